What follows belongs to an exercise in optimizing a design on an open flow for small area and few clock cycles per item; a production flow would make more cautious choices.
Only simulation tests tie the RTL to the original design; equivalence was not proved.
Order is by start time. A run may have started before the one above it ended, and the first run may already hold edits.
Some runs may be left out. An edit can pass the tests and still lose a function that they never use.

## run.sh

```bash
#!/bin/bash
# synth_recipe.tcl (not shown) runs the flow's synth.tcl, then flattens the netlist and writes it again
# the make line also repeats each setting of config.mk as NAME=value (left out here)
make -C /OpenROAD-flow-scripts/flow DESIGN_CONFIG=/design/flow/config.mk WORK_HOME=/design/flow/orfs CLKGATE_MAP_FILE= SYNTH_SCRIPT=/design/flow/synth_recipe.tcl finish
```

## config.mk

```make
export PLATFORM = sky130hd
export DESIGN_NAME = aes_core
export DESIGN_NICKNAME = aes_core
export VERILOG_FILES = /design/flow/design.v
export SDC_FILE = /design/flow/constraint.sdc
export NUM_CORES = 4
export LEC_CHECK = 0
export CAP_MARGIN = 20
export CORE_MARGIN = 2
export CORE_UTILIZATION = 40
export SLEW_MARGIN = 20
```

## constraint.sdc

```tcl
create_clock -name core_clock -period 14.0 [get_ports {clk}]
set_input_delay 2.8000 -clock core_clock [delete_from_list [all_inputs] [get_ports {clk}]]
set_output_delay 2.8000 -clock core_clock [all_outputs]
set_load 0.01 [all_outputs]
```

## design.v

```verilog
module aes_sbox (
    input  wire [7:0] a,
    output wire [7:0] y
);
    function [3:0] gf16_mul;   
        input [3:0] p, q;
        reg [6:0] t;
        begin
            t = ({7{q[0]}} & {3'b0, p}) ^ ({7{q[1]}} & {2'b0, p, 1'b0}) ^
                ({7{q[2]}} & {1'b0, p, 2'b0}) ^ ({7{q[3]}} & {p, 3'b0});
            if (t[6]) t = t ^ 7'b1001100;
            if (t[5]) t = t ^ 7'b0100110;
            if (t[4]) t = t ^ 7'b0010011;
            gf16_mul = t[3:0];
        end
    endfunction
    function [3:0] gf16_sq;
        input [3:0] p;
        gf16_sq = gf16_mul(p, p);
    endfunction
    function [3:0] gf16_inv;
        input [3:0] p;
        case (p)
            4'd0: gf16_inv = 4'd0;
            4'd1: gf16_inv = 4'd1;
            4'd2: gf16_inv = 4'd9;
            4'd3: gf16_inv = 4'd14;
            4'd4: gf16_inv = 4'd13;
            4'd5: gf16_inv = 4'd11;
            4'd6: gf16_inv = 4'd7;
            4'd7: gf16_inv = 4'd6;
            4'd8: gf16_inv = 4'd15;
            4'd9: gf16_inv = 4'd2;
            4'd10: gf16_inv = 4'd12;
            4'd11: gf16_inv = 4'd5;
            4'd12: gf16_inv = 4'd10;
            4'd13: gf16_inv = 4'd4;
            4'd14: gf16_inv = 4'd3;
            4'd15: gf16_inv = 4'd8;
            default: gf16_inv = 4'd0;
        endcase
    endfunction
    wire [7:0] t;
    assign t[0] = a[0] ^ a[5] ^ a[7];
    assign t[1] = a[2];
    assign t[2] = a[2] ^ a[3] ^ a[4] ^ a[5] ^ a[6] ^ a[7];
    assign t[3] = a[3] ^ a[4];
    assign t[4] = a[4] ^ a[5] ^ a[6];
    assign t[5] = a[1] ^ a[4] ^ a[6] ^ a[7];
    assign t[6] = a[2] ^ a[3] ^ a[5] ^ a[7];
    assign t[7] = a[5] ^ a[7];
    wire [3:0] ah = t[7:4];
    wire [3:0] al = t[3:0];
    wire [3:0] d  = gf16_mul(gf16_sq(ah), 4'd8) ^ gf16_mul(ah, al) ^ gf16_sq(al);
    wire [3:0] di = gf16_inv(d);
    wire [7:0] v  = {gf16_mul(ah, di), gf16_mul(ah ^ al, di)};
    assign y[0] = v[0] ^ v[2] ^ v[6] ^ 1'b1;
    assign y[1] = v[0] ^ v[1] ^ v[2] ^ v[3] ^ v[4] ^ v[5] ^ 1'b1;
    assign y[2] = v[0] ^ v[3] ^ v[5] ^ v[6];
    assign y[3] = v[0] ^ v[2] ^ v[5];
    assign y[4] = v[0] ^ v[1] ^ v[3] ^ v[4] ^ v[5];
    assign y[5] = v[1] ^ v[2] ^ v[3] ^ v[5] ^ v[6] ^ v[7] ^ 1'b1;
    assign y[6] = v[4] ^ v[6] ^ v[7] ^ 1'b1;
    assign y[7] = v[1] ^ v[2];
endmodule
module aes_core (
    input  wire         clk,
    input  wire         rst,         
    input  wire         start,       
    input  wire         key_256,
    input  wire [255:0] key,
    input  wire [127:0] block_in,
    output wire         ready,
    output reg          done,        
    output wire [127:0] block_out
);
    reg  [127:0] state;
    reg  [255:0] kreg;
    reg          busy;
    reg          mode256;
    reg  [3:0]   rnd;
    wire [3:0] last_rnd = mode256 ? 4'd14 : 4'd10;
    wire       final_rnd = (rnd == last_rnd);
    assign ready     = !busy;
    assign block_out = state;
    function [7:0] rcon;
        input [3:0] i;
        case (i)
            4'd0: rcon = 8'h01;
            4'd1: rcon = 8'h02;
            4'd2: rcon = 8'h04;
            4'd3: rcon = 8'h08;
            4'd4: rcon = 8'h10;
            4'd5: rcon = 8'h20;
            4'd6: rcon = 8'h40;
            4'd7: rcon = 8'h80;
            4'd8: rcon = 8'h1b;
            4'd9: rcon = 8'h36;
            default: rcon = 8'h00;
        endcase
    endfunction
    function [31:0] rotword;
        input [31:0] w;
        rotword = {w[23:0], w[31:24]};
    endfunction
    wire        rnd_odd = rnd[0];
    wire [31:0] ks_word = mode256 ? (rnd_odd ? rotword(kreg[31:0]) : kreg[31:0])
                                  : rotword(kreg[159:128]);
    wire [7:0]  ks_rcon = mode256 ? (rnd_odd ? rcon((rnd - 4'd1) >> 1) : 8'h00)
                                  : rcon(rnd - 4'd1);
    wire [31:0] ks_sub;
    aes_sbox u_ks_sbox0 (.a(ks_word[31:24]), .y(ks_sub[31:24]));
    aes_sbox u_ks_sbox1 (.a(ks_word[23:16]), .y(ks_sub[23:16]));
    aes_sbox u_ks_sbox2 (.a(ks_word[15:8]),  .y(ks_sub[15:8]));
    aes_sbox u_ks_sbox3 (.a(ks_word[7:0]),   .y(ks_sub[7:0]));
    wire [31:0] ks_t = ks_sub ^ {ks_rcon, 24'h000000};
    wire [127:0] ks_base = kreg[255:128];
    wire [31:0]  nk0 = ks_base[127:96] ^ ks_t;
    wire [31:0]  nk1 = ks_base[95:64]  ^ nk0;
    wire [31:0]  nk2 = ks_base[63:32]  ^ nk1;
    wire [31:0]  nk3 = ks_base[31:0]   ^ nk2;
    wire [127:0] next_words = {nk0, nk1, nk2, nk3};
    wire [127:0] round_key = mode256 ? kreg[127:0] : next_words;
    wire [127:0] sb_out;
    genvar gi;
    generate
        for (gi = 0; gi < 16; gi = gi + 1) begin : g_sbox
            aes_sbox u_sbox (.a(state[127 - 8*gi -: 8]), .y(sb_out[127 - 8*gi -: 8]));
        end
    endgenerate
    function [127:0] shift_rows;
        input [127:0] s;
        integer c, r;
        begin
            for (c = 0; c < 4; c = c + 1)
                for (r = 0; r < 4; r = r + 1)
                    shift_rows[127 - 8*(4*c + r) -: 8] = s[127 - 8*(4*((c + r) % 4) + r) -: 8];
        end
    endfunction
    function [7:0] xtime;
        input [7:0] a;
        xtime = {a[6:0], 1'b0} ^ (a[7] ? 8'h1b : 8'h00);
    endfunction
    function [31:0] mix_column;
        input [31:0] col;
        reg [7:0] a0, a1, a2, a3;
        begin
            a0 = col[31:24];
            a1 = col[23:16];
            a2 = col[15:8];
            a3 = col[7:0];
            mix_column[31:24] = xtime(a0) ^ (xtime(a1) ^ a1) ^ a2 ^ a3;
            mix_column[23:16] = a0 ^ xtime(a1) ^ (xtime(a2) ^ a2) ^ a3;
            mix_column[15:8]  = a0 ^ a1 ^ xtime(a2) ^ (xtime(a3) ^ a3);
            mix_column[7:0]   = (xtime(a0) ^ a0) ^ a1 ^ a2 ^ xtime(a3);
        end
    endfunction
    wire [127:0] sr_out = shift_rows(sb_out);
    wire [127:0] mc_out = {mix_column(sr_out[127:96]), mix_column(sr_out[95:64]),
                           mix_column(sr_out[63:32]),  mix_column(sr_out[31:0])};
    wire [127:0] round_out = (final_rnd ? sr_out : mc_out) ^ round_key;
    always @(posedge clk) begin
        if (rst) begin
            busy <= 1'b0;
            done <= 1'b0;
            rnd  <= 4'd0;
        end else begin
            done <= 1'b0;
            if (busy) begin
                state <= round_out;
                if (mode256)
                    kreg <= {kreg[127:0], next_words};
                else
                    kreg[255:128] <= next_words;
                if (final_rnd) begin
                    busy <= 1'b0;
                    done <= 1'b1;
                end
                rnd <= rnd + 4'd1;
            end else if (start) begin
                state   <= block_in ^ key[255:128];   
                kreg    <= key;
                mode256 <= key_256;
                busy    <= 1'b1;
                rnd     <= 4'd1;
            end
        end
    end
endmodule
```

==> metrics.cfg, run 1 <==
[status]
outcome=no timing/DRC/antenna violations

[logic_synthesis]
yosys_register_bits=391
syn_inst=6872
synthesis.nets=7476
synth_area_um2=62100
synth_top_cell_by_area=edfxtp_1
synth_edf_count=385
synth.area.top_cells=edfxtp_1, xnor2_1, xnor3_1, xor2_1, mux2i_1
synth_seq_area_share_pct=18.8
yosysTopAreaCellShare_pct=18.6
synthArstFlopShare_pct=0
ys.flop_type=edfxtp_1
avgSynthCellArea_um2=9.04
synthDistinctLibCells=108
synth-warning-count=2

[cts]
cts.sinks=391
root_buffer=clkbuf_16
cts_buffer_depth=3
clkLatencyLatePin_ns=0.68
cts_setup_buffers=0
cts.reportedPaths.clkPinSlew_ns=0.06
cts_buffers=52
cts_hold_buf=0
cts_resized=0
htree_levels=2
cts_tree=done

[worst_hold_path]
hold_start=rnd[2]$_SDFFE_PP0N_
min_path_type=reg2reg

[global_routing]
grt_pass1_vias=48700
grt_max_degree=152
grt_pass1_wl_um=346000
gr-total-overflow=0
gr-usage-all-layers_pct=29.8
antenna_found_initial=13

[cells_and_area]
final_common_cell=xnor2_1
n_fill_cell=14900
final_cell_mix=xnor2_1, nand2_1, xor2_1
nNetsFinal=7744
areaGrowthSynthToFinish_pct=13.7
finalInstanceArea_um2=70600
regArea_um2=11700
finalNonFillerCells=9233
multi_input_area_um2=48200
layout-drive-gt1-share_pct=6.54

[timing]
slew_viol_final=0
finalHoldViolCount=0
layout_min_cycle_time_ns=9.29
fmax_ghz=0.108
min_period_over_period_pct=66.4
rsz0062_at_grt=no
setup_viol=0
relSlewSlack_pct=17.9
skew_ns=0.0428
tns_ns=0
worst_pin_slew_ns=1.20
fin_ws_ns=4.71

[critical_path]
slowest_stage=a21oi_1
cp-end-kind=flop
critPathKind=reg2reg
cpMostUsedCell=xnor2_1
cp_max_fo=131
startpoint=mode256$_DFFE_PP_
slowest_delay_ns=0.76
crit_required_ns=14.38
crit_path_start_kind=flop
timing.rr.start=mode256$_DFFE_PP_
arrival_ns=9.67

[drt]
dr.pass1.iters=5
routed_wl_um=245000
drtAntennaViolNets=0
drc_errors=0
vias_per_cell=5.66
via_count=52300
dr.first_iter.drc_count=6423
post_drt_wl_per_cell_um=26.5

[placement]
dpl_cell_area_um2=68800
dpl.hpwl_um=198000
dp_cells=9130
dp_slack_ns=4.86
portBuffers=517
place_congestion=1.03

[die]
die_h_um=398
num_rows=144
die_area_um2=158000
core_um2=154000
io_pins=518
die_x_um=398
start_util_pct=40.3

[flow_run]
drv_cap=0

worst paths after layout:
kind	end	slack, ns	cells past startpoint
max	state[20]$_DFFE_PP_	4.71	25
max reg2reg	state[20]$_DFFE_PP_	4.71	25
min	rnd[2]$_SDFFE_PP0N_	0.58	2
min reg2reg	rnd[2]$_SDFFE_PP0N_	0.58	2
logic make-up after synthesis:
logic type / after synthesis / synth area share (%)
flip-flops: 391 / 18.8
XOR/XNOR: 2278 / 40.4
buffers and inverters: 548 / 3.58
AO/OA/AOI/OAI: 1086 / 10.7
multiplexers: 479 / 8.54
adder cells (fa/ha/maj): 251 / 4.92
AND/OR/NAND/NOR: 1839 / 13.0
registers in the layout (all words and copies together), names as in the netlist:
name,count
kreg,256
state,128
done,1
rnd,4
busy,1
mode256,1
stage by stage:
stage	utilization (%)	hold slack, ns
floorplan	-	0.579
global placement	44.7	0.565
detailed placement	44.7	0.575
CTS	45.8	0.586
global route	45.8	0.634
finish	45.8	0.582
metal layers:
layer | wire length (um) | GRT usage [%] | part of all wire [%]
met1 | 104000 | 41.1 | 42
met4 | 12000 | 12.8 | 4.9
met5 | 18 | 0 | 0.0073
met2 | 106000 | 45.3 | 43
met3 | 23600 | 5.76 | 9.6
cell type report:
| class | count | share of cell area, % |
|---|---|---|
| multi-input cells | 5933 | 68.3 |
| flip-flops and latches | 391 | 16.5 |
| repair buffers | 567 | 7.95 |
| well taps | 2044 | 3.62 |
| clock buffers | 57 | 1.90 |
| inverters | 195 | 1.05 |
| clock inverters | 41 | 0.581 |
| diodes | 5 | 0.0177 |
critical path, delay by kind of cell (launching register included):
family | cells | cell delay (ns)
adders and majority gates | 2 | 0.63
AOI/OAI and AO/OA | 4 | 1.22
DFF | 1 | 0.38
buffers and inverters | 2 | 0.85
and+or+nand+nor | 4 | 1.13
xor gates and xnor gates | 12 | 4.22
muxes | 1 | 0.44
cells in the mapped netlist, types with 75 or more instances:
master and instances:
mux2_2 154, xnor3_1 257, edfxtp_1 385, buf_2 76, xnor2_1 1271, a21oi_1 318
ha_1 216, xor2_1 615, o21ai_0 328, nor3_1 81, inv_1 179, mux2i_1 293
nand2b_1 75, nand2_1 740, clkbuf_1 233, nor2_1 600
Testbench counts, summed over its fixed seeds: cycles 20,072, items 1,536.
Power of run 1 is left out: the tool's default activity adds up to more than one toggle a clock period on the data nets, which glitch-free logic cannot reach.
==> inputs of run 2 (changes only) <==
==> design.v (replaced) <==
module aes_sbox (
    input  wire [7:0] a,
    output wire [7:0] y
);
    wire U0, U1, U2, U3, U4, U5, U6, U7;
    assign {U0, U1, U2, U3, U4, U5, U6, U7} = a;
    wire T1, T2, T3, T4, T5, T6, T7, T8, T9, T10, T11, T12, T13, T14, T15, T16, T17, T18, T19, T20, T21, T22, T23, T24, T25, T26, T27, M1, M2, M3, M4, M5, M6, M7, M8, M9, M10, M11, M12, M13, M14, M15, M16, M17, M18, M19, M20, M21, M22, M23, M24, M25, M26, M27, M28, M29, M30, M31, M32, M33, M34, M35, M36, M37, M38, M39, M40, M41, M42, M43, M44, M45, M46, M47, M48, M49, M50, M51, M52, M53, M54, M55, M56, M57, M58, M59, M60, M61, M62, M63, L0, L1, L2, L3, L4, L5, L6, L7, L8, L9, L10, L11, L12, L13, L14, L15, L16, L17, L18, L19, L20, L21, L22, L23, L24, L25, L26, L27, L28, L29;
    assign T1 = U0 ^ U3;
    assign T2 = U0 ^ U5;
    assign T3 = U0 ^ U6;
    assign T4 = U3 ^ U5;
    assign T5 = U4 ^ U6;
    assign T6 = T1 ^ T5;
    assign T7 = U1 ^ U2;
    assign T8 = U7 ^ T6;
    assign T9 = U7 ^ T7;
    assign T10 = T6 ^ T7;
    assign T11 = U1 ^ U5;
    assign T12 = U2 ^ U5;
    assign T13 = T3 ^ T4;
    assign T14 = T6 ^ T11;
    assign T15 = T5 ^ T11;
    assign T16 = T5 ^ T12;
    assign T17 = T9 ^ T16;
    assign T18 = U3 ^ U7;
    assign T19 = T7 ^ T18;
    assign T20 = T1 ^ T19;
    assign T21 = U6 ^ U7;
    assign T22 = T7 ^ T21;
    assign T23 = T2 ^ T22;
    assign T24 = T2 ^ T10;
    assign T25 = T20 ^ T17;
    assign T26 = T3 ^ T16;
    assign T27 = T1 ^ T12;
    assign M1 = T13 & T6;
    assign M2 = T23 & T8;
    assign M3 = T14 ^ M1;
    assign M4 = T19 & U7;
    assign M5 = M4 ^ M1;
    assign M6 = T3 & T16;
    assign M7 = T22 & T9;
    assign M8 = T26 ^ M6;
    assign M9 = T20 & T17;
    assign M10 = M9 ^ M6;
    assign M11 = T1 & T15;
    assign M12 = T4 & T27;
    assign M13 = M12 ^ M11;
    assign M14 = T2 & T10;
    assign M15 = M14 ^ M11;
    assign M16 = M3 ^ M2;
    assign M17 = M5 ^ T24;
    assign M18 = M8 ^ M7;
    assign M19 = M10 ^ M15;
    assign M20 = M16 ^ M13;
    assign M21 = M17 ^ M15;
    assign M22 = M18 ^ M13;
    assign M23 = M19 ^ T25;
    assign M24 = M22 ^ M23;
    assign M25 = M22 & M20;
    assign M26 = M21 ^ M25;
    assign M27 = M20 ^ M21;
    assign M28 = M23 ^ M25;
    assign M29 = M28 & M27;
    assign M30 = M26 & M24;
    assign M31 = M20 & M23;
    assign M32 = M27 & M31;
    assign M33 = M27 ^ M25;
    assign M34 = M21 & M22;
    assign M35 = M24 & M34;
    assign M36 = M24 ^ M25;
    assign M37 = M21 ^ M29;
    assign M38 = M32 ^ M33;
    assign M39 = M23 ^ M30;
    assign M40 = M35 ^ M36;
    assign M41 = M38 ^ M40;
    assign M42 = M37 ^ M39;
    assign M43 = M37 ^ M38;
    assign M44 = M39 ^ M40;
    assign M45 = M42 ^ M41;
    assign M46 = M44 & T6;
    assign M47 = M40 & T8;
    assign M48 = M39 & U7;
    assign M49 = M43 & T16;
    assign M50 = M38 & T9;
    assign M51 = M37 & T17;
    assign M52 = M42 & T15;
    assign M53 = M45 & T27;
    assign M54 = M41 & T10;
    assign M55 = M44 & T13;
    assign M56 = M40 & T23;
    assign M57 = M39 & T19;
    assign M58 = M43 & T3;
    assign M59 = M38 & T22;
    assign M60 = M37 & T20;
    assign M61 = M42 & T1;
    assign M62 = M45 & T4;
    assign M63 = M41 & T2;
    assign L0 = M61 ^ M62;
    assign L1 = M50 ^ M56;
    assign L2 = M46 ^ M48;
    assign L3 = M47 ^ M55;
    assign L4 = M54 ^ M58;
    assign L5 = M49 ^ M61;
    assign L6 = M62 ^ L5;
    assign L7 = M46 ^ L3;
    assign L8 = M51 ^ M59;
    assign L9 = M52 ^ M53;
    assign L10 = M53 ^ L4;
    assign L11 = M60 ^ L2;
    assign L12 = M48 ^ M51;
    assign L13 = M50 ^ L0;
    assign L14 = M52 ^ M61;
    assign L15 = M55 ^ L1;
    assign L16 = M56 ^ L0;
    assign L17 = M57 ^ L1;
    assign L18 = M58 ^ L8;
    assign L19 = M63 ^ L4;
    assign L20 = L0 ^ L1;
    assign L21 = L1 ^ L7;
    assign L22 = L3 ^ L12;
    assign L23 = L18 ^ L2;
    assign L24 = L15 ^ L9;
    assign L25 = L6 ^ L10;
    assign L26 = L7 ^ L9;
    assign L27 = L8 ^ L10;
    assign L28 = L11 ^ L14;
    assign L29 = L11 ^ L17;
    assign y[7] = L6 ^ L24;
    assign y[6] = ~(L16 ^ L26);
    assign y[5] = ~(L19 ^ L28);
    assign y[4] = L6 ^ L21;
    assign y[3] = L20 ^ L22;
    assign y[2] = L25 ^ L29;
    assign y[1] = ~(L13 ^ L27);
    assign y[0] = ~(L6 ^ L23);
endmodule
module aes_core (
    input  wire         clk,
    input  wire         rst,         
    input  wire         start,       
    input  wire         key_256,
    input  wire [255:0] key,
    input  wire [127:0] block_in,
    output wire         ready,
    output reg          done,        
    output wire [127:0] block_out
);
    reg  [127:0] state;
    reg  [255:0] kreg;
    reg          busy;
    reg          mode256;
    reg  [2:0]   cnt;       
    assign ready     = !busy;
    assign block_out = state;
    wire         m    = busy ? mode256 : key_256;
    wire [2:0]   j    = busy ? cnt : 3'd0;
    wire [255:0] kin  = busy ? kreg : key;
    wire [127:0] din  = busy ? state : (block_in ^ key[255:128]);   
    wire         last = busy && (cnt == (mode256 ? 3'd6 : 3'd4));
    function [7:0] rcon;
        input [3:0] i;
        case (i)
            4'd0: rcon = 8'h01;
            4'd1: rcon = 8'h02;
            4'd2: rcon = 8'h04;
            4'd3: rcon = 8'h08;
            4'd4: rcon = 8'h10;
            4'd5: rcon = 8'h20;
            4'd6: rcon = 8'h40;
            4'd7: rcon = 8'h80;
            4'd8: rcon = 8'h1b;
            4'd9: rcon = 8'h36;
            default: rcon = 8'h00;
        endcase
    endfunction
    function [31:0] rotword;
        input [31:0] w;
        rotword = {w[23:0], w[31:24]};
    endfunction
    function [127:0] expand4;    
        input [127:0] base;
        input [31:0]  t;
        reg   [31:0]  w0, w1, w2, w3;
        begin
            w0 = base[127:96] ^ t;
            w1 = base[95:64]  ^ w0;
            w2 = base[63:32]  ^ w1;
            w3 = base[31:0]   ^ w2;
            expand4 = {w0, w1, w2, w3};
        end
    endfunction
    wire [127:0] k_hi = kin[255:128];
    wire [127:0] k_lo = kin[127:0];
    wire [7:0]  rcon_a = m ? rcon({1'b0, j}) : rcon({j, 1'b0});
    wire [7:0]  rcon_b = m ? 8'h00 : rcon({j, 1'b1});
    wire [31:0] sa_in = rotword(m ? k_lo[31:0] : k_hi[31:0]);
    wire [31:0] sa_out;
    wire [127:0] nw_a = expand4(k_hi, sa_out ^ {rcon_a, 24'h000000});
    wire [31:0] sb_in = m ? nw_a[31:0] : rotword(nw_a[31:0]);
    wire [31:0] sb_out;
    wire [127:0] nw_b = expand4(m ? k_lo : nw_a, sb_out ^ {rcon_b, 24'h000000});
    aes_sbox u_ks_a0 (.a(sa_in[31:24]), .y(sa_out[31:24]));
    aes_sbox u_ks_a1 (.a(sa_in[23:16]), .y(sa_out[23:16]));
    aes_sbox u_ks_a2 (.a(sa_in[15:8]),  .y(sa_out[15:8]));
    aes_sbox u_ks_a3 (.a(sa_in[7:0]),   .y(sa_out[7:0]));
    aes_sbox u_ks_b0 (.a(sb_in[31:24]), .y(sb_out[31:24]));
    aes_sbox u_ks_b1 (.a(sb_in[23:16]), .y(sb_out[23:16]));
    aes_sbox u_ks_b2 (.a(sb_in[15:8]),  .y(sb_out[15:8]));
    aes_sbox u_ks_b3 (.a(sb_in[7:0]),   .y(sb_out[7:0]));
    wire [127:0] rk_a = m ? k_lo : nw_a;
    wire [127:0] rk_b = m ? nw_a : nw_b;
    function [127:0] shift_rows;
        input [127:0] s;
        integer c, r;
        begin
            for (c = 0; c < 4; c = c + 1)
                for (r = 0; r < 4; r = r + 1)
                    shift_rows[127 - 8*(4*c + r) -: 8] = s[127 - 8*(4*((c + r) % 4) + r) -: 8];
        end
    endfunction
    function [7:0] xtime;
        input [7:0] a;
        xtime = {a[6:0], 1'b0} ^ (a[7] ? 8'h1b : 8'h00);
    endfunction
    function [31:0] mix_column;
        input [31:0] col;
        reg [7:0] a0, a1, a2, a3, t;
        begin
            a0 = col[31:24];
            a1 = col[23:16];
            a2 = col[15:8];
            a3 = col[7:0];
            t  = a0 ^ a1 ^ a2 ^ a3;
            mix_column[31:24] = a0 ^ t ^ xtime(a0 ^ a1);
            mix_column[23:16] = a1 ^ t ^ xtime(a1 ^ a2);
            mix_column[15:8]  = a2 ^ t ^ xtime(a2 ^ a3);
            mix_column[7:0]   = a3 ^ t ^ xtime(a3 ^ a0);
        end
    endfunction
    function [127:0] mix_columns;
        input [127:0] s;
        mix_columns = {mix_column(s[127:96]), mix_column(s[95:64]),
                       mix_column(s[63:32]),  mix_column(s[31:0])};
    endfunction
    wire [127:0] sb1, sb2;
    wire [127:0] r1_out;
    genvar gi;
    generate
        for (gi = 0; gi < 16; gi = gi + 1) begin : g_sbox
            aes_sbox u_sbox1 (.a(din[127 - 8*gi -: 8]),    .y(sb1[127 - 8*gi -: 8]));
            aes_sbox u_sbox2 (.a(r1_out[127 - 8*gi -: 8]), .y(sb2[127 - 8*gi -: 8]));
        end
    endgenerate
    assign r1_out = mix_columns(shift_rows(sb1)) ^ rk_a;
    wire [127:0] sr2 = shift_rows(sb2);
    wire [127:0] r2_out = (last ? sr2 : mix_columns(sr2)) ^ rk_b;
    always @(posedge clk) begin
        state <= r2_out;
        kreg  <= {m ? nw_a : nw_b, nw_b};
        if (rst) begin
            busy <= 1'b0;
            done <= 1'b0;
        end else begin
            done <= last;
            if (busy) begin
                if (last)
                    busy <= 1'b0;
                cnt <= cnt + 3'd1;
            end else if (start) begin
                mode256 <= key_256;
                busy    <= 1'b1;
                cnt     <= 3'd1;
            end
        end
    end
endmodule
==> flow/run.sh (new file) <==
#!/bin/bash
# The standard layout (standard.sh), with synthesis run through
# flow/my_synth.tcl. Tool logs: orfs/logs/..., and make's output in make.log.
set -euo pipefail
W=$PWD
export MY_CELLMAP=$W/flow/cellmap.v
export FLOW_SYNTH=$W/synth_recipe.tcl
sed "s#SYNTH_SCRIPT=[^ ]*#SYNTH_SCRIPT=$W/flow/my_synth.tcl#" standard.sh > my_standard.sh
grep -q "SYNTH_SCRIPT=$W/flow/my_synth.tcl" my_standard.sh
bash my_standard.sh > make.log 2>&1
==> flow/cellmap.v (new file) <==
module \$_XOR_ (input A, B, output Y); sky130_fd_sc_hd__xor2_1 _TECHMAP_REPLACE_ (.A(A), .B(B), .X(Y)); endmodule
module \$_XNOR_ (input A, B, output Y); sky130_fd_sc_hd__xnor2_1 _TECHMAP_REPLACE_ (.A(A), .B(B), .Y(Y)); endmodule
module \$_AND_ (input A, B, output Y); sky130_fd_sc_hd__and2_1 _TECHMAP_REPLACE_ (.A(A), .B(B), .X(Y)); endmodule
module \$_NAND_ (input A, B, output Y); sky130_fd_sc_hd__nand2_1 _TECHMAP_REPLACE_ (.A(A), .B(B), .Y(Y)); endmodule
module \$_OR_ (input A, B, output Y); sky130_fd_sc_hd__or2_1 _TECHMAP_REPLACE_ (.A(A), .B(B), .X(Y)); endmodule
module \$_NOR_ (input A, B, output Y); sky130_fd_sc_hd__nor2_1 _TECHMAP_REPLACE_ (.A(A), .B(B), .Y(Y)); endmodule
module \$_NOT_ (input A, output Y); sky130_fd_sc_hd__inv_1 _TECHMAP_REPLACE_ (.A(A), .Y(Y)); endmodule
module \$_MUX_ (input A, B, S, output Y); sky130_fd_sc_hd__mux2_1 _TECHMAP_REPLACE_ (.A0(A), .A1(B), .S(S), .X(Y)); endmodule
module \$_ANDNOT_ (input A, B, output Y); sky130_fd_sc_hd__and2b_1 _TECHMAP_REPLACE_ (.A_N(B), .B(A), .X(Y)); endmodule
module \$_ORNOT_ (input A, B, output Y); sky130_fd_sc_hd__or2b_1 _TECHMAP_REPLACE_ (.B_N(B), .A(A), .X(Y)); endmodule
==> flow/my_synth.tcl (new file) <==
# The standard flow's synthesis (synth_recipe.tcl, ORFS synth.tcl) with one change: the
# technology mapping keeps the XOR structure of the RTL. abc maps the logic to
# simple gates only, which are then mapped one to one onto library cells.
proc abc {args} {
  yosys abc -g AND,NAND,OR,NOR,XOR,XNOR,MUX
  yosys techmap -map $::env(MY_CELLMAP)
  yosys opt_clean
}
source $::env(FLOW_SYNTH)
==> standard.sh (new file) <==
#!/bin/bash
# synth_recipe.tcl (not shown) runs the flow's synth.tcl, then flattens the netlist and writes it again
# the make line also repeats each setting of config.mk as NAME=value (left out here)
make -C /OpenROAD-flow-scripts/flow DESIGN_CONFIG=/design/flow/config.mk WORK_HOME=/design/flow/orfs CLKGATE_MAP_FILE= SYNTH_SCRIPT=/design/flow/synth_recipe.tcl "${@:-finish}"
removed: run.sh
==> run 2 against run 1 <==
  * Still clean
  * Synthesized cell count up 23%
  * Clock skew down 0.0020 ns
  * Area after synthesis up 13%
  * Via count up 29%
  * Worst setup slack worse by 4.3 ns
  * Critical endpoint is now state[106]$_DFF_P_
  * Highest routed layer unchanged
==> metrics.cfg, run 2 <==
[status]
outcome=no timing/DRC/antenna violations

[critical_path]
critPathKind=in2reg
crit_required_ns=14.56
slowest_delay_ns=0.54
ff2ff_path_depth=51
slowest_stage=clkdlybuf4s50_1
crit_buf_inv=8
timing.rr.start=busy$_SDFF_PP0_
r2r_setup_slack_ns=1.44
cp.depth=53
worstSetupEndpoint=state[106]$_DFF_P_
arrival_ns=14.18
crit_family=XOR/XNOR gates
cpMostUsedCell=xnor2_1
cp_max_fo=5
crit_path_start_kind=input pin
cp-end-kind=flop
startpoint=key[154]
r2r_end=state[3]$_DFF_P_

[global_routing]
gr-usage-all-layers_pct=35.3
antenna_found_initial=20
grt_pass1_wl_um=463000
gr-total-overflow=0
grt_max_degree=97
grt_pass1_vias=68900

[cts]
cts.reportedPaths.clkPinSlew_ns=0.06
root_buffer=clkbuf_16
cts.sinks=390
cts_buffer_depth=3
clkLatencyLatePin_ns=0.70
cts_buffers=55
htree_levels=2
cts_tree=done

[die]
start_util_pct=40.4
die_h_um=424
num_rows=153
die_x_um=424
die_area_um2=179000
core_um2=174000
io_pins=518

[logic_synthesis]
synthArstFlopShare_pct=0
synth_seq_area_share_pct=11.1
synth.area.top_cells=xnor2_1, xor2_1, mux2_1, dfxtp_1, and2_1
avgSynthCellArea_um2=8.31
synthTopCellsByCount=xnor2_1, xor2_1, nand2_1, and2_1, mux2_1
synth_area_um2=70400
syn_inst=8477
ys.flop_type=dfxtp_1
synth-warning-count=1
synthDistinctLibCells=11
yosys_register_bits=390
synth_edf_count=4
synth_top_cell_by_area=xnor2_1
post-synth-top-count-cell=xnor2_1
yosysTopAreaCellShare_pct=40.0
synthesis.nets=8946

[cells_and_area]
multi_input_area_um2=68900
final_common_cell=buf_4
regArea_um2=7850
layout-drive-gt1-share_pct=32.4
largestRegisters=kreg: 256 flops, state: 128 flops, cnt: 3 flops
fin_util_pct=62.6
areaGrowthSynthToFinish_pct=54.9
finalNonFillerCells=14200
final_cell_mix=buf_4, xnor2_1, xor2_1
largest_register_ff_count=256
n_fill_cell=15200
max_flop_register=kreg
nNetsFinal=12200
finalInstanceArea_um2=109000

[drt]
dr.first_iter.drc_count=4289
post_drt_wl_per_cell_um=23.1
dr.pass1.iters=6
routed_wl_um=327000
via_count=67500
drtAntennaViolNets=0
vias_per_cell=4.77
drc_errors=0

[flow_run]
drv_cap=0

[placement]
dpl.hpwl_um=291000
dp_cells=14000
portBuffers=517
dpl_cell_area_um2=105000
place_congestion=1.09

[timing]
layout_min_cycle_time_ns=13.62
rsz0062_at_grt=yes
worst_pin_slew_ns=0.991
fmax_ghz=0.0734
min_period_over_period_pct=97.3
relSlewSlack_pct=34.0
finalHoldViolCount=0
setup_viol=0
slew_viol_final=0
skew_ns=0.0408

[worst_hold_path]
min_path_type=reg2reg
worstHoldPathCells=2

-- run 2: layout make-up --
cell class / count / area share [%]
tap: 2325 / 2.67
clock buffer: 73 / 1.41
multi-input combinational: 7820 / 63.2
inverter: 268 / 0.929
antenna: 11 / 0.0252
sequential: 390 / 7.20
clock inverter: 26 / 0.360
timing repair buffer: 3240 / 24.2
-- run 2: per-layer routing --
metal | vias to the layer above | global-route usage [%] | share of wire [%] | wire [um]
li1 | 32800 | - | - | -
met1 | 32200 | 42.6 | 40 | 132000
met2 | 1884 | 58.4 | 46 | 149000
met3 | 578 | 4.94 | 5.8 | 19000
met4 | 6 | 23.4 | 8.4 | 27400
met5 | - | 0 | 0.013 | 43
-- run 2: cell families (layout without fill, tap and decap cells) --
logic type | after synthesis | count (layout) | share of synthesized area, %
adder cells (fa/ha/maj) | 81 | 81 | 1.44
multiplexers | 789 | 790 | 12.6
AND/OR/NAND/NOR | 2434 | 2434 | 17.2
other | 0 | 11 | 0
XOR/XNOR | 4515 | 4515 | 56.2
buffers and inverters | 268 | 3607 | 1.43
flip-flops | 390 | 390 | 11.1
-- run 2: worst min path at each step --
stage / slack [ns] / endpoint / from
3_3_place_gp: 0.72 / cnt[1]$_SDFFCE_PN0P_ / cnt[0]$_SDFFCE_PN1P_
4_1_cts: 0.75 / cnt[2]$_SDFFCE_PN0P_ / cnt[2]$_SDFFCE_PN0P_
6_report: 0.75 / cnt[2]$_SDFFCE_PN0P_ / cnt[2]$_SDFFCE_PN0P_
5_1_grt: 0.80 / cnt[1]$_SDFFCE_PN0P_ / cnt[0]$_SDFFCE_PN1P_
2_1_floorplan: 0.60 / kreg[24]$_DFF_P_ / kreg[24]$_DFF_P_
3_5_place_dp: 0.72 / cnt[2]$_SDFFCE_PN0P_ / cnt[2]$_SDFFCE_PN0P_
-- run 2: repair_timing --
item,4_1_cts,5_1_grt
hold buffers,0,0
gates cloned,0,1
pin swaps,21,102
gates resized for setup,59,241
endpoints found under the setup margin,141,277
setup buffers,6,39
-- run 2: worst register-to-register path: cells and delay by family, from the launching register on --
family,cells,cell delay [ns]
simple gates,13,2.52
xor+xnor,25,5.87
buf+inv,8,1.44
flops,1,0.85
mux,4,1.49
fa+ha+maj,1,0.28
-- run 2: per-stage QoR --
step | hold WS [ns] | TNS (ns) | setup slack (ns)
2_1_floorplan | 0.596 | -51.33 | -0.727
3_3_place_gp | 0.722 | -129.84 | -1.03
3_5_place_dp | 0.723 | -173.32 | -1.21
4_1_cts | 0.746 | 0 | 0.0142
5_1_grt | 0.800 | -5.19 | -0.166
6_report | 0.750 | 0 | 0.384
Testbench counts for the RTL of run 2, summed over its fixed seeds: cycles 9,272, items 1,536.
Power of run 2 is left out for the same reason.
==> inputs of run 3 (changes only) <==
--- a/design.v
+++ b/design.v
@@ -223,5 +223,5 @@
         xtime = {a[6:0], 1'b0} ^ (a[7] ? 8'h1b : 8'h00);
     endfunction
-    function [31:0] mix_column;
+    function [31:0] mix_delta;
         input [31:0] col;
         reg [7:0] a0, a1, a2, a3, t;
@@ -231,15 +231,15 @@
             a2 = col[15:8];
             a3 = col[7:0];
-            t  = a0 ^ a1 ^ a2 ^ a3;
-            mix_column[31:24] = a0 ^ t ^ xtime(a0 ^ a1);
-            mix_column[23:16] = a1 ^ t ^ xtime(a1 ^ a2);
-            mix_column[15:8]  = a2 ^ t ^ xtime(a2 ^ a3);
-            mix_column[7:0]   = a3 ^ t ^ xtime(a3 ^ a0);
-        end
-    endfunction
-    function [127:0] mix_columns;
+            t  = (a0 ^ a1) ^ (a2 ^ a3);
+            mix_delta[31:24] = t ^ xtime(a0 ^ a1);
+            mix_delta[23:16] = t ^ xtime(a1 ^ a2);
+            mix_delta[15:8]  = t ^ xtime(a2 ^ a3);
+            mix_delta[7:0]   = t ^ xtime(a3 ^ a0);
+        end
+    endfunction
+    function [127:0] mix_deltas;
         input [127:0] s;
-        mix_columns = {mix_column(s[127:96]), mix_column(s[95:64]),
-                       mix_column(s[63:32]),  mix_column(s[31:0])};
+        mix_deltas = {mix_delta(s[127:96]), mix_delta(s[95:64]),
+                      mix_delta(s[63:32]),  mix_delta(s[31:0])};
     endfunction
     wire [127:0] sb1, sb2;
@@ -252,7 +252,8 @@
         end
     endgenerate
-    assign r1_out = mix_columns(shift_rows(sb1)) ^ rk_a;
+    wire [127:0] sr1 = shift_rows(sb1);
+    assign r1_out = sr1 ^ mix_deltas(sr1) ^ rk_a;
     wire [127:0] sr2 = shift_rows(sb2);
-    wire [127:0] r2_out = (last ? sr2 : mix_columns(sr2)) ^ rk_b;
+    wire [127:0] r2_out = sr2 ^ (mix_deltas(sr2) & {128{!last}}) ^ rk_b;
     always @(posedge clk) begin
         state <= r2_out;
==> flow/run.sh (replaced) <==
#!/bin/bash
# The standard layout (standard.sh), with synthesis run through
# flow/my_synth.tcl, and with the floorplan-stage timing repair and the
# timing-driven global placement turned off (timing is repaired after CTS).
# Tool logs: orfs/logs/..., and make's output in make.log.
set -euo pipefail
W=$PWD
export MY_ABC_SCRIPT=$W/flow/area.abc
export FLOW_SYNTH=$W/synth_recipe.tcl
sed "s#SYNTH_SCRIPT=[^ ]*#SYNTH_SCRIPT=$W/flow/my_synth.tcl REMOVE_ABC_BUFFERS=1 GPL_TIMING_DRIVEN=0#" standard.sh > my_standard.sh
grep -q "SYNTH_SCRIPT=$W/flow/my_synth.tcl" my_standard.sh
bash my_standard.sh > make.log 2>&1
==> flow/area.abc (new file) <==
strash
dch
map -a
topo
==> flow/my_synth.tcl (replaced) <==
# The standard flow's synthesis (synth_recipe.tcl, ORFS synth.tcl) with one change: the
# technology mapping. abc maps for area onto a small set of cells (XOR/XNOR
# gates, 2-input gates, AOI/OAI21, 2:1 muxes), which keeps the XOR structure
# of the RTL instead of breaking it into AND-OR logic.
proc abc {args} {
  set keep {xor2_1 xnor2_1 xor3_1 xnor3_1 nand2_1 nor2_1 inv_1 mux2i_1 mux2_1 and2_1 or2_1 a21oi_1 o21ai_0}
  set du {}
  foreach lib $::env(LIB_FILES) {
    set f [open $lib r]
    foreach {m c} [regexp -all -inline {cell\s*\(\s*"?(sky130_fd_sc_hd__[a-z0-9_]+)} [read $f]] {
      if { [lsearch -exact $keep [string range $c 17 end]] < 0 } { lappend du -dont_use $c }
    }
    close $f
  }
  set libargs {}
  foreach lib $::env(LIB_FILES) { lappend libargs -liberty $lib }
  yosys abc {*}$libargs {*}$du -constr $::env(OBJECTS_DIR)/abc.constr -script $::env(MY_ABC_SCRIPT) -D 14000
}
source $::env(FLOW_SYNTH)
removed: flow/cellmap.v
==> run 3 against run 2 <==
  * The layout now fails its checks (setup timing)
  * Final area fell by 1.6%
  * Non-clock buffer count fell by 1554
  * Maximum frequency fell by 5.4%
  * Core utilization rose by 2.7 points
  * Critical path type unchanged
  * Critical endpoint is now state[38]$_DFF_P_
==> metrics.cfg, run 3 <==
[timing]
relSlewSlack_pct=4.24
fin_ws_ns=-0.394
skew_ns=0.0424
slew_viol_final=0
min_period_over_period_pct=103
fmax_ghz=0.0695
worst_pin_slew_ns=1.42
rsz0062_at_grt=yes
layout_min_cycle_time_ns=14.39
setup_viol=62
finalHoldViolCount=0

[critical_path]
critPathKind=in2reg
crit_path_start_kind=input pin
crit_required_ns=14.53
arrival_ns=14.92
slowest_stage=a21oi_2
cp_max_fo=4
cp-end-kind=flop
slowest_delay_ns=0.70
cpMostUsedCell=xor2_2

[die]
die_area_um2=168000
num_rows=149
die_x_um=410
core_um2=164000
io_pins=518
start_util_pct=40.1
die_h_um=410

[logic_synthesis]
synthTopCellsByCount=xor2_1, nand2_1, xnor2_1, nor2_1, inv_1
post-synth-top-count-cell=xor2_1
synth_top_cell_by_area=xor2_1
syn_inst=9273
synthDistinctLibCells=14
synth.area.top_cells=xor2_1, xnor2_1, dfxtp_1, nand2_1, nor2_1
ys.flop_type=dfxtp_1
avgSynthCellArea_um2=7.12
yosysTopAreaCellShare_pct=39.8
synth_area_um2=66000
synth-warning-count=1
synthArstFlopShare_pct=0
yosys_register_bits=390
synth_edf_count=4
synth_seq_area_share_pct=11.9

[placement]
dpl.hpwl_um=245000
dpl_cell_area_um2=74700
portBuffers=517
place_congestion=1.10
dp_slack_ns=-5.72

[cts]
cts.sinks=390
cts_buffers=56
root_buffer=clkbuf_16
cts_hold_buf=0
cts_tree=done
cts_buffer_depth=3
clkLatencyLatePin_ns=0.72
htree_levels=2
cts.reportedPaths.clkPinSlew_ns=0.06

[global_routing]
grt_pass1_wl_um=434000
grt_pass1_vias=64800
gr-usage-all-layers_pct=35.4
gr-total-overflow=0
antenna_found_initial=19
grt_max_degree=141

[cells_and_area]
fin_util_pct=65.3
n_fill_cell=12600
final_cell_mix=xor2_1, nand2_1, buf_4
largestRegisters=kreg: 256 flops, state: 128 flops, cnt: 3 flops
layout-drive-gt1-share_pct=31.7
largest_register_ff_count=256
areaGrowthSynthToFinish_pct=62.6
max_flop_register=kreg
finalInstanceArea_um2=107000
regArea_um2=7850
final_common_cell=xor2_1
multi_input_area_um2=75800
nNetsFinal=11500

[flow_run]
drv_cap=0

[drt]
drc_errors=0
dr.first_iter.drc_count=7761
routed_wl_um=338000
post_drt_wl_per_cell_um=25.5
via_count=70400
vias_per_cell=5.31
dr.pass1.iters=6
drtAntennaViolNets=0

[status]
outcome=finished with violations
so.violations=setup timing

[worst_hold_path]
min_path_type=reg2reg

-- run 3: cell count changes after synthesis --
cell     before   now
nand2_1     990  1556
and2_1      911   122
mux2i_1       0    77
mux2_1      789     1
xnor2_1    3216  1429
inv_1       268   669
nor2_1      251  1060
or2_1       282    23
a21oi_1       0   435
xor2_1     1299  3000
o21ai_0       0   430
-- run 3: routing by layer --
layer / global-route usage, % / part of all wire, %
met5: 0 / 0.075
met3: 7.53 / 12
met2: 53.2 / 42
met1: 45.8 / 37
met4: 23.0 / 9.3
-- run 3: logic make-up (layout without fill, tap and decap cells) --
logic type	count (synthesis)	after routing	share of synthesized area [%]
fa+ha+maj	81	81	1.54
buf+inv	669	2461	3.80
mux	78	78	1.18
xor+xnor	4429	4429	58.8
other cells	0	8	0
compound gates	865	865	6.56
simple gates	2761	2761	16.3
flops	390	390	11.9
-- run 3: stage by stage --
step / TNS [ns] / hold slack (ns) / cells
floorplan: -7422.12 / 0.583 / 9273
global placement: - / 0.606 / 12000
detailed placement: -1540.54 / 0.613 / 12000
CTS: -0.169 / 0.638 / 12700
global route: -44.94 / 0.691 / 13300
finish: -8.41 / 0.631 / 13300
-- run 3: path summary, 6_finish.rpt --
kind                                           start              endpoint  slack [ns]  cells after the start
worst max-delay path                        key[240]     state[38]$_DFF_P_       -0.39                     51
worst min-delay path            cnt[2]$_SDFFCE_PN0P_  cnt[2]$_SDFFCE_PN0P_        0.63                      2
worst max register to register       busy$_SDFF_PP0_     state[61]$_DFF_P_        0.18                     59
worst min register to register  cnt[2]$_SDFFCE_PN0P_  cnt[2]$_SDFFCE_PN0P_        0.63                      2
-- run 3: critical path, delay by kind of cell --
family,cells,cell delay [ns]
xor gates and xnor gates,34,7.83
AOI/OAI and AO/OA,3,0.91
adders and majority gates,2,0.59
buffers and inverters,8,1.75
and+or+nand+nor,4,1.01
-- run 3: layout make-up --
type                    instances  share of cell area [%]
diodes                          8                  0.0187
clock buffers                  65                    1.40
clock inverters                38                   0.440
inverters                     669                    2.37
multi-input cells            8214                    70.7
flip-flops and latches        390                    7.32
well taps                    2189                    2.55
repair buffers               1686                    15.2
repair inverters                3                  0.0245
-- run 3: timing repair --
item,4_1_cts,5_1_grt
endpoints found under the setup margin,384,307
pin swaps,298,564
hold endpoints to repair,0,0
setup buffers,531,598
gates cloned,12,7
gates resized for setup,1572,1415
Testbench counts for the RTL of run 3, summed over its fixed seeds: cycles 9,272, items 1,536.
Power of run 3 is left out for the same reason.
==> inputs of run 4 (changes only) <==
--- a/design.v
+++ b/design.v
@@ -146,31 +146,14 @@
     output wire [127:0] block_out
 );
-    reg  [127:0] state;
-    reg  [255:0] kreg;
+    reg  [127:0] state;     
+    reg  [255:0] kreg;      
     reg          busy;
     reg          mode256;
     reg  [2:0]   cnt;       
-    assign ready     = !busy;
-    assign block_out = state;
-    wire         m    = busy ? mode256 : key_256;
-    wire [2:0]   j    = busy ? cnt : 3'd0;
-    wire [255:0] kin  = busy ? kreg : key;
-    wire [127:0] din  = busy ? state : (block_in ^ key[255:128]);   
+    assign ready = !busy;
     wire         last = busy && (cnt == (mode256 ? 3'd6 : 3'd4));
-    function [7:0] rcon;
+    function [7:0] rcon;         
         input [3:0] i;
-        case (i)
-            4'd0: rcon = 8'h01;
-            4'd1: rcon = 8'h02;
-            4'd2: rcon = 8'h04;
-            4'd3: rcon = 8'h08;
-            4'd4: rcon = 8'h10;
-            4'd5: rcon = 8'h20;
-            4'd6: rcon = 8'h40;
-            4'd7: rcon = 8'h80;
-            4'd8: rcon = 8'h1b;
-            4'd9: rcon = 8'h36;
-            default: rcon = 8'h00;
-        endcase
+        rcon = i[3] ? (i[0] ? 8'h36 : 8'h1b) : (8'h01 << i[2:0]);
     endfunction
     function [31:0] rotword;
@@ -190,14 +173,17 @@
         end
     endfunction
-    wire [127:0] k_hi = kin[255:128];
-    wire [127:0] k_lo = kin[127:0];
-    wire [7:0]  rcon_a = m ? rcon({1'b0, j}) : rcon({j, 1'b0});
-    wire [7:0]  rcon_b = m ? 8'h00 : rcon({j, 1'b1});
-    wire [31:0] sa_in = rotword(m ? k_lo[31:0] : k_hi[31:0]);
-    wire [31:0] sa_out;
-    wire [127:0] nw_a = expand4(k_hi, sa_out ^ {rcon_a, 24'h000000});
-    wire [31:0] sb_in = m ? nw_a[31:0] : rotword(nw_a[31:0]);
-    wire [31:0] sb_out;
-    wire [127:0] nw_b = expand4(m ? k_lo : nw_a, sb_out ^ {rcon_b, 24'h000000});
+    wire [127:0] k_hi = kreg[255:128];
+    wire [127:0] k_lo = kreg[127:0];
+    wire [7:0]   rcon_a = mode256 ? 8'h00 : rcon({cnt, 1'b0} - 4'd1);
+    wire [31:0]  sa_in  = mode256 ? k_lo[31:0] : rotword(k_hi[31:0]);
+    wire [31:0]  sa_out;
+    wire [127:0] nw_a   = expand4(k_hi, sa_out ^ {rcon_a, 24'h000000});
+    wire [127:0] rk_r = mode256 ? k_lo : nw_a;
+    wire [7:0]   rcon_b = !busy ? 8'h01 : mode256 ? rcon({1'b0, cnt}) : rcon({cnt, 1'b0});
+    wire [31:0]  sb_w   = !busy ? (key_256 ? key[31:0] : key[159:128]) : nw_a[31:0];
+    wire [31:0]  sb_in  = rotword(sb_w);
+    wire [127:0] sb_base = !busy ? key[255:128] : rk_r;
+    wire [31:0]  sb_out;
+    wire [127:0] nw_b   = expand4(sb_base, sb_out ^ {rcon_b, 24'h000000});
     aes_sbox u_ks_a0 (.a(sa_in[31:24]), .y(sa_out[31:24]));
     aes_sbox u_ks_a1 (.a(sa_in[23:16]), .y(sa_out[23:16]));
@@ -208,6 +194,6 @@
     aes_sbox u_ks_b2 (.a(sb_in[15:8]),  .y(sb_out[15:8]));
     aes_sbox u_ks_b3 (.a(sb_in[7:0]),   .y(sb_out[7:0]));
-    wire [127:0] rk_a = m ? k_lo : nw_a;
-    wire [127:0] rk_b = m ? nw_a : nw_b;
+    wire [127:0] kreg_hi_nx = busy ? (mode256 ? nw_a : nw_b)
+                                   : (key_256 ? key[127:0] : nw_b);
     function [127:0] shift_rows;
         input [127:0] s;
@@ -243,20 +229,22 @@
                       mix_delta(s[63:32]),  mix_delta(s[31:0])};
     endfunction
-    wire [127:0] sb1, sb2;
-    wire [127:0] r1_out;
+    wire [127:0] sr0  = shift_rows(state);
+    wire [127:0] lout = sr0 ^ mix_deltas(sr0) ^ k_hi;
+    wire [127:0] sb1;
+    wire [127:0] sr1  = shift_rows(sb1);
+    wire [127:0] r1_out = sr1 ^ (mix_deltas(sr1) & {128{busy}}) ^ rk_r;
+    assign block_out = r1_out;
+    wire [127:0] din2 = busy ? r1_out : (block_in ^ key[255:128]);   
+    wire [127:0] sb2;
     genvar gi;
     generate
         for (gi = 0; gi < 16; gi = gi + 1) begin : g_sbox
-            aes_sbox u_sbox1 (.a(din[127 - 8*gi -: 8]),    .y(sb1[127 - 8*gi -: 8]));
-            aes_sbox u_sbox2 (.a(r1_out[127 - 8*gi -: 8]), .y(sb2[127 - 8*gi -: 8]));
+            aes_sbox u_sbox1 (.a(lout[127 - 8*gi -: 8]), .y(sb1[127 - 8*gi -: 8]));
+            aes_sbox u_sbox2 (.a(din2[127 - 8*gi -: 8]), .y(sb2[127 - 8*gi -: 8]));
         end
     endgenerate
-    wire [127:0] sr1 = shift_rows(sb1);
-    assign r1_out = sr1 ^ mix_deltas(sr1) ^ rk_a;
-    wire [127:0] sr2 = shift_rows(sb2);
-    wire [127:0] r2_out = sr2 ^ (mix_deltas(sr2) & {128{!last}}) ^ rk_b;
     always @(posedge clk) begin
-        state <= r2_out;
-        kreg  <= {m ? nw_a : nw_b, nw_b};
+        state <= sb2;
+        kreg  <= {kreg_hi_nx, nw_b};
         if (rst) begin
             busy <= 1'b0;
==> flow/run.sh (replaced) <==
#!/bin/bash
# The standard layout (standard.sh), with synthesis run through
# flow/my_synth.tcl, and with the floorplan-stage timing repair and the
# timing-driven global placement turned off (timing is repaired after CTS),
# and the ports buffered with buf_1 cells.
# Tool logs: orfs/logs/..., and make's output in make.log.
set -euo pipefail
W=$PWD
export MY_ABC_SCRIPT=$W/flow/area.abc
export FLOW_SYNTH=$W/synth_recipe.tcl
sed "s#SYNTH_SCRIPT=[^ ]*#SYNTH_SCRIPT=$W/flow/my_synth.tcl REMOVE_ABC_BUFFERS=1 GPL_TIMING_DRIVEN=0 BUFFER_PORTS_ARGS=\"-buffer_cell sky130_fd_sc_hd__buf_1\"#" standard.sh > my_standard.sh
grep -q "SYNTH_SCRIPT=$W/flow/my_synth.tcl" my_standard.sh
bash my_standard.sh > make.log 2>&1
--- a/config.mk
+++ b/config.mk
@@ -8,4 +8,4 @@
 export CAP_MARGIN = 20
 export CORE_MARGIN = 2
-export CORE_UTILIZATION = 40
+export CORE_UTILIZATION = 60
 export SLEW_MARGIN = 20
==> run 4 against run 3 <==
  * Now clean on timing, DRC and antenna
  * Global-route usage rose by 10 points
  * Sequential cell count is the same
  * Worst hold slack gained 0.038 ns
  * First-iteration DRC count fell by 5.2%
  * Largest cell class unchanged
  * Wire length fell by 20%
  * Die area decreased by 33%
  * Final area is 29% lower
  * Via count is 10% lower
  * Critical path type is now reg2reg
  * Worst setup slack better by 0.60 ns
  * Clock skew up 0.0033 ns
  * Cell count shrank 15%
==> metrics.cfg, run 4 <==
[logic_synthesis]
synth_seq_area_share_pct=11.9
synthTopCellsByCount=xor2_1, xnor2_1, nor2_1, nand2_1, inv_1
synth_area_um2=65700
synth.area.top_cells=xor2_1, xnor2_1, dfxtp_1, nor2_1, nand2_1
yosysTopAreaCellShare_pct=40.4
synth_edf_count=4
synthArstFlopShare_pct=0
synth_top_cell_by_area=xor2_1
yosys_register_bits=390
synth-warning-count=1
post-synth-top-count-cell=xor2_1
syn_inst=9143
ys.flop_type=dfxtp_1
synthDistinctLibCells=13
avgSynthCellArea_um2=7.19

[cts]
cts.sinks=390
cts_buffers=48
cts_hold_buf=0
htree_levels=2
cts.reportedPaths.clkPinSlew_ns=0.07
cts_buffer_depth=3
cts_tree=done
clkLatencyLatePin_ns=0.66
root_buffer=clkbuf_16

[cells_and_area]
finalInstanceArea_um2=75900
largestRegisters=kreg: 256 flops, state: 128 flops, cnt: 3 flops
max_flop_register=kreg
largest_register_ff_count=256
areaGrowthSynthToFinish_pct=15.4
n_fill_cell=9411
final_common_cell=xor2_1
final_cell_mix=xor2_1, xnor2_1, nor2_1
layout-drive-gt1-share_pct=5.25
nNetsFinal=10300

[critical_path]
worstSetupEndpoint=kreg[158]$_DFF_P_
crit_required_ns=14.57
ff2ff_path_depth=50
cp-end-kind=flop
startpoint=mode256$_DFFE_PP_
slowest_delay_ns=0.66
r2r_setup_slack_ns=0.21
critPathKind=reg2reg
cp_max_fo=23
arrival_ns=14.36
crit_path_start_kind=flop
slowest_stage=o21ai_1
cpMostUsedCell=xor2_1
timing.rr.start=mode256$_DFFE_PP_
r2r_end=kreg[158]$_DFF_P_

[timing]
slew_viol_final=0
hold_ws_ns=0.668
fin_ws_ns=0.206
tns_ns=0
min_period_over_period_pct=98.5
skew_ns=0.0457
worst_pin_slew_ns=1.22
relSlewSlack_pct=17.8
setup_viol=0
fmax_ghz=0.0725
layout_min_cycle_time_ns=13.79
finalHoldViolCount=0

[placement]
dp_slack_ns=-2.06
dpl_cell_area_um2=70200
dpl.hpwl_um=227000
portBuffers=517
place_congestion=1.11

[die]
die_area_um2=112000
num_rows=121
core_um2=109000
io_pins=518
die_x_um=335
start_util_pct=60.5
die_h_um=335

[global_routing]
antenna_found_initial=21
grt_max_degree=125
use_met2_pct=67.1
grt_pass1_wl_um=379000
grt-busiest-layer=met2
gr-usage-all-layers_pct=45.7
use_met1_pct=58.9
grt_pass1_vias=58400
gr-total-overflow=0
grtUsageMet3_pct=11.0

[drt]
routed_wl_um=270000
drtAntennaViolNets=0
drc_errors=0
via_count=63200
vias_per_cell=5.63
dr.pass1.iters=6
post_drt_wl_per_cell_um=24.1
dr.first_iter.drc_count=7356

[worst_hold_path]
min_path_type=reg2reg

[status]
outcome=no timing/DRC/antenna violations

[flow_run]
drv_cap=0

## run 4: how the worst min path moves through the flow
stage / startpoint / endpoint / slack [ns] / cells past startpoint
floorplan: kreg[156]$_DFF_P_ / kreg[156]$_DFF_P_ / 0.60 / 4
global placement: cnt[0]$_SDFFCE_PN1P_ / cnt[0]$_SDFFCE_PN1P_ / 0.64 / 1
detailed placement: cnt[0]$_SDFFCE_PN1P_ / cnt[0]$_SDFFCE_PN1P_ / 0.65 / 1
CTS: cnt[0]$_SDFFCE_PN1P_ / cnt[0]$_SDFFCE_PN1P_ / 0.67 / 1
global route: cnt[0]$_SDFFCE_PN1P_ / cnt[0]$_SDFFCE_PN1P_ / 0.67 / 1
finish: cnt[0]$_SDFFCE_PN1P_ / cnt[0]$_SDFFCE_PN1P_ / 0.67 / 1
## run 4: per-stage QoR
stage | cells | utilization [%]
after floorplan | 9143 | -
after global placement | 11100 | 63.9
after detailed placement | 11100 | 64.6
after CTS | 11200 | 67.6
after global routing | 11200 | 69.8
final | 11200 | 69.8
## run 4: area by class of cell
cell class | count | area [um2] | share of cell area, %
Inverter | 759 | 2880 | 3.79
Multi-Input combinational cell | 7994 | 58600 | 77.3
Clock inverter | 23 | 392 | 0.516
Timing Repair Buffer | 581 | 2980 | 3.93
Tap cell | 1414 | 1770 | 2.33
Clock buffer | 63 | 1360 | 1.79
Sequential cell | 390 | 7850 | 10.3
Antenna cell | 9 | 22.5 | 0.0297
## run 4: metal layers
layer  routed length, um  share of wire (%)
met3               33900                 13
met1              104000                 38
met2              110000                 41
met4               22800                8.4
met5                  44              0.016
## run 4: what timing repair did
item	CTS	global route
pin swaps	2	21
cloned	1	0
resized for setup	189	266
setup buffers	2	29
setup endpoints to repair	295	310
## run 4: worst max-delay path, delay by kind of cell, from the launching register on
family | cells | cell delay (ns)
flip-flops | 1 | 0.58
AND/OR/NAND/NOR | 4 | 0.54
adder cells (fa/ha/maj) | 2 | 0.55
XOR/XNOR | 31 | 9.01
AO/OA/AOI/OAI | 5 | 1.73
buffers and inverters | 8 | 1.24
## run 4: logic make-up (layout without fill, tap and decap cells)
logic type	Yosys count	count (layout)	synth area share, %
fa+ha+maj	88	88	1.67
xor+xnor	4461	4461	59.4
compound gates	1108	1108	8.43
other cells	0	9	0
buf+inv	759	1426	4.33
flops	390	390	11.9
mux	59	59	0.898
simple gates	2278	2278	13.3
Testbench counts for the RTL of run 4, summed over its fixed seeds: cycles 9,272, items 1,536.
Power of run 4 is left out for the same reason.
==> inputs of run 5 (changes only) <==
--- a/config.mk
+++ b/config.mk
@@ -8,4 +8,4 @@
 export CAP_MARGIN = 20
 export CORE_MARGIN = 2
-export CORE_UTILIZATION = 60
+export CORE_UTILIZATION = 70
 export SLEW_MARGIN = 20
==> run 5 against run 4 <==
  * The layout now fails its checks (setup timing)
  * Core utilization grew 11 points
  * Non-clock buffer count shrank 6
  * Worst hold slack gained 0.042 ns
  * Highest routed layer unchanged
==> metrics.cfg, run 5 <==
[global_routing]
gr-total-overflow=0
gr-usage-all-layers_pct=52.9
grt_pass1_wl_um=377000
grt_max_degree=93
grt_pass1_vias=60900
antenna_found_initial=24

[die]
io_pins=518
num_rows=112
die_x_um=310
die_area_um2=96400
die_h_um=310
core_um2=93200
start_util_pct=70.6

[drt]
drc_errors=0
routed_wl_um=280000
dr.first_iter.drc_count=10100
vias_per_cell=6.04
drtAntennaViolNets=0
dr.pass1.iters=12
post_drt_wl_per_cell_um=25.3
via_count=66800

[cts]
root_buffer=clkbuf_16
clkLatencyLatePin_ns=0.68
cts_tree=done
cts.sinks=390
cts_buffer_depth=3
cts_buffers=47
cts_hold_buf=0
htree_levels=2
cts.reportedPaths.clkPinSlew_ns=0.07

[cells_and_area]
largestRegisters=kreg: 256 flops, state: 128 flops, cnt: 3 flops
max_flop_register=kreg
layout-drive-gt1-share_pct=4.85
largest_register_ff_count=256
areaGrowthSynthToFinish_pct=14.0
n_fill_cell=6432
final_common_cell=xor2_1
multi_input_area_um2=58100
regArea_um2=7850
nNetsFinal=10200
final_cell_mix=xor2_1, xnor2_1, nor2_1

[logic_synthesis]
synth-warning-count=1
synth.area.top_cells=xor2_1, xnor2_1, dfxtp_1, nor2_1, nand2_1
synthArstFlopShare_pct=0
synth_area_um2=65700
ys.flop_type=dfxtp_1
synth_edf_count=4
syn_inst=9143
yosys_register_bits=390
post-synth-top-count-cell=xor2_1
synthTopCellsByCount=xor2_1, xnor2_1, nor2_1, nand2_1, inv_1
synth_top_cell_by_area=xor2_1
synthDistinctLibCells=13
yosysTopAreaCellShare_pct=40.4
synth_seq_area_share_pct=11.9
avgSynthCellArea_um2=7.19

[critical_path]
slowest_delay_ns=0.83
crit_buf_inv=5
arrival_ns=15.13
cp_max_fo=24
cpMostUsedCell=xor2_1
crit_path_start_kind=flop
critPathKind=reg2reg
cp-end-kind=flop
crit_required_ns=14.52
slowest_stage=o21ai_1
crit_family=XOR/XNOR gates

[status]
outcome=finished with violations
so.violations=setup timing

[timing]
slew_viol_final=0
relSlewSlack_pct=15.6
hold_ws_ns=0.711
layout_min_cycle_time_ns=14.60
rsz0062_at_grt=yes
finalHoldViolCount=0
worst_pin_slew_ns=1.26
min_period_over_period_pct=104
fin_ws_ns=-0.604
fmax_ghz=0.0685
skew_ns=0.0460
setup_viol=43

[placement]
portBuffers=517
dp_slack_ns=-2.34
place_congestion=1.15
dpl.hpwl_um=219000

[worst_hold_path]
min_path_type=reg2reg

[flow_run]
drv_cap=0

run 5: per-layer routing:
layer / vias up / share of wire, % / GRT usage [%]
li1: 29200 / - / -
met1: 30600 / 34 / 63.2
met2: 5353 / 39 / 75.3
met3: 1637 / 16 / 18.6
met4: 18 / 11 / 45.5
met5: - / 0.039 / 0
run 5: repair_timing:
| item | 4_1_cts | 5_1_grt |
|---|---|---|
| cloned | 2 | 0 |
| pin swaps | 1 | 17 |
| gates resized for setup | 144 | 259 |
| endpoints found under the setup margin | 277 | 315 |
| setup buffers | 6 | 24 |
run 5: worst paths after layout:
check	from	to	slack [ns]	cells past startpoint
worst min register to register	cnt[0]$_SDFFCE_PN1P_	cnt[0]$_SDFFCE_PN1P_	0.71	1
worst min-delay path	cnt[0]$_SDFFCE_PN1P_	cnt[0]$_SDFFCE_PN1P_	0.71	1
worst max-delay path	mode256$_DFFE_PP_	kreg[134]$_DFF_P_	-0.60	49
worst max register to register	mode256$_DFFE_PP_	kreg[134]$_DFF_P_	-0.60	49
run 5: logic make-up (layout without fill, tap and decap cells):
group	after synthesis	count (layout)	synth area share [%]
compound gates	1108	1108	8.43
xor+xnor	4461	4461	59.4
fa+ha+maj	88	88	1.67
buf+inv	759	1421	4.33
flops	390	390	11.9
mux	59	59	0.898
other cells	0	11	0
simple gates	2278	2278	13.3
run 5: metrics by stage:
step	cell area, um2	std cells	utilization (%)	TNS (ns)
floorplan	65700	9143	-	-3618.09
global placement	69300	10900	74.3	-
detailed placement	69900	10900	75.0	-283.62
CTS	72600	11000	77.9	0
global route	75000	11100	80.4	-24.35
finish	75000	11100	80.5	-12.28
run 5: final cells by class:
| type | instances | area share [%] |
|---|---|---|
| sequential | 390 | 10.5 |
| clock buffer | 57 | 1.69 |
| timing repair buffer | 575 | 3.85 |
| clock inverter | 29 | 0.497 |
| inverter | 759 | 3.85 |
| tap | 1254 | 2.09 |
| antenna | 11 | 0.0367 |
| multi-input combinational | 7994 | 77.5 |
| timing repair inverter | 1 | 0.0117 |
Power of run 5 is left out for the same reason.
==> inputs of run 6 (changes only) <==
--- a/config.mk
+++ b/config.mk
@@ -9,3 +9,4 @@
 export CORE_MARGIN = 2
 export CORE_UTILIZATION = 70
+export CTS_BUF_LIST = sky130_fd_sc_hd__clkbuf_4 sky130_fd_sc_hd__clkbuf_8
 export SLEW_MARGIN = 20
==> run 6 against run 5 <==
  * The layout still fails its checks (setup timing)
  * Core utilization barely moved
  * Sequential share of layout area barely moved
  * Critical path depth decreased by 1
  * First-iteration DRC count decreased by 5.0%
  * Synthesized cell count unchanged
  * Critical path type unchanged
  * Largest cell class unchanged
==> metrics.cfg, run 6 <==
[status]
outcome=finished with violations
so.violations=setup timing

[critical_path]
worstSetupEndpoint=kreg[159]$_DFF_P_
ff2ff_path_depth=48
critPathKind=reg2reg
cp_max_fo=24
crit_family=XOR/XNOR gates
cpMostUsedCell=xor2_1
r2r_setup_slack_ns=-0.40
crit_required_ns=14.60
crit_path_start_kind=flop
r2r_end=kreg[159]$_DFF_P_
timing.rr.start=mode256$_DFFE_PP_
arrival_ns=15.01
cp.depth=48
slowest_delay_ns=1.12
cp-end-kind=flop
crit_buf_inv=6
slowest_stage=xor2_2
startpoint=mode256$_DFFE_PP_

[placement]
place_congestion=1.15
dpl.hpwl_um=219000
portBuffers=517

[cts]
clkLatencyLatePin_ns=0.78
htree_levels=3
cts.reportedPaths.clkPinSlew_ns=0.08
cts_tree=done
cts_buffers=74
cts.sinks=390
cts_buffer_depth=3
cts_hold_buf=0
root_buffer=clkbuf_8

[drt]
vias_per_cell=6.04
dr.first_iter.drc_count=9625
dr.pass1.iters=17
drc_errors=0
via_count=67100
drtAntennaViolNets=0
post_drt_wl_per_cell_um=25.3
routed_wl_um=281000

[global_routing]
gr-usage-all-layers_pct=53.2
gr-total-overflow=0
grt_pass1_vias=61400
grt_pass1_wl_um=378000
grt_max_degree=93
antenna_found_initial=23

[logic_synthesis]
synth_top_cell_by_area=xor2_1
synthDistinctLibCells=13
synth_edf_count=4
synth.area.top_cells=xor2_1, xnor2_1, dfxtp_1, nor2_1, nand2_1
ys.flop_type=dfxtp_1
avgSynthCellArea_um2=7.19
yosys_register_bits=390
synth_area_um2=65700
post-synth-top-count-cell=xor2_1
synth_seq_area_share_pct=11.9
syn_inst=9143
yosysTopAreaCellShare_pct=40.4
synthArstFlopShare_pct=0
synth-warning-count=1
synthTopCellsByCount=xor2_1, xnor2_1, nor2_1, nand2_1, inv_1

[die]
core_um2=93200
start_util_pct=70.6
die_x_um=310
die_h_um=310
num_rows=112
io_pins=518
die_area_um2=96400

[cells_and_area]
layout-drive-gt1-share_pct=5.35
largestRegisters=kreg: 256 flops, state: 128 flops, cnt: 3 flops
final_common_cell=xor2_1
max_flop_register=kreg
largest_register_ff_count=256
nNetsFinal=10300
final_cell_mix=xor2_1, xnor2_1, nor2_1
areaGrowthSynthToFinish_pct=14.1

[timing]
rsz0062_at_grt=yes
worst_pin_slew_ns=1.42
relSlewSlack_pct=5.44
setup_viol=6
layout_min_cycle_time_ns=14.40
finalHoldViolCount=0
min_period_over_period_pct=103
skew_ns=0.0916
fin_ws_ns=-0.402
tns_ns=-1.15
slew_viol_final=0
fmax_ghz=0.0694

[worst_hold_path]
min_path_type=reg2reg

[flow_run]
drv_cap=0

[run 6: cell counts after synthesis]
No cell type changed its count.
[run 6: worst min path at each step]
stage	startpoint	to	slack (ns)	cells after the start
after global routing	kreg[156]$_DFF_P_	kreg[156]$_DFF_P_	0.72	4
after detailed placement	kreg[156]$_DFF_P_	kreg[156]$_DFF_P_	0.67	4
after floorplan	kreg[156]$_DFF_P_	kreg[156]$_DFF_P_	0.60	4
after CTS	kreg[156]$_DFF_P_	kreg[156]$_DFF_P_	0.69	4
final	cnt[0]$_SDFFCE_PN1P_	cnt[0]$_SDFFCE_PN1P_	0.71	1
after global placement	kreg[156]$_DFF_P_	kreg[156]$_DFF_P_	0.65	4
[run 6: routing by layer]
metal  vias up  routed length (um)  track usage (%)
met4        16               31100             45.0
met3      1700               45500             19.8
met2      5508              109000             76.1
li1      29300                   -                -
met5         -                 263                0
met1     30600               94600             62.7
[run 6: cells by family (layout without fill, tap and decap cells)]
group | after synthesis | after routing | share of synthesized area, %
compound gates | 1108 | 1108 | 8.43
xor+xnor | 4461 | 4461 | 59.4
fa+ha+maj | 88 | 88 | 1.67
buf+inv | 759 | 1466 | 4.33
flops | 390 | 390 | 11.9
mux | 59 | 59 | 0.898
other cells | 0 | 8 | 0
simple gates | 2278 | 2278 | 13.3
[run 6: cell type report]
class	instances	area (um2)
Fill cell	6437	18200
Antenna cell	8	20.0
Multi-Input combinational cell	7994	58100
Clock inverter	32	423
Timing Repair inverter	1	8.76
Sequential cell	390	7850
Tap cell	1254	1570
Timing Repair Buffer	573	2820
Inverter	759	2890
Clock buffer	101	1290
[run 6: through the flow]
stage | utilization (%) | worst slack, ns | cell area (um2) | cells | hold slack [ns]
after floorplan | - | -8.80 | 65700 | 9143 | 0.605
after global placement | 74.3 | -32.27 | 69300 | 10900 | 0.647
after detailed placement | 75.0 | -2.34 | 69900 | 10900 | 0.671
after CTS | 77.9 | 0.000750 | 72600 | 11100 | 0.687
after global routing | 80.4 | -0.696 | 75000 | 11100 | 0.722
final | 80.5 | -0.402 | 75000 | 11100 | 0.706
[run 6: repair_timing]
item / CTS / global route
resized for setup: 129 / 272
endpoints found under the setup margin: 272 / 319
pin swaps: 1 / 15
gates cloned: 2 / 0
setup buffers: 4 / 26
Power of run 6 is left out for the same reason.
==> inputs of run 7 (changes only) <==
==> flow/area.abc (replaced) <==
strash
dch
map -D 7500
topo
--- a/flow/my_synth.tcl
+++ b/flow/my_synth.tcl
@@ -1,5 +1,6 @@
 # The standard flow's synthesis (synth_recipe.tcl, ORFS synth.tcl) with one change: the
 # technology mapping. abc maps for area onto a small set of cells (XOR/XNOR
-# gates, 2-input gates, AOI/OAI21, 2:1 muxes), which keeps the XOR structure
+# gates, 2-input gates, AOI/OAI21, 2:1 muxes) under a delay target tighter than
+# the clock (its delay model has no wires), which keeps the XOR structure
 # of the RTL instead of breaking it into AND-OR logic.
 proc abc {args} {
--- a/config.mk
+++ b/config.mk
@@ -8,5 +8,4 @@
 export CAP_MARGIN = 20
 export CORE_MARGIN = 2
-export CORE_UTILIZATION = 70
-export CTS_BUF_LIST = sky130_fd_sc_hd__clkbuf_4 sky130_fd_sc_hd__clkbuf_8
+export CORE_UTILIZATION = 60
 export SLEW_MARGIN = 20
==> run 7 against run 6 <==
  * The run now finishes clean
  * Sequential share of layout area increased by 0.082 points
  * Cell count increased by 2.6%
  * Sequential cell count unchanged
  * Worst hold slack got worse by 0.016 ns
  * Register-to-register slack improved by 0.82 ns
  * Critical path depth decreased by 3
  * Highest routed layer unchanged
==> metrics.cfg, run 7 <==
[status]
outcome=no timing/DRC/antenna violations

[global_routing]
grt_pass1_wl_um=383000
gr-usage-all-layers_pct=46.2
grt_pass1_vias=59500
antenna_found_initial=8
grt_max_degree=106
gr-total-overflow=0

[die]
start_util_pct=60.7
num_rows=121
die_x_um=336
die_h_um=336
core_um2=109000
die_area_um2=113000
io_pins=518

[placement]
place_congestion=1.13
dpl.hpwl_um=234000
portBuffers=517

[timing]
min_period_over_period_pct=97.0
setup_viol=0
worst_pin_slew_ns=1.32
skew_ns=0.0310
layout_min_cycle_time_ns=13.58
rsz0062_at_grt=yes
relSlewSlack_pct=11.0
fmax_ghz=0.0736
finalHoldViolCount=0
slew_viol_final=0
hold_ws_ns=0.690
tns_ns=0

[cts]
cts_hold_buf=0
cts.reportedPaths.clkPinSlew_ns=0.06
cts.sinks=390
root_buffer=clkbuf_16
cts_buffers=49
cts_buffer_depth=3
clkLatencyLatePin_ns=0.66
cts_tree=done
htree_levels=2

[drt]
via_count=63600
drtAntennaViolNets=0
vias_per_cell=5.57
dr.pass1.iters=7
routed_wl_um=273000
dr.first_iter.drc_count=7555
drc_errors=0
post_drt_wl_per_cell_um=24.0

[flow_run]
drv_cap=0

[cells_and_area]
layout-drive-gt1-share_pct=3.53
fin_util_pct=68.2
nNetsFinal=10400
n_fill_cell=9600
final_cell_mix=xor2_1, xnor2_1, nand2_1
areaGrowthSynthToFinish_pct=12.4
largestRegisters=kreg: 256 flops, state: 128 flops, cnt: 3 flops
final_common_cell=xor2_1
regArea_um2=7850
largest_register_ff_count=256
max_flop_register=kreg
multi_input_area_um2=57200

[logic_synthesis]
post-synth-top-count-cell=xor2_1
ys.flop_type=dfxtp_1
synth_edf_count=4
avgSynthCellArea_um2=7.14
synth-warning-count=1
synth_top_cell_by_area=xor2_1
syn_inst=9271
synthTopCellsByCount=xor2_1, xnor2_1, nand2_1, nor2_1, inv_1
synthDistinctLibCells=14
yosys_register_bits=390
synthArstFlopShare_pct=0
synth.area.top_cells=xor2_1, xnor2_1, dfxtp_1, nand2_1, nor2_1
synth_area_um2=66200
yosysTopAreaCellShare_pct=41.9
synth_seq_area_share_pct=11.9

[critical_path]
cp-end-kind=flop
crit_buf_inv=3
crit_required_ns=14.52
cpMostUsedCell=xor2_1
slowest_stage=xor2_1
slowest_delay_ns=0.81
cp_max_fo=7
arrival_ns=14.10
critPathKind=reg2reg
crit_path_start_kind=flop
crit_family=XOR/XNOR gates

[worst_hold_path]
min_path_type=reg2reg

==> run 7: final cells by class <==
| class | count | area share (%) |
|---|---|---|
| clock buffer | 58 | 1.76 |
| sequential | 390 | 10.6 |
| tap | 1476 | 2.48 |
| antenna | 3 | 0.0101 |
| inverter | 815 | 4.13 |
| clock inverter | 34 | 0.472 |
| multi-input combinational | 8066 | 76.9 |
| timing repair buffer | 560 | 3.72 |
==> run 7: logic make-up (layout without fill, tap and decap cells) <==
group	after synthesis	count (layout)	synth area share, %
AOI/OAI and AO/OA	1120	1120	8.47
xor gates and xnor gates	4447	4447	59.0
adders and majority gates	88	88	1.66
buffers and inverters	815	1467	4.62
DFF	390	390	11.9
muxes	50	50	0.756
other	0	3	0
and+or+nand+nor	2361	2361	13.7
==> run 7: per-layer routing <==
layer  vias to the layer above  share of wire [%]  global-route usage, %
met5                         -              0.014                      0
met4                         6                9.5                   35.1
met3                       812                 11                   9.94
met2                      3498                 41                   68.5
met1                     29700                 38                   58.4
li1                      29600                  -                      -
==> run 7: path summary, 6_finish.rpt <==
kind / start / to / slack (ns) / cells past startpoint
setup reg to reg: state[39]$_DFF_P_ / state[74]$_DFF_P_ / 0.42 / 45
hold reg to reg: kreg[156]$_DFF_P_ / kreg[156]$_DFF_P_ / 0.69 / 4
hold / removal: kreg[156]$_DFF_P_ / kreg[156]$_DFF_P_ / 0.69 / 4
setup / recovery: state[39]$_DFF_P_ / state[74]$_DFF_P_ / 0.42 / 45
==> run 7: through the flow <==
stage	std cells	setup WS [ns]	instance area (um2)
5_1_grt	11400	-0.138	74400
4_1_cts	11400	0.00566	73000
6_report	11400	0.416	74400
3_3_place_gp	11300	-35.70	70000
2_1_floorplan	9271	-9.67	66200
3_5_place_dp	11300	-1.99	70800
==> run 7: tightest hold or removal path, delay by kind of cell, from the launching register on <==
kind,cells,cell delay (ns)
simple gates,1,0.10
flops,1,0.36
xor+xnor,1,0.10
compound gates,2,0.10
==> run 7: repair_timing <==
action | CTS | global route
pin swaps | 0 | 4
setup buffers | 3 | 3
gates resized for setup | 64 | 191
endpoints found under the setup margin | 190 | 309
Power of run 7 is left out for the same reason.
==> inputs of run 8 (changes only) <==
--- a/design.v
+++ b/design.v
@@ -176,5 +176,5 @@
     wire [127:0] k_lo = kreg[127:0];
     wire [7:0]   rcon_a = mode256 ? 8'h00 : rcon({cnt, 1'b0} - 4'd1);
-    wire [31:0]  sa_in  = mode256 ? k_lo[31:0] : rotword(k_hi[31:0]);
+    reg  [31:0]  sa_in;     
     wire [31:0]  sa_out;
     wire [127:0] nw_a   = expand4(k_hi, sa_out ^ {rcon_a, 24'h000000});
@@ -247,4 +247,5 @@
         state <= sb2;
         kreg  <= {kreg_hi_nx, nw_b};
+        sa_in <= (busy ? mode256 : key_256) ? nw_b[31:0] : rotword(kreg_hi_nx[31:0]);
         if (rst) begin
             busy <= 1'b0;
==> run 8 against run 7 <==
  * Area after synthesis up 0.91%
  * Via count shrank 1.1%
  * Core utilization decreased by 1.1 points
  * Count of clock-buffer cells in the layout rose by 10
  * Synthesized cell count about the same
  * Non-clock buffer count shrank 11
  * Register-to-register slack improved by 0.07 ns
  * Critical path depth is 2 lower
  * Maximum frequency rose by 0.48%
  * Cell count is 0.17% higher
  * Largest cell class unchanged
==> metrics.cfg, run 8 <==
[status]
outcome=no timing/DRC/antenna violations

[cts]
cts_tree=done
cts_buffers=52
htree_levels=2
cts.sinks=422
cts_hold_buf=0
root_buffer=clkbuf_16
cts.reportedPaths.clkPinSlew_ns=0.06
clkLatencyLatePin_ns=0.70
cts_buffer_depth=3

[critical_path]
cpMostUsedCell=xor2_1
cp-end-kind=flop
crit_required_ns=14.54
arrival_ns=14.06
slowest_delay_ns=0.89
cp_max_fo=5
slowest_stage=xor2_1
critPathKind=reg2reg
crit_path_start_kind=flop

[global_routing]
grt_max_degree=120
antenna_found_initial=19
gr-total-overflow=0
grt_pass1_wl_um=372000
gr-usage-all-layers_pct=44.5
grt_pass1_vias=59200

[logic_synthesis]
synth_seq_area_share_pct=12.7
yosys_register_bits=422
syn_inst=9278
synthDistinctLibCells=14
synth.area.top_cells=xor2_1, xnor2_1, dfxtp_1, nand2_1, nor2_1
ys.flop_type=dfxtp_1
synthArstFlopShare_pct=0
synthTopCellsByCount=xor2_1, xnor2_1, nand2_1, nor2_1, inv_1
avgSynthCellArea_um2=7.20
yosysTopAreaCellShare_pct=41.0
synth_top_cell_by_area=xor2_1
synth_area_um2=66800
post-synth-top-count-cell=xor2_1
synth-warning-count=1
synth_edf_count=4

[die]
die_area_um2=114000
start_util_pct=60.5
die_h_um=338
core_um2=111000
die_x_um=338
num_rows=122
io_pins=518

[timing]
skew_ns=0.0482
relSlewSlack_pct=14.5
layout_min_cycle_time_ns=13.52
slew_viol_final=0
hold_ws_ns=0.699
fmax_ghz=0.0740
min_period_over_period_pct=96.6
worst_pin_slew_ns=1.28
finalHoldViolCount=0
setup_viol=0

[cells_and_area]
max_flop_register=kreg
n_fill_cell=10200
final_cell_mix=xor2_1, xnor2_1, nand2_1
nNetsFinal=10400
regArea_um2=8490
largest_register_ff_count=256
layout-drive-gt1-share_pct=2.57
fin_util_pct=67.1
finalNonFillerCells=11400
largestRegisters=kreg: 256 flops, state: 128 flops, sa_in: 32 flops
final_common_cell=xor2_1
areaGrowthSynthToFinish_pct=11.0
multi_input_area_um2=56300

[drt]
routed_wl_um=264000
dr.first_iter.drc_count=6682
dr.pass1.iters=9
vias_per_cell=5.50
via_count=62900
drtAntennaViolNets=0
post_drt_wl_per_cell_um=23.1
drc_errors=0

[worst_hold_path]
min_path_type=reg2reg

[flow_run]
drv_cap=0

[placement]
dp_cells=11300
place_congestion=1.09
dpl.hpwl_um=225000
portBuffers=517

==> run 8: cells by family after synthesis <==
group,after synthesis,share of synthesized area (%)
xor gates and xnor gates,4451,58.5
and+or+nand+nor,2391,13.8
AOI/OAI and AO/OA,1067,7.99
buffers and inverters,798,4.48
DFF,422,12.7
adders and majority gates,88,1.65
muxes,61,0.914
==> run 8: worst paths after layout <==
path                     start                end  slack, ns  depth (start not counted)
max reg2reg  sa_in[30]$_DFF_P_   sa_in[0]$_DFF_P_       0.48                         43
min reg2reg  kreg[136]$_DFF_P_  kreg[136]$_DFF_P_       0.70                          2
max          sa_in[30]$_DFF_P_   sa_in[0]$_DFF_P_       0.48                         43
min          kreg[136]$_DFF_P_  kreg[136]$_DFF_P_       0.70                          2
==> run 8: final cells by class <==
type / instances / share of cell area (%)
multi-input combinational: 8058 / 75.9
sequential: 422 / 11.4
inverter: 798 / 4.06
timing repair buffer: 549 / 3.58
tap: 1488 / 2.51
clock buffer: 68 / 1.96
clock inverter: 29 / 0.552
antenna: 9 / 0.0304
==> run 8: metrics by stage <==
step                      instance area (um2)  TNS [ns]  setup slack [ns]
after floorplan                         66800  -3958.31             -9.19
final                                   74200         0             0.482
after CTS                               73300         0            0.0274
after detailed placement                71400    -0.210           -0.0743
after global placement                  70600         -            -41.00
after global routing                    74200    -0.158           -0.0745
==> run 8: repair_timing <==
action | in CTS | in global routing
resized for setup | 5 | 128
setup buffers | 0 | 2
pin swaps | 0 | 2
setup endpoints to repair | 7 | 140
endpoints found under the hold margin | 0 | 0
==> run 8: per-layer routing <==
layer  vias up  track usage (%)  wire [um]
li1      29600                -          -
met1     29400             53.9     100000
met2      3037             66.8     109000
met3       749             11.8      29300
met4        18             34.4      24700
met5         -                0        111
==> run 8: worst max-delay path, delay by kind of cell, from the launching register on <==
family / cells / cell delay [ns]
flip-flops: 1 / 0.53
AND/OR/NAND/NOR: 4 / 0.36
XOR/XNOR: 29 / 9.68
adder cells (fa/ha/maj): 2 / 0.57
AO/OA/AOI/OAI: 5 / 1.76
buffers and inverters: 3 / 0.46
Testbench counts for the RTL of run 8, summed over its fixed seeds: cycles 9,272, items 1,536.
Power of run 8 is left out for the same reason.
==> inputs of run 9 (changes only) <==
==> flow/area.abc (replaced) <==
strash
dch
map -a
topo
--- a/flow/my_synth.tcl
+++ b/flow/my_synth.tcl
@@ -1,6 +1,5 @@
 # The standard flow's synthesis (synth_recipe.tcl, ORFS synth.tcl) with one change: the
 # technology mapping. abc maps for area onto a small set of cells (XOR/XNOR
-# gates, 2-input gates, AOI/OAI21, 2:1 muxes) under a delay target tighter than
-# the clock (its delay model has no wires), which keeps the XOR structure
+# gates, 2-input gates, AOI/OAI21, 2:1 muxes), which keeps the XOR structure
 # of the RTL instead of breaking it into AND-OR logic.
 proc abc {args} {
==> run 9 against run 8 <==
  * Still clean on timing, DRC and antenna
  * Global-route usage up 0.33 points
  * Worst setup slack got worse by 0.072 ns
  * Die area fell by 0.36%
  * Via count is 0.62% lower
  * Clock skew shrank 0.0048 ns
  * Cell count down 0.55%
  * Critical endpoint is now state[34]$_DFF_P_
  * Largest cell class unchanged
==> metrics.cfg, run 9 <==
[timing]
slew_viol_final=0
fmax_ghz=0.0736
hold_ws_ns=0.691
min_period_over_period_pct=97.1
layout_min_cycle_time_ns=13.59
worst_pin_slew_ns=1.41
skew_ns=0.0434
tns_ns=0
relSlewSlack_pct=4.77
setup_viol=0
fin_ws_ns=0.409
finalHoldViolCount=0

[drt]
dr.first_iter.drc_count=6244
drtAntennaViolNets=0
routed_wl_um=267000
vias_per_cell=5.50
via_count=62500
post_drt_wl_per_cell_um=23.5
drc_errors=0
dr.pass1.iters=8

[placement]
dp_slack_ns=-0.299
portBuffers=517
dp_cells=11300
place_congestion=1.13
dpl.hpwl_um=228000

[global_routing]
grt_pass1_vias=58200
antenna_found_initial=14
gr-total-overflow=0
grt_pass1_wl_um=373000
grt_max_degree=119
gr-usage-all-layers_pct=44.8

[logic_synthesis]
avgSynthCellArea_um2=7.22
synth.area.top_cells=xor2_1, xnor2_1, dfxtp_1, nor2_1, nand2_1
synth.area.mux_share_pct=1.07
synthAdderAreaFrac_pct=1.65
synth_area_um2=66600
synth_seq_area_share_pct=12.8
ys.flop_type=dfxtp_1
synthTopCellsByCount=xor2_1, xnor2_1, nor2_1, nand2_1, inv_1
synthDistinctLibCells=13
synth_edf_count=4
yosysTopAreaCellShare_pct=39.8
synth_compound_area_share_pct=8.18
synth_top_cell_by_area=xor2_1
synthArstFlopShare_pct=0
synth_xor_area_share_pct=58.5
post-synth-top-count-cell=xor2_1
synthSimpleGateAreaFrac_pct=13.2
synth_comb_area_leader=XOR/XNOR gates
synth-warning-count=1
yosys_register_bits=422
syn_inst=9215

[flow_run]
drv_cap=0

[cts]
cts_buffer_depth=3
htree_levels=2
cts_tree=done
cts.sinks=422
cts_buffers=54
cts_hold_buf=0
clkLatencyLatePin_ns=0.71
root_buffer=clkbuf_16
cts.reportedPaths.clkPinSlew_ns=0.06

[critical_path]
crit_required_ns=14.63
slowest_stage=dfxtp_1
cpMostUsedCell=xor2_1
slowest_delay_ns=0.62
critPathKind=reg2reg
arrival_ns=14.22
cp_max_fo=8
cp-end-kind=flop
crit_path_start_kind=flop

[cells_and_area]
areaGrowthSynthToFinish_pct=11.1
finalNonFillerCells=11400
largest_register_ff_count=256
final_common_cell=xor2_1
layout-drive-gt1-share_pct=2.73
nNetsFinal=10300
largestRegisters=kreg: 256 flops, state: 128 flops, sa_in: 32 flops
final_cell_mix=xor2_1, xnor2_1, nor2_1
max_flop_register=kreg

[die]
core_um2=110000
start_util_pct=60.3
num_rows=122
die_h_um=337
io_pins=518
die_x_um=337
die_area_um2=114000

[worst_hold_path]
min_path_type=reg2reg

[status]
outcome=no timing/DRC/antenna violations

==> run 9: layout make-up <==
cell class                      count  area (um2)
Inverter                          812        3070
Antenna cell                        5        12.5
Sequential cell                   422        8490
Clock inverter                     35         440
Multi-Input combinational cell   7981       56000
Tap cell                         1488        1860
Timing Repair Buffer              549        2600
Clock buffer                       66        1480
Fill cell                       10100       36400
==> run 9: logic make-up after synthesis <==
group,Yosys count
AND/OR/NAND/NOR,2286
buffers and inverters,812
XOR/XNOR,4448
multiplexers,71
adder cells (fa/ha/maj),88
AO/OA/AOI/OAI,1088
flip-flops,422
==> run 9: what timing repair did <==
item                                    CTS  global route
resized for setup                        14           129
endpoints found under the setup margin    9           138
pin swaps                                 0             1
setup buffers                             0             2
==> run 9: final timing paths <==
check                           depth (start not counted)                   end                  from  slack (ns)
worst min register to register                          1  cnt[0]$_SDFFCE_PN1P_  cnt[0]$_SDFFCE_PN1P_        0.69
worst max register to register                         43     state[34]$_DFF_P_     state[43]$_DFF_P_        0.41
worst min-delay path                                    1  cnt[0]$_SDFFCE_PN1P_  cnt[0]$_SDFFCE_PN1P_        0.69
worst max-delay path                                   43     state[34]$_DFF_P_     state[43]$_DFF_P_        0.41
==> run 9: worst max-delay path: cells and delay by family, from the launching register on <==
family | cells | cell delay (ns)
xor gates and xnor gates | 30 | 9.91
adders and majority gates | 2 | 0.54
buffers and inverters | 1 | 0.12
DFF | 1 | 0.62
and+or+nand+nor | 4 | 0.38
AOI/OAI and AO/OA | 6 | 1.94
==> run 9: metal layers <==
metal  wire length, um  vias to the layer above  GRT usage (%)
met1            102000                    29100           55.7
li1                  -                    29500              -
met2            110000                     3230           66.7
met3             31300                      671           11.7
met4             23100                       12           32.3
met5                91                        -              0
==> run 9: through the flow <==
step | utilization [%] | instance area, um2
after CTS | 66.2 | 73100
after global routing | 67.0 | 74000
after global placement | 63.8 | 70400
after floorplan | - | 66600
after detailed placement | 64.4 | 71100
final | 67.0 | 74000
Power of run 9 is left out for the same reason.
==> inputs of run 10 (changes only) <==
==> flow/area.abc (replaced) <==
strash
dch
map -D 7500
topo
--- a/flow/my_synth.tcl
+++ b/flow/my_synth.tcl
@@ -1,5 +1,6 @@
 # The standard flow's synthesis (synth_recipe.tcl, ORFS synth.tcl) with one change: the
 # technology mapping. abc maps for area onto a small set of cells (XOR/XNOR
-# gates, 2-input gates, AOI/OAI21, 2:1 muxes), which keeps the XOR structure
+# gates, 2-input gates, AOI/OAI21, 2:1 muxes) under a delay target tighter than
+# the clock (its delay model has no wires), which keeps the XOR structure
 # of the RTL instead of breaking it into AND-OR logic.
 proc abc {args} {
--- a/config.mk
+++ b/config.mk
@@ -9,3 +9,5 @@
 export CORE_MARGIN = 2
 export CORE_UTILIZATION = 60
+export CTS_CLUSTER_DIAMETER = 100
+export CTS_CLUSTER_SIZE = 30
 export SLEW_MARGIN = 20
==> run 10 against run 9 <==
  * Still clean on timing, DRC and antenna
  * Core utilization decreased by 0.68 points
  * Die area increased by 0.36%
  * Non-clock buffer count unchanged
  * Global-route usage decreased by 0.66 points
  * Final area decreased by 0.87%
  * Sequential share of layout area increased by 0.10 points
  * Largest cell class unchanged
==> metrics.cfg, run 10 <==
[critical_path]
ff2ff_path_depth=43
slowest_delay_ns=0.79
slowest_stage=xnor2_1
cpMostUsedCell=xor2_1
crit_buf_inv=3
cp-end-kind=flop
arrival_ns=14.05
crit_path_start_kind=flop
cp_max_fo=5
crit_required_ns=14.50
crit_family=XOR/XNOR gates
critPathKind=reg2reg
cp.depth=43

[cells_and_area]
max_flop_register=kreg
largest_register_ff_count=256
final_common_cell=xor2_1
nNetsFinal=10300
largestRegisters=kreg: 256 flops, state: 128 flops, sa_in: 32 flops
areaGrowthSynthToFinish_pct=9.75
fin_util_pct=66.3
final_cell_mix=xor2_1, xnor2_1, nand2_1
layout-drive-gt1-share_pct=2.11

[logic_synthesis]
yosys_register_bits=422
yosysTopAreaCellShare_pct=41.0
ys.flop_type=dfxtp_1
synthDistinctLibCells=14
syn_inst=9278
synth.area.top_cells=xor2_1, xnor2_1, dfxtp_1, nand2_1, nor2_1
synth_edf_count=4
synthArstFlopShare_pct=0
synth-warning-count=1
synth_top_cell_by_area=xor2_1
synth_area_um2=66800
synth_seq_area_share_pct=12.7
post-synth-top-count-cell=xor2_1
avgSynthCellArea_um2=7.20
synthTopCellsByCount=xor2_1, xnor2_1, nand2_1, nor2_1, inv_1

[global_routing]
grt_pass1_vias=58700
antenna_found_initial=19
grt_pass1_wl_um=370000
gr-total-overflow=0
grt_max_degree=120
gr-usage-all-layers_pct=44.1

[die]
num_rows=122
die_area_um2=114000
start_util_pct=60.5
die_x_um=338
core_um2=111000
die_h_um=338
io_pins=518

[cts]
cts_tree=done
cts_buffers=25
cts.reportedPaths.clkPinSlew_ns=0.12
htree_levels=1
clkLatencyLatePin_ns=0.66
root_buffer=clkbuf_16
cts_buffer_depth=3
cts.sinks=422

[drt]
vias_per_cell=5.50
dr.first_iter.drc_count=6968
drc_errors=0
via_count=62500
post_drt_wl_per_cell_um=23.1
dr.pass1.iters=6
drtAntennaViolNets=0
routed_wl_um=262000

[placement]
dp_slack_ns=-0.0743
portBuffers=517
place_congestion=1.09
dpl.hpwl_um=225000

[timing]
relSlewSlack_pct=16.1
hold_ws_ns=0.712
worst_pin_slew_ns=1.25
skew_ns=0.0451
fmax_ghz=0.0738
rsz0062_at_grt=yes
slew_viol_final=0
tns_ns=0
setup_viol=0
min_period_over_period_pct=96.8
finalHoldViolCount=0
layout_min_cycle_time_ns=13.55
fin_ws_ns=0.447

[worst_hold_path]
worstHoldPathCells=4
min_path_type=reg2reg

[status]
outcome=no timing/DRC/antenna violations

[flow_run]
drv_cap=0

==> run 10: layer usage <==
layer  up-vias  track usage (%)  wire (um)
li1      29600                -          -
met1     29200             54.8     101000
met2      2978             66.6     109000
met3       703             9.62      27600
met4        16             33.5      24700
met5         -                0         97
==> run 10: stage by stage <==
stage	area [um2]	std cells
global placement	70600	11300
CTS	72400	11400
finish	73300	11400
global route	73300	11400
floorplan	66800	9278
detailed placement	71400	11300
==> run 10: final cells by class <==
class                   count  area, um2
flip-flops and latches    422       8490
fillers                 10300      37200
clock inverters            18        378
inverters                 798       3010
well taps                1488       1860
diodes                      8       20.0
repair buffers            549       2640
clock buffers              26        639
multi-input cells        8058      56300
==> run 10: final timing paths <==
kind | startpoint | end | slack (ns)
max | sa_in[30]$_DFF_P_ | sa_in[6]$_DFF_P_ | 0.45
min reg2reg | kreg[137]$_DFF_P_ | kreg[137]$_DFF_P_ | 0.71
max reg2reg | sa_in[30]$_DFF_P_ | sa_in[6]$_DFF_P_ | 0.45
min | kreg[137]$_DFF_P_ | kreg[137]$_DFF_P_ | 0.71
==> run 10: kinds of logic after synthesis <==
family,share of synthesized area (%)
xor+xnor,58.5
simple gates,13.8
compound gates,7.99
buf+inv,4.48
flops,12.7
fa+ha+maj,1.65
mux,0.914
==> run 10: tightest hold or removal path: stages, from the launching register on <==
cell,delay [ns]
dfxtp_1,0.39
xor2_1,0.10
inv_1,0.08
a21oi_1,0.06
nand2_1,0.07
==> run 10: timing repair <==
action | in CTS | in global routing
endpoints found under the setup margin | 7 | 134
gates resized for setup | 5 | 132
endpoints found under the hold margin | 0 | 0
setup buffers | 0 | 2
hold buffers | 0 | 0
pin swaps | 0 | 2
Power of run 10 is left out for the same reason.

-- re-timing with driven ports --
The results above use ideal ports. As a check the final layouts listed here were re-extracted and re-timed, cells and wires unchanged.
Step 1 sets driving cells, clkbuf_16 on the clock port and buf_2 on the other inputs (assumed; they add their load-dependent delay and slew).
Step 2 adds t to the input delays and takes it off the output delays; t is the mean of the earliest and latest rising clock arrival at the registers after step 1. Input paths then give back, and output paths get back, about the clock's delay inside the block.
Slacks: ideal / step 1 / step 2; pairs: ideal / step 1.
| run | t (ns) | setup WS [ns] | latest minus earliest clock arrival (ns) | pins driven straight from the clock port |
|---|---|---|---|---|
| run 1 | 0.734 | 4.708 / 4.708 / 4.708 | 0.044 / 0.043 | 1 |
| run 2 | 0.764 | 0.384 / 0.437 / -0.327 | 0.041 / 0.041 | 1 |
| run 3 | 0.777 | -0.394 / -0.352 / -1.129 | 0.042 / 0.042 | 1 |
| run 4 | 0.707 | 0.206 / 0.206 / 0.206 | 0.045 / 0.046 | 1 |
| run 5 | 0.720 | -0.604 / -0.604 / -0.604 | 0.046 / 0.046 | 1 |
| run 6 | 0.815 | -0.402 / -0.402 / -0.402 | 0.092 / 0.092 | 1 |
| run 7 | 0.724 | 0.416 / 0.416 / 0.416 | 0.031 / 0.031 | 1 |
| run 8 | 0.758 | 0.482 / 0.482 / 0.482 | 0.048 / 0.048 | 1 |
| run 9 | 0.765 | 0.409 / 0.409 / 0.409 | 0.044 / 0.044 | 1 |
| run 10 | 0.720 | 0.447 / 0.447 / 0.447 | 0.045 / 0.045 | 1 |
With both steps, setup timing fails in run 2, where it was met with ideal ports. For run 3, which loses most, drivers alone change the setup slack by +0.042 ns; drivers and shift together by -0.735 ns.
